Source: an optimization exercise on an open RTL-to-GDS flow (aim: small area). Production flows keep margins and buffers that such runs may drop.
In this exercise RTL edits were held to simulation tests only and were not proved equivalent to the original.
Order is by start time. A run may have started before the one above it ended, and the first run may already hold edits.
Not every run is shown, and edits may drop behaviour that the tests do not exercise.
Power figures rest on the tool's default switching activity, not on a simulated workload.

### flow/design.v
module gbr_engine (
    input  wire        clk,
    input  wire        rst,
    input  wire        start,
    input  wire [23:0] resume_lin,    
    input  wire [8:0]  resume_bank,   
    output reg         busy,
    output reg         done,
    output reg  [2:0]  err_code,
    output reg  [1:0]  err_ctx,
    output reg  [2:0]  variant,
    output reg         out_valid,
    output reg  [7:0]  out_data,
    output reg  [8:0]  out_bank,
    output reg  [15:0] addr,
    output reg         rd_n,
    output reg         wr_n,
    output reg         cs_n,
    output reg         rst_n,
    output reg         xfer_req,
    output reg  [23:0] xfer_tx,
    input  wire        xfer_ack,
    input  wire        xfer_fail,
    input  wire [7:0]  xfer_rdata
);
    localparam [2:0]  EXP_DEV    = 3'd0;
    localparam [7:0]  OP_WRITE   = 8'h40 | {4'd0, EXP_DEV, 1'b0};
    localparam [7:0]  OP_READ    = 8'h41 | {4'd0, EXP_DEV, 1'b0};
    localparam [7:0]  REG_IODIR  = 8'h00;
    localparam [7:0]  REG_IOCON  = 8'h05;
    localparam [7:0]  REG_GPIO   = 8'h09;
    localparam [7:0]  DIR_IN     = 8'hFF;
    localparam [7:0]  DIR_OUT    = 8'h00;
    localparam [7:0]  IOCON_INIT = 8'h20;
    localparam [2:0]  T_CS      = 3'd3;
    localparam [2:0]  T_RD      = 3'd4;
    localparam [2:0]  T_WR_PRE  = 3'd1;
    localparam [2:0]  T_WR_POST = 3'd5;
    localparam [2:0]  V_NONE = 3'd0, V_ROM = 3'd1, V_MBC1 = 3'd2,
                      V_MBC2 = 3'd3, V_MBC3 = 3'd4, V_MBC5 = 3'd5;
    localparam [2:0]  E_OK = 3'd0, E_BUS = 3'd1, E_UNSUP = 3'd3, E_HDR = 3'd4;
    localparam [1:0]  C_INIT = 2'd0, C_HDR = 2'd1, C_BSEL = 2'd2, C_DATA = 2'd3;
    localparam [3:0] B_IDLE  = 4'd0,
                     B_DIR   = 4'd1,    
                     B_DIRW  = 4'd2,
                     B_RDL   = 4'd3,    
                     B_CSL   = 4'd4,    
                     B_XFER  = 4'd5,    
                     B_XFERW = 4'd6,
                     B_RDH   = 4'd7,    
                     B_WRL   = 4'd8,    
                     B_WRH   = 4'd9,    
                     B_CSH   = 4'd10,   
                     B_WAIT  = 4'd11,   
                     B_DONE  = 4'd12;
    reg  [3:0]  bstate, b_next;
    reg  [2:0]  wcnt;
    reg         dir_in;           
    reg         bus_go;
    reg         bus_wr;
    reg  [15:0] bus_addr;
    reg  [7:0]  bus_wdata;
    reg  [7:0]  bus_rdata;
    reg         bus_done;
    reg         bus_fail;
    reg         init_go;
    reg  [23:0] init_tx;
    reg         init_done;
    reg         init_fail;
    localparam [3:0] S_IDLE   = 4'd0,
                     S_INIT1  = 4'd1,
                     S_INIT2  = 4'd2,
                     S_HDR0   = 4'd3,
                     S_HDR1   = 4'd4,
                     S_DISP   = 4'd5,
                     S_CHECK  = 4'd6,
                     S_BSEL1  = 4'd7,
                     S_BSEL2  = 4'd8,
                     S_READ   = 4'd9,
                     S_TD_RD  = 4'd10,
                     S_TD_WR  = 4'd11,
                     S_TD_CS  = 4'd12,
                     S_TD_RST = 4'd13,
                     S_DONE   = 4'd14;
    reg  [3:0]  sstate;
    reg         s_issued;         
    reg  [7:0]  hdr_type;
    reg  [7:0]  hdr_size;
    reg  [23:0] declared;
    reg  [23:0] linear;
    reg  [8:0]  bank;
    reg  [8:0]  next_bank;
    always @(*) begin
        next_bank = bank;
        case (variant)
            V_MBC1: begin
                next_bank = {1'b0, bank[7:0] + 8'd1};
                if (next_bank[7:0] == 8'h20 || next_bank[7:0] == 8'h40 ||
                    next_bank[7:0] == 8'h60)
                    next_bank = next_bank + 9'd1;
            end
            V_MBC2, V_MBC3: next_bank = {1'b0, bank[7:0] + 8'd1};
            V_MBC5:         next_bank = bank + 9'd1;
            default:        next_bank = bank;
        endcase
    end
    reg  [15:0] bsel_addr1, bsel_addr2;
    reg  [7:0]  bsel_data1, bsel_data2;
    reg         bsel_two;
    always @(*) begin
        bsel_addr1 = 16'h2000;
        bsel_data1 = bank[7:0];
        bsel_addr2 = 16'h4000;
        bsel_data2 = 8'h00;
        bsel_two   = 1'b0;
        case (variant)
            V_MBC1: begin
                bsel_data1 = {3'b000, bank[4:0]};
                bsel_addr2 = 16'h4000;
                bsel_data2 = {6'b000000, bank[6:5]};
                bsel_two   = 1'b1;
            end
            V_MBC2: begin
                bsel_addr1 = 16'h2100;
                bsel_data1 = {4'b0000, bank[3:0]};
            end
            V_MBC3: begin
                bsel_data1 = bank[7:0];
            end
            V_MBC5: begin
                bsel_data1 = bank[7:0];
                bsel_addr2 = 16'h3000;
                bsel_data2 = {7'b0000000, bank[8]};
                bsel_two   = 1'b1;
            end
            default: ;
        endcase
    end
    reg  [2:0]  dec_variant;
    always @(*) begin
        case (hdr_type)
            8'h00:                                  dec_variant = V_ROM;
            8'h01, 8'h02, 8'h03:                    dec_variant = V_MBC1;
            8'h05, 8'h06:                           dec_variant = V_MBC2;
            8'h0F, 8'h10, 8'h11, 8'h12, 8'h13:      dec_variant = V_MBC3;
            8'h19, 8'h1A, 8'h1B, 8'h1C, 8'h1D, 8'h1E: dec_variant = V_MBC5;
            default:                                dec_variant = V_NONE;
        endcase
    end
    wire [15:0] translated = (linear < 24'h004000) ? linear[15:0]
                                                   : {2'b01, linear[13:0]};
    wire        in_range   = (linear < declared);
    wire        trigger    = (variant != V_ROM) && (linear != 24'd0) &&
                             (linear[13:0] == 14'd0);
    always @(posedge clk) begin
        if (rst) begin
            sstate    <= S_IDLE;
            s_issued  <= 1'b0;
            busy      <= 1'b0;
            done      <= 1'b0;
            err_code  <= E_OK;
            err_ctx   <= C_INIT;
            variant   <= V_NONE;
            out_valid <= 1'b0;
            out_data  <= 8'h00;
            out_bank  <= 9'd0;
            hdr_type  <= 8'h00;
            hdr_size  <= 8'h00;
            declared  <= 24'd0;
            linear    <= 24'd0;
            bank      <= 9'd0;
            bus_go    <= 1'b0;
            bus_wr    <= 1'b0;
            bus_addr  <= 16'h0000;
            bus_wdata <= 8'h00;
            init_go   <= 1'b0;
            init_tx   <= 24'h000000;
        end else begin
            done      <= 1'b0;
            out_valid <= 1'b0;
            bus_go    <= 1'b0;
            init_go   <= 1'b0;
            case (sstate)
                S_IDLE: begin
                    if (start) begin
                        busy     <= 1'b1;
                        err_code <= E_OK;
                        err_ctx  <= C_INIT;
                        variant  <= V_NONE;
                        s_issued <= 1'b0;
                        sstate   <= S_INIT1;
                    end
                end
                S_INIT1: begin
                    if (!s_issued) begin
                        init_go  <= 1'b1;
                        init_tx  <= {OP_WRITE, REG_IOCON, IOCON_INIT};
                        s_issued <= 1'b1;
                    end else if (init_done) begin
                        s_issued <= 1'b0;
                        if (init_fail) begin
                            err_code <= E_BUS;
                            err_ctx  <= C_INIT;
                            sstate   <= S_TD_RD;
                        end else begin
                            sstate <= S_INIT2;
                        end
                    end
                end
                S_INIT2: begin
                    if (!s_issued) begin
                        init_go  <= 1'b1;
                        init_tx  <= {OP_WRITE, REG_IODIR, DIR_IN};
                        s_issued <= 1'b1;
                    end else if (init_done) begin
                        s_issued <= 1'b0;
                        if (init_fail) begin
                            err_code <= E_BUS;
                            err_ctx  <= C_INIT;
                            sstate   <= S_TD_RD;
                        end else begin
                            sstate <= S_HDR0;
                        end
                    end
                end
                S_HDR0, S_HDR1: begin
                    if (!s_issued) begin
                        bus_go    <= 1'b1;
                        bus_wr    <= 1'b0;
                        bus_addr  <= (sstate == S_HDR0) ? 16'h0147 : 16'h0148;
                        s_issued  <= 1'b1;
                    end else if (bus_done) begin
                        s_issued <= 1'b0;
                        if (bus_fail) begin
                            err_code <= E_BUS;
                            err_ctx  <= C_HDR;
                            sstate   <= S_TD_RD;
                        end else if (sstate == S_HDR0) begin
                            hdr_type <= bus_rdata;
                            sstate   <= S_HDR1;
                        end else begin
                            hdr_size <= bus_rdata;
                            sstate   <= S_DISP;
                        end
                    end
                end
                S_DISP: begin
                    if (hdr_size > 8'd8) begin
                        err_code <= E_HDR;
                        err_ctx  <= C_HDR;
                        sstate   <= S_TD_RD;
                    end else if (dec_variant == V_NONE) begin
                        err_code <= E_UNSUP;
                        err_ctx  <= C_HDR;
                        sstate   <= S_TD_RD;
                    end else begin
                        variant  <= dec_variant;
                        declared <= (dec_variant == V_ROM) ? 24'h008000
                                                           : (24'h008000 << hdr_size[3:0]);
                        linear   <= resume_lin;
                        case (dec_variant)
                            V_ROM:   bank <= 9'd0;
                            V_MBC5:  bank <= resume_bank;
                            default: bank <= {1'b0, resume_bank[7:0]};
                        endcase
                        sstate   <= S_CHECK;
                    end
                end
                S_CHECK: begin
                    if (!in_range) begin
                        sstate <= S_TD_RD;
                    end else if (trigger) begin
                        bank   <= next_bank;
                        sstate <= S_BSEL1;
                    end else begin
                        sstate <= S_READ;
                    end
                end
                S_BSEL1, S_BSEL2: begin
                    if (!s_issued) begin
                        bus_go    <= 1'b1;
                        bus_wr    <= 1'b1;
                        bus_addr  <= (sstate == S_BSEL1) ? bsel_addr1 : bsel_addr2;
                        bus_wdata <= (sstate == S_BSEL1) ? bsel_data1 : bsel_data2;
                        s_issued  <= 1'b1;
                    end else if (bus_done) begin
                        s_issued <= 1'b0;
                        if (bus_fail) begin
                            err_code <= E_BUS;
                            err_ctx  <= C_BSEL;
                            sstate   <= S_TD_RD;
                        end else if (sstate == S_BSEL1 && bsel_two) begin
                            sstate <= S_BSEL2;
                        end else begin
                            sstate <= S_READ;
                        end
                    end
                end
                S_READ: begin
                    if (!s_issued) begin
                        bus_go   <= 1'b1;
                        bus_wr   <= 1'b0;
                        bus_addr <= translated;
                        s_issued <= 1'b1;
                    end else if (bus_done) begin
                        s_issued <= 1'b0;
                        if (bus_fail) begin
                            err_code <= E_BUS;
                            err_ctx  <= C_DATA;
                            sstate   <= S_TD_RD;
                        end else begin
                            out_valid <= 1'b1;
                            out_data  <= bus_rdata;
                            out_bank  <= bank;
                            linear    <= linear + 24'd1;
                            sstate    <= S_CHECK;
                        end
                    end
                end
                S_TD_RD:  sstate <= S_TD_WR;
                S_TD_WR:  sstate <= S_TD_CS;
                S_TD_CS:  sstate <= S_TD_RST;
                S_TD_RST: sstate <= S_DONE;
                S_DONE: begin
                    done   <= 1'b1;
                    busy   <= 1'b0;
                    sstate <= S_IDLE;
                end
                default: sstate <= S_IDLE;
            endcase
        end
    end
    always @(posedge clk) begin
        if (rst) begin
            bstate    <= B_IDLE;
            b_next    <= B_IDLE;
            wcnt      <= 3'd0;
            dir_in    <= 1'b1;
            addr      <= 16'h0000;
            rd_n      <= 1'b1;
            wr_n      <= 1'b1;
            cs_n      <= 1'b1;
            rst_n     <= 1'b1;
            xfer_req  <= 1'b0;
            xfer_tx   <= 24'h000000;
            bus_rdata <= 8'h00;
            bus_done  <= 1'b0;
            bus_fail  <= 1'b0;
            init_done <= 1'b0;
            init_fail <= 1'b0;
        end else begin
            bus_done  <= 1'b0;
            bus_fail  <= 1'b0;
            init_done <= 1'b0;
            init_fail <= 1'b0;
            if (sstate == S_IDLE && start) begin
                rd_n  <= 1'b1;
                wr_n  <= 1'b1;
                cs_n  <= 1'b1;
                rst_n <= 1'b1;
            end
            if (sstate == S_TD_RD)  rd_n  <= 1'b1;
            if (sstate == S_TD_WR)  wr_n  <= 1'b1;
            if (sstate == S_TD_CS)  cs_n  <= 1'b1;
            if (sstate == S_TD_RST) rst_n <= 1'b1;
            if (sstate == S_INIT2 && init_done && !init_fail)
                dir_in <= 1'b1;
            if (init_go) begin
                xfer_req <= 1'b1;
                xfer_tx  <= init_tx;
            end
            if (xfer_req && xfer_ack && (sstate == S_INIT1 || sstate == S_INIT2)) begin
                xfer_req  <= 1'b0;
                init_done <= 1'b1;
                init_fail <= xfer_fail;
            end
            case (bstate)
                B_IDLE: begin
                    if (bus_go) begin
                        addr   <= bus_addr;
                        bstate <= B_DIR;
                    end
                end
                B_DIR: begin
                    if (bus_wr == dir_in) begin
                        xfer_req <= 1'b1;
                        xfer_tx  <= {OP_WRITE, REG_IODIR, bus_wr ? DIR_OUT : DIR_IN};
                        bstate   <= B_DIRW;
                    end else begin
                        bstate <= bus_wr ? B_CSL : B_RDL;
                    end
                end
                B_DIRW: begin
                    if (xfer_ack) begin
                        xfer_req <= 1'b0;
                        if (xfer_fail) begin
                            bus_done <= 1'b1;
                            bus_fail <= 1'b1;
                            bstate   <= B_IDLE;
                        end else begin
                            dir_in <= ~bus_wr;
                            bstate <= bus_wr ? B_CSL : B_RDL;
                        end
                    end
                end
                B_RDL: begin
                    rd_n   <= 1'b0;
                    wcnt   <= T_RD - 3'd1;
                    b_next <= B_CSL;
                    bstate <= B_WAIT;
                end
                B_CSL: begin
                    cs_n   <= 1'b0;
                    wcnt   <= T_CS - 3'd1;
                    b_next <= B_XFER;
                    bstate <= B_WAIT;
                end
                B_XFER: begin
                    xfer_req <= 1'b1;
                    xfer_tx  <= bus_wr ? {OP_WRITE, REG_GPIO, bus_wdata}
                                       : {OP_READ,  REG_GPIO, 8'h00};
                    bstate   <= B_XFERW;
                end
                B_XFERW: begin
                    if (xfer_ack) begin
                        xfer_req <= 1'b0;
                        if (xfer_fail) begin
                            bus_done <= 1'b1;
                            bus_fail <= 1'b1;
                            bstate   <= B_IDLE;
                        end else if (bus_wr) begin
                            wcnt   <= T_WR_PRE - 3'd1;
                            b_next <= B_WRL;
                            bstate <= B_WAIT;
                        end else begin
                            bus_rdata <= xfer_rdata;
                            bstate    <= B_RDH;
                        end
                    end
                end
                B_RDH: begin
                    rd_n   <= 1'b1;
                    wcnt   <= T_RD - 3'd1;
                    b_next <= B_CSH;
                    bstate <= B_WAIT;
                end
                B_WRL: begin
                    wr_n   <= 1'b0;
                    bstate <= B_WRH;
                end
                B_WRH: begin
                    wr_n   <= 1'b1;
                    wcnt   <= T_WR_POST - 3'd1;
                    b_next <= B_CSH;
                    bstate <= B_WAIT;
                end
                B_CSH: begin
                    cs_n   <= 1'b1;
                    wcnt   <= T_CS - 3'd1;
                    b_next <= B_DONE;
                    bstate <= B_WAIT;
                end
                B_WAIT: begin
                    if (wcnt == 3'd0)
                        bstate <= b_next;
                    else
                        wcnt <= wcnt - 3'd1;
                end
                B_DONE: begin
                    bus_done <= 1'b1;
                    bstate   <= B_IDLE;
                end
                default: bstate <= B_IDLE;
            endcase
        end
    end
endmodule
### flow/run.sh
#!/bin/bash
# synth_recipe.tcl (not shown) runs the flow's synth.tcl, then flattens the netlist and writes it again
# the make line also repeats each setting of config.mk as NAME=value (left out here)
make -C /OpenROAD-flow-scripts/flow DESIGN_CONFIG=/design/flow/config.mk WORK_HOME=/design/flow/orfs CLKGATE_MAP_FILE= SYNTH_SCRIPT=/design/flow/synth_recipe.tcl finish
### flow/config.mk
export PLATFORM = sky130hd
export DESIGN_NAME = gbr_engine
export DESIGN_NICKNAME = gbr_engine
export VERILOG_FILES = /design/flow/design.v
export SDC_FILE = /design/flow/constraint.sdc
export NUM_CORES = 4
export LEC_CHECK = 0
export CAP_MARGIN = 20
export CORE_MARGIN = 2
export CORE_UTILIZATION = 40
export PLACE_DENSITY = 0.6
export SLEW_MARGIN = 20
### flow/constraint.sdc
create_clock -name core_clock -period 10.0 [get_ports {clk}]
set_input_delay 2.0000 -clock core_clock [delete_from_list [all_inputs] [get_ports {clk}]]
set_output_delay 2.0000 -clock core_clock [all_outputs]
set_load 0.01 [all_outputs]
==> metrics.csv, run 1 <==
stage,metric,value,unit
outcome,status,"complete, no violations",
sta,final setup vio count,0,
clock_tree,clk latency of the worst-skew pair,440,ps
die,die area,25400,um2
sta,Tcrit/Tclk final,39.2,%
yosys,Syn. warnings,1,
yosys,"EDFF count, synth",0,
power,LEAKAGE,3.93,nW
clock_tree,H-tree Lvls,4,
critical_path,CP peak stage delay,760,ps
clock_tree,Setup Buffers After CTS,0,
sta,Worst Skew,15.4,ps
global_route,antenna violations before repair,0,
yosys,post-synthesis adder-cell area fraction,2.84,%
placed_design,Post-DP HPWL,19600,um
global_route,pin count of the biggest net entering global routing,88,
global_route,number of global-route vias before repair,8379,
die,FP Rows,56,
clock_tree,Root Driver,clkbuf_16,
critical_path,critical path data arrival time,4260,ps
critical_path,critical path required time,10330,ps
sta,final worst path period need,3920,ps
critical_path,Setup crit end kind,flop,
min_path,worst hold stages,2,
global_route,global-route wire length before repair,45100,um
sta,RSZ-0062 raised after global routing,false,
yosys,largest family of logic cells by synthesized area,compound AO/OA/AOI/OAI gates,
route,via count,8981,
route,post-DR wirelength/cell,17.6,um
placed_design,PortBufs,117,
critical_path,r2r startpoint,sstate[0],
route,Via density,5.62,
yosys,"Seq/Total Area, Yosys",39.7,%
min_path,Hold Crit Start,bus_addr[9],
clock_tree,PostCTS Resize Cnt,0,
route,final WL,28100,um
global_route,Total Routing Usage GR,21.6,%
critical_path,CP cell instances,buf_4 -> buf_4 -> buf_4 -> nor2_1 -> a32o_1,
job,max cap viols,0,
critical_path,RR Endpoint,linear[17],
finish,diodes inserted,0,
finish,fraction of layout cells with a size suffix above 1,6.18,%
yosys,top-area cell type share of the netlist area,39.7,%
finish,fillers,2335,
critical_path,Crit path buffers/inverters,3,
clock_tree,CTS tree,built,
power,Peak VDD IR,108,uV
yosys,area share of and/or/nand/nor cells after synthesis,23.3,%
clock_tree,"Reg clk slew, reported paths",80,ps
critical_path,worst-path fanout max,87,
route,1st-iter DRT viols,757,
critical_path,"CP delay by family, top",buffers and inverters,
critical_path,"reg-to-reg slack, setup",6830,ps
sta,"Hold Vio Cnt, Final",0,
clock_tree,cts bufs inserted,17,
yosys,Mapped Cells,1205,
die,Die W,160,um
critical_path,"Top cell by count, worst path",buf_4,
power,total power draw,2.25,mW
die,Core ar.,23600,um2
yosys,#FFs+latches synth,192,
sta,f_max,0.255,GHz
sta,Worst Max-Slew Pin Slew,981,ps
power,P per Cell Area,194,nW/um2
yosys,Synth top cells by count,"dfxtp_1, nand2_1, nor2_1, a21oi_1, o21ai_0",
sta,Relative slew margins,34.4,%
die,I/O Pins,119,
clock_tree,hold_buf cts,0,
yosys,post-synthesis compound-gate area fraction,24.7,%
critical_path,Worst Setup Start Kind,input port,
yosys,top_reg_cell synth,dfxtp_1,
placed_design,routability cong.,0.871,
yosys,cell taking the most area after synthesis,dfxtp_1,
yosys,"top cells by area, synth","dfxtp_1, a21oi_1, nand2_1",
route,Pre-antenna DRT Iters,5,
sta,setup TNS,0,ps
sta,Final Slew Violations,0,
die,Die Ht,160,um
finish,final net count,1334,
clock_tree,worst-case clock buffer depth,2,
critical_path,worst reg-to-reg path cell count,7,
clock_tree,CTS sink cnt,192,
yosys,async set-or-reset flop fraction in the synthesized netlist,0,%
yosys,Post-Syn Area,9680,um2
yosys,Synth Area per Inst,8.03,um2
yosys,top-count cell post-synth,dfxtp_1,
yosys,mux share of post-synthesis cell area,3.67,%
yosys,Synth cell types,88,
route,Remaining DRCs,0,
global_route,total gr overflow,0,
route,Final ANT Viol Nets,0,
yosys,XOR/XNOR share of the synthesized area,0.453,%
die,initial core utilization,41.0,%
min_path,hold-critical path endpoint,addr[9],
critical_path,crit path kind,in2reg,
min_path,Worst Hold Class,reg2reg,
finish,Area Overhead vs Synth,19.9,%
critical_path,Worst path slowest cell,buf_4,
cells by family after synthesis:
family	Yosys count
compound gates	362
xor+xnor	5
fa+ha+maj	22
buf+inv	124
flops	192
mux	35
other cells	1
simple gates	464
layout by cell type (no fill, tap or decap), drive strengths merged, types with 11 or more instances in the layout:
master and n:
a22oi 21, clkdlybuf4s50 116, dfxtp 192, clkbuf 17, o21ai 63, nor2 134
mux2i 31, nor2b 11, nand4 12, a211oi 23, nand2b 12, nor3 31
nand2 156, ha 22, inv 43, and2 24, buf 13, nand3 33
a311oi 11, a21oi 126
layout make-up:
class                   count  area, um2  share of cell area (%)
multi-input cells         889       5330                    46.0
well taps                 319        399                    3.44
clock buffers              17        425                    3.67
clock inverters            15        204                    1.76
repair buffers            129       1260                    10.8
flip-flops and latches    192       3840                    33.1
inverters                  37        139                    1.20
worst min-delay path: stages (launching register included):
cell	delay, ps
dfxtp_1	310
nand2_1	50
a21oi_1	50
layer usage:
metal,wire (um),GRT usage [%]
met3,1370,3.99
met4,428,6.03
met1,13300,29.7
met5,0,0
met2,12900,34.8
power by group:
part           total [mW]  switching [mW]  internal, mW  leakage (nW)
clock               0.705           0.359         0.346         0.302
sequential          0.897          0.0768         0.820          1.55
combinational       0.643           0.406         0.237          2.08
per-stage QoR:
step                      hold WS [ps]  instances  instance area, um2  util (%)  setup WS [ps]
after detailed placement           443       1566               11000      46.5           5630
after CTS                          454       1598               11600      49.1           6100
after global placement             439       1566               11000      46.5           5630
after global routing               470       1598               11600      49.1           5870
final                              454       1598               11600      49.1           6080
after floorplan                    427       1205                9680         -           6530
flip-flops by register name (all words and copies together) (netlist names), 9 cells and up, named ones only:
register	flops
bank	9
bus_addr	16
linear	24
declared	9
out_bank	9
addr	16
xfer_tx	24
worst max path at each step:
stage / start / to / slack (ps) / cells after the start
2_1_floorplan: rst / flop / 6530 / 7
3_3_place_gp: rst / linear[17] / 5630 / 5
3_5_place_dp: rst / linear[22] / 5630 / 5
4_1_cts: rst / linear[22] / 6100 / 5
5_1_grt: rst / linear[20] / 5870 / 5
6_report: rst / linear[23] / 6080 / 5
==> run 2: changes to the inputs <==
==> flow/design.v (replaced) <==
module gbr_engine (
    input  wire        clk,
    input  wire        rst,
    input  wire        start,
    input  wire [23:0] resume_lin,
    input  wire [8:0]  resume_bank,
    output wire        busy,
    output wire        done,
    output wire [2:0]  err_code,
    output wire [1:0]  err_ctx,
    output wire [2:0]  variant,
    output wire        out_valid,
    output reg  [7:0]  out_data,
    output wire [8:0]  out_bank,
    output wire [15:0] addr,
    output wire        rd_n,
    output wire        wr_n,
    output wire        cs_n,
    output wire        rst_n,
    output wire        xfer_req,
    output wire [23:0] xfer_tx,
    input  wire        xfer_ack,
    input  wire        xfer_fail,
    input  wire [7:0]  xfer_rdata
);
    localparam [2:0] P_IDLE = 3'd0, P_INIT = 3'd1, P_H0 = 3'd2, P_H1 = 3'd3,
                     P_CHK  = 3'd4, P_RD   = 3'd5, P_BS1 = 3'd6, P_BS2 = 3'd7;
    reg  [2:0]  ph;
    reg         dn;          
    reg         fail;        
    reg         dir;         
    reg  [4:0]  c;           
    reg  [23:0] lin;
    reg  [8:0]  bank;
    reg  [2:0]  vr;          
    reg  [3:0]  zr;          
    wire [1:0] st   = c[4:3];
    wire       t7   = &c[2:0];
    wire       s0   = (st == 2'd0);
    wire       s2   = (st == 2'd2);
    wire       s3   = (st == 2'd3);
    wire       last = s3 & t7;
    wire isinit = (ph == P_INIT);
    wire iswr   = ph[2] & ph[1];
    wire isbus  = ph[1] | (ph[2] & ph[0]);
    wire v_rom  = (vr == 3'd1);
    wire v_mbc1 = (vr == 3'd2);
    wire v_mbc2 = (vr == 3'd3);
    wire v_mbc5 = (vr == 3'd5);
    wire req_dir  = (isbus | isinit) & s0 & t7 & (dir == iswr);
    wire req_gpio = isbus & s2 & t7;
    wire req_ioc  = isinit & last & ~fail;
    assign xfer_req = req_dir | req_gpio | req_ioc;
    wire hold = xfer_req & ~xfer_ack;
    wire ackf = xfer_ack & xfer_fail;
    assign rd_n  = ~(isbus & ~iswr & (st == 2'd1 | s2));
    assign cs_n  = ~(isbus & (s2 | (s3 & ~t7)));
    assign wr_n  = ~(iswr & s3 & (c[2:0] == 3'd1) & ~fail);
    assign rst_n = 1'b1;
    assign busy = (ph != P_IDLE) & ~dn;
    assign done = dn;
    wire zbad    = zr[3] & (zr[2] | zr[1] | zr[0]);
    wire hdr_err = zbad | (vr == 3'd0);
    assign err_code = fail ? 3'd1 : hdr_err ? (zbad ? 3'd4 : 3'd3) : 3'd0;
    assign err_ctx  = fail ? {ph[2], ph[2] ? (ph[0] & ~ph[1]) : ph[1]}
                           : {1'b0, hdr_err};
    assign variant  = (ph[2] & ~zbad) ? vr : 3'd0;
    assign out_valid = (ph == P_RD) & last & ~fail;
    assign out_bank  = bank;
    wire       hi = |lin[23:14];
    wire [15:0] waddr = (ph[0] == 1'b0) ? (v_mbc2 ? 16'h2100 : 16'h2000)
                                        : (v_mbc1 ? 16'h4000 : 16'h3000);
    wire [15:0] haddr = (ph[1] & ph[0]) ? 16'h0148 : 16'h0147;
    assign addr = iswr ? waddr : (ph[2] ? {1'b0, hi, lin[13:0]} : haddr);
    wire [7:0] wv1 = v_mbc1 ? {3'b000, bank[4:0]} :
                     v_mbc2 ? {4'b0000, bank[3:0]} : bank[7:0];
    wire [7:0] wv2 = v_mbc1 ? {6'b000000, bank[6:5]} : {7'b0000000, bank[8]};
    wire [7:0] wv  = ph[0] ? wv2 : wv1;
    wire [7:0] tx_lo = s3 ? 8'h20 :
                       s0 ? (iswr ? 8'h00 : 8'hFF) :
                            (iswr ? wv : 8'h00);
    assign xfer_tx = {7'b0100000, s2 & ~iswr,
                      4'b0000, s2, s3, 1'b0, st[1],
                      tx_lo};
    wire [3:0] zeff = v_rom ? 4'd0 : zr;
    reg        in_range;
    integer    k;
    always @(*) begin
        in_range = ~lin[23];
        for (k = 0; k < 8; k = k + 1)
            if (k >= zeff) in_range = in_range & ~lin[15 + k];
    end
    wire trigger = ~v_rom & hi & (lin[13:0] == 14'd0);
    reg [8:0] nb;
    always @(*) begin
        nb[7:0] = bank[7:0] + 8'd1;
        if (v_mbc1 && nb[4:0] == 5'd0 && !nb[7] && (nb[6] | nb[5]))
            nb[0] = 1'b1;
        nb[8] = bank[8] ^ (v_mbc5 & (&bank[7:0]));
    end
    wire [3:0] zin = (|out_data[7:4]) ? 4'hF : out_data[3:0];
    reg  [2:0] vdec;
    always @(*) begin
        case (out_data)
            8'h00:                                    vdec = 3'd1;
            8'h01, 8'h02, 8'h03:                      vdec = 3'd2;
            8'h05, 8'h06:                             vdec = 3'd3;
            8'h0F, 8'h10, 8'h11, 8'h12, 8'h13:        vdec = 3'd4;
            8'h19, 8'h1A, 8'h1B, 8'h1C, 8'h1D, 8'h1E: vdec = 3'd5;
            default:                                  vdec = 3'd0;
        endcase
    end
    wire chk = (ph == P_CHK) & c[2];
    wire endc = last & ~hold;
    always @(posedge clk) begin
        if (!hold)
            c <= (c + 5'd1) | {5{ackf & ~s2}};
        if (xfer_ack) begin
            if (xfer_fail) fail <= 1'b1;
            if (s0) dir <= ~iswr;
            if (s2) out_data <= xfer_rdata;
            if (s0 & isinit & ~xfer_fail) ph <= P_H0;
        end
        if (chk) begin
            if (hdr_err | ~in_range)
                dn <= 1'b1;
            else if (trigger) begin
                bank <= nb;
                ph   <= P_BS1;
            end else
                ph <= P_RD;
        end
        if (endc && ph != P_IDLE) begin
            if (fail)
                dn <= 1'b1;
            else case (ph)
                P_H0: begin
                    vr <= vdec;
                    ph <= P_H1;
                end
                P_H1: begin
                    zr   <= zin;
                    lin  <= resume_lin;
                    bank <= v_mbc5 ? resume_bank :
                            v_rom  ? 9'd0 : {1'b0, resume_bank[7:0]};
                    ph   <= P_CHK;
                end
                P_RD: begin
                    lin <= lin + 24'd1;
                    ph  <= P_CHK;
                end
                P_BS1: ph <= (v_mbc1 | v_mbc5) ? P_BS2 : P_RD;
                P_BS2: ph <= P_RD;
                default: ;
            endcase
        end
        if (dn) begin
            dn <= 1'b0;
            ph <= P_IDLE;
        end
        if ((ph == P_IDLE || dn) && start) begin
            ph   <= P_INIT;
            fail <= 1'b0;
            dir  <= 1'b0;
            c    <= 5'h1F;
        end
        if (rst) begin
            ph <= P_IDLE;
            dn <= 1'b0;
        end
    end
endmodule
==> run 2 against run 1 <==
- largest power group unchanged
- first-iteration DRC count shrank 63%
- worst setup slack lost 1100 ps
- sequential power shrank 67%
- worst hold slack gained 68 ps
- die area shrank 55%
- clock-buffer cell count shrank 4
- combinational power shrank about 70%
- global-route usage shrank 1.0 points
- via count shrank 57%
- non-clock buffer count shrank 24
- highest routed layer unchanged
- critical path type is now reg2out
- clock skew shrank 8.3 ps
==> metrics.csv, run 2 <==
stage,metric,value,unit,change
placed_design,PortBufs,104,,was 117
power,register share of total power,41.5,%,was 40.0%
die,initial core utilization,41.2,%,was 41.0%
power,LEAKAGE,2.01,nW,was 3.93 nW
power,internal power,0.500,mW,was 1.40 mW
route,Final ANT Viol Nets,0,,unchanged
sta,Final Slew Violations,0,,unchanged
route,via count,3881,,was 8981
die,I/O Pins,119,,unchanged
die,die area,11400,um2,was 25400 um2
critical_path,critical path data arrival time,3040,ps,was 4260 ps
finish,"most common cell after layout, fill and taps aside",clkdlybuf4s50_1,,was dfxtp_1
route,post-DR wirelength/cell,15.8,um,was 17.6 um
route,1st-iter DRT viols,277,,was 757
sta,RSZ-0062 raised after global routing,false,,unchanged
sta,Tcrit/Tclk final,50.4,%,was 39.2%
global_route,pin count of the biggest net entering global routing,48,,was 88
global_route,total gr overflow,0,,unchanged
global_route,Total Routing Usage GR,20.6,%,was 21.6%
min_path,Worst Hold Class,reg2reg,,unchanged
finish,final core occ,53.2,%,was 49.1%
clock_tree,CTS tree,built,,unchanged
placed_design,placed insts,715,,was 1566
sta,setup TNS,0,ps,unchanged
clock_tree,H-tree Lvls,3,,was 4
clock_tree,hold_buf cts,0,,unchanged
die,FP Rows,37,,was 56
yosys,top-area cell type share of the netlist area,27.7,%,was 39.7%
critical_path,critical path required time,8000,ps,was 10330 ps
global_route,global-route wire length before repair,18300,um,was 45100 um
placed_design,routability cong.,0.834,,was 0.871
route,final WL,11600,um,was 28100 um
power,combinational fraction of design power,26.8,%,was 28.6%
finish,"commonest non-fill, non-tap cells in the layout","clkdlybuf4s50_1, nand2_1, o21ai_0",,"was dfxtp_1, nand2_1, nor2_1"
sta,f_max,0.199,GHz,was 0.255 GHz
clock_tree,worst-case clock buffer depth,2,,unchanged
finish,final net count,650,,was 1334
finish,Area Overhead vs Synth,29.2,%,was 19.9%
die,Die Ht,107,um,was 160 um
finish,Multi-input gate area,2410,um2,was 5330 um2
clock_tree,clk latency of the worst-skew pair,340,ps,was 440 ps
finish,Biggest register,lin,,
route,Remaining DRCs,0,,unchanged
clock_tree,"Reg clk slew, reported paths",70,ps,was 80 ps
clock_tree,Root Driver,clkbuf_8,,was clkbuf_16
yosys,cell taking the most area after synthesis,edfxtp_1,,was dfxtp_1
sta,Worst Max-Slew Pin Slew,998,ps,was 981 ps
sta,final setup vio count,0,,unchanged
sta,Worst Skew,7.04,ps,was 15.4 ps
yosys,Synth cell types,68,,was 88
global_route,number of global-route vias before repair,3643,,was 8379
yosys,async set-or-reset flop fraction in the synthesized netlist,0,%,unchanged
clock_tree,Setup Buffers After CTS,0,,unchanged
sta,"Hold Vio Cnt, Final",0,,unchanged
yosys,top-count cell post-synth,nand2_1,,was dfxtp_1
yosys,"EDFF count, synth",39,,was 0
finish,Regs by FF count,"lin x24, bank x9, out_data x8",,"was linear x24, xfer_tx x24"
job,max cap viols,0,,unchanged
route,Via density,5.31,,was 5.62
finish,max reg flops,24,,
global_route,antenna violations before repair,0,,unchanged
sta,Relative slew margins,32.9,%,was 34.4%
critical_path,worst-path fanout max,47,,was 87
clock_tree,PostCTS Resize Cnt,0,,unchanged
yosys,top_reg_cell synth,edfxtp_1,,was dfxtp_1
outcome,status,"complete, no violations",,unchanged
power,P per Cell Area,130,nW/um2,was 194 nW/um2
power,sw frac,29.9,%,was 37.5%
power,net switching power,0.213,mW,was 0.842 mW
finish,post-route cell area,5470,um2,was 11600 um2
finish,area occupied by registers,1570,um2,was 3840 um2
min_path,worst hold stages,1,,was 2
die,Core ar.,10300,um2,was 23600 um2
critical_path,Setup crit end kind,primary output,,was flop
finish,fillers,983,,was 2335
yosys,Synth Area per Inst,8.45,um2,was 8.03 um2
die,Die W,107,um,was 160 um
clock_tree,cts bufs inserted,9,,was 17
yosys,#FFs+latches synth,59,,was 192
yosys,"Seq/Total Area, Yosys",37.1,%,was 39.7%
sta,final worst path period need,5040,ps,was 3920 ps
yosys,Synth top cells by count,"nand2_1, o21ai_0, nor2_1, edfxtp_1, dfxtp_1",,"was dfxtp_1, nand2_1, nor2_1, a21oi_1, o21ai_0"
critical_path,Worst Setup Start Kind,flop,,was input port
clock_tree,CTS sink cnt,59,,was 192
critical_path,crit path kind,reg2out,,was in2reg
yosys,"top cells by area, synth","edfxtp_1, dfxtp_1, nand2_1",,"was dfxtp_1, a21oi_1, nand2_1"
yosys,Post-Syn Area,4230,um2,was 9680 um2
route,Pre-antenna DRT Iters,4,,was 5
finish,diodes inserted,0,,unchanged
finish,final std cells w/o fill,731,,was 1598
power,Peak VDD IR,72.6,uV,was 108 uV
yosys,Mapped Cells,501,,was 1205
placed_design,Post-DP HPWL,8740,um,was 19600 um
finish,fraction of layout cells with a size suffix above 1,6.22,%,was 6.18%
critical_path,worst reg-to-reg path cell count,6,,was 7
placed_design,placed cell area,5270,um2,was 11000 um2
power,clock power share,31.6,%,was 31.4%
yosys,Syn. warnings,1,,unchanged
-- run 2: cell count changes after synthesis, moves of 16 or more --
cell	change
buf_4	+16
a211oi_1	-19
mux2i_1	-29
clkbuf_1	-38
nor2_1	-91
a21oi_1	-108
nand2_1	-83
o21ai_0	-16
dfxtp_1	-172
inv_1	-17
a22oi_1	-18
edfxtp_1	+39
-- run 2: layer usage --
layer  GRT usage [%]  part of all wire, %
met4            6.59                  1.3
met1            26.5                   46
met3            5.35                  6.0
met5               0                    0
met2            34.0                   47
-- run 2: final cells by class --
type                            count  area share (%)
Multi-Input combinational cell    396            44.0
Timing Repair Buffer              105            19.2
Inverter                           19            1.30
Clock inverter                      3           0.710
Tap cell                          136            3.11
Sequential cell                    59            28.8
Clock buffer                       13            2.91
-- run 2: worst paths after layout --
check / start / end / slack, ps
setup reg to reg: ph[2] / bank[6] / 6450
setup / recovery: ph[2] / out_valid / 4960
hold / removal: dn / dn / 520
hold reg to reg: dn / dn / 520
-- run 2: per-stage QoR --
| step | setup slack [ps] | hold slack [ps] | total power, mW |
|---|---|---|---|
| 5_1_grt | 4730 | 565 | 0.755 |
| 4_1_cts | 5020 | 527 | 0.721 |
| 6_report | 4960 | 522 | 0.713 |
| 3_3_place_gp | 5460 | 509 | 0.491 |
| 2_1_floorplan | 6330 | 482 | 0.418 |
| 3_5_place_dp | 5410 | 513 | 0.493 |
-- run 2: power by group through the flow --
stage	sequential, mW	combinational, mW	clock [mW]
finish	0.296	0.191	0.226
detailed placement	0.301	0.192	0
global placement	0.301	0.191	0
CTS	0.296	0.193	0.232
floorplan	0.295	0.123	0
global route	0.299	0.212	0.245
-- run 2: worst max-delay path, stage by stage, from the launching register on --
cell and delay, ps:
dfxtp_1 810, nor2b_1 750, nand2_1 110, buf_4 280, nor2_1 150, clkdlybuf4s50_1 560
-- run 2: kinds of logic after synthesis --
family	share of synthesized area, %
simple gates	27.2
compound gates	18.0
flops	37.1
buf+inv	7.10
xor+xnor	5.17
fa+ha+maj	4.14
mux	1.01
other cells	0.177
==> run 3: changes to the inputs <==
--- a/flow/design.v
+++ b/flow/design.v
@@ -33,2 +33,3 @@
     reg  [23:0] lin;
+    reg         cy;          
     reg  [8:0]  bank;
@@ -112,3 +113,4 @@
     end
-    wire chk = (ph == P_CHK) & c[2];
+    wire rot = (ph == P_CHK) & (st == 2'd0);
+    wire chk = (ph == P_CHK) & (st == 2'd1);
     wire endc = last & ~hold;
@@ -123,3 +125,7 @@
         end
+        if (rot)
+            lin <= {lin[2:0] + {2'b00, cy}, lin[23:3]};
+        cy <= rot ? (cy & (&lin[2:0])) : (ph == P_RD);
         if (chk) begin
+            c[3] <= 1'b0;
             if (hdr_err | ~in_range)
@@ -147,6 +153,3 @@
                 end
-                P_RD: begin
-                    lin <= lin + 24'd1;
-                    ph  <= P_CHK;
-                end
+                P_RD: ph <= P_CHK;
                 P_BS1: ph <= (v_mbc1 | v_mbc5) ? P_BS2 : P_RD;
==> flow/flow/run.sh (new file) <==
#!/bin/bash
# Standard ORFS layout (standard.sh, standard synthesis), with the
# port buffers that global placement inserts made of the smallest buffer cell.
set -euo pipefail
export BUFFER_PORTS_ARGS="-buffer_cell sky130_fd_sc_hd__buf_1"
bash standard.sh > standard_flow.log 2>&1
==> flow/standard.sh (new file) <==
#!/bin/bash
# synth_recipe.tcl (not shown) runs the flow's synth.tcl, then flattens the netlist and writes it again
# the make line also repeats each setting of config.mk as NAME=value (left out here)
make -C /OpenROAD-flow-scripts/flow DESIGN_CONFIG=/design/flow/config.mk WORK_HOME=/design/flow/orfs CLKGATE_MAP_FILE= SYNTH_SCRIPT=/design/flow/synth_recipe.tcl "${@:-finish}"
--- a/flow/config.mk
+++ b/flow/config.mk
@@ -9,4 +9,4 @@
 export CORE_MARGIN = 2
-export CORE_UTILIZATION = 40
-export PLACE_DENSITY = 0.6
+export CORE_UTILIZATION = 70
+export PLACE_DENSITY = 0.8
 export SLEW_MARGIN = 20
removed: flow/run.sh
==> run 3 against run 2 <==
- via count fell by 3.9%
- design area fell by 21%
- sequential power rose by 4%
- die area fell by 47%
- worst setup slack improved by 600 ps
- non-clock buffer count did not move
- worst hold slack improved by 1.7 ps
- register-to-register slack improved by 80 ps
- clock skew rose by 1.3 ps
- sequential share of layout area rose by 2.7 points
- critical path depth did not move
- synthesized cell count fell by 6.8%
- critical path type unchanged
==> metrics.csv, run 3 <==
stage,metric,value,unit,change
outcome,status,"complete, no violations",,unchanged
yosys,async set-or-reset flop fraction in the synthesized netlist,0,%,unchanged
clock_tree,"Reg clk slew, reported paths",70,ps,about the same
power,Peak VDD IR,118,uV,was 72.6 uV
yosys,Syn. warnings,1,,unchanged
sta,"Hold Vio Cnt, Final",0,,unchanged
yosys,"Seq/Total Area, Yosys",35.7,%,was 37.1%
sta,setup TNS,0,ps,unchanged
clock_tree,hold_buf cts,0,,unchanged
clock_tree,PostCTS Resize Cnt,0,,unchanged
finish,max reg flops,24,,unchanged
min_path,Hold Crit Start,dn,,unchanged
route,via count,3731,,was 3881
sta,Relative slew margins,47.9,%,was 32.9%
critical_path,worst-path fanout max,23,,was 47
clock_tree,worst-case clock buffer depth,2,,unchanged
route,Final ANT Viol Nets,0,,unchanged
global_route,number of global-route vias before repair,3372,,was 3643
die,FP Rows,26,,was 37
clock_tree,CTS tree,built,,unchanged
die,die area,6010,um2,was 11400 um2
finish,Biggest register,lin,,unchanged
clock_tree,cts bufs inserted,9,,unchanged
route,post-DR wirelength/cell,15.4,um,was 15.8 um
critical_path,Setup crit end kind,primary output,,unchanged
finish,diodes inserted,0,,unchanged
sta,RSZ-0062 raised after global routing,false,,unchanged
die,Core ar.,5170,um2,was 10300 um2
route,final WL,9630,um,was 11600 um
clock_tree,Root Driver,clkbuf_8,,unchanged
critical_path,critical path data arrival time,2440,ps,was 3040 ps
die,initial core utilization,73.1,%,was 41.2%
sta,Final Slew Violations,0,,unchanged
min_path,Worst Hold Class,reg2reg,,unchanged
global_route,antenna violations before repair,0,,unchanged
die,Die Ht,77.5,um,was 107 um
finish,Regs by FF count,"lin x24, bank x9, out_data x8",,unchanged
yosys,"EDFF count, synth",15,,was 39
yosys,Synth Area per Inst,8.10,um2,was 8.45 um2
sta,f_max,0.225,GHz,was 0.199 GHz
yosys,Mapped Cells,467,,was 501
yosys,top-area cell type share of the netlist area,23.8,%,was 27.7%
yosys,top-count cell post-synth,nand2_1,,unchanged
finish,Area Overhead vs Synth,13.7,%,was 29.2%
critical_path,worst reg-to-reg path cell count,6,,unchanged
yosys,Synth top cells by count,"nand2_1, o21ai_0, dfxtp_1, nor2_1, mux2i_1",,"was nand2_1, o21ai_0, nor2_1, edfxtp_1, dfxtp_1"
finish,final net count,613,,was 650
clock_tree,Setup Buffers After CTS,0,,unchanged
finish,"commonest non-fill, non-tap cells in the layout","buf_1, nand2_1, o21ai_0",,"was clkdlybuf4s50_1, nand2_1, o21ai_0"
critical_path,r2r startpoint,ph[2],,unchanged
yosys,#FFs+latches synth,60,,was 59
yosys,Post-Syn Area,3780,um2,was 4230 um2
yosys,top_reg_cell synth,dfxtp_1,,was edfxtp_1
power,P per Cell Area,167,nW/um2,was 130 nW/um2
route,Remaining DRCs,0,,unchanged
sta,Worst Skew,8.34,ps,was 7.04 ps
route,Via density,5.95,,was 5.31
die,I/O Pins,119,,unchanged
clock_tree,CTS sink cnt,60,,was 59
critical_path,RR Endpoint,lin[22],,was bank[6]
finish,fraction of layout cells with a size suffix above 1,4.31,%,was 6.22%
sta,final setup vio count,0,,unchanged
route,1st-iter DRT viols,373,,was 277
job,max cap viols,0,,unchanged
yosys,"top cells by area, synth","dfxtp_1, edfxtp_1, mux2i_1",,"was edfxtp_1, dfxtp_1, nand2_1"
critical_path,"reg-to-reg slack, setup",6530,ps,was 6450 ps
sta,Tcrit/Tclk final,44.4,%,was 50.4%
sta,final worst path period need,4440,ps,was 5040 ps
placed_design,PortBufs,104,,unchanged
critical_path,critical path required time,8000,ps,about the same
route,Pre-antenna DRT Iters,7,,was 4
critical_path,Worst Setup Start Kind,flop,,unchanged
placed_design,routability cong.,0.917,,was 0.834
placed_design,Post-DP HPWL,6620,um,was 8740 um
critical_path,crit path kind,reg2out,,unchanged
global_route,Total Routing Usage GR,33.2,%,was 20.6%
global_route,pin count of the biggest net entering global routing,59,,was 48
global_route,total gr overflow,0,,unchanged
power,total power draw,0.716,mW,was 0.713 mW
min_path,worst hold stages,1,,unchanged
critical_path,worst setup path start,ph[1],,was ph[2]
finish,"most common cell after layout, fill and taps aside",buf_1,,was clkdlybuf4s50_1
clock_tree,H-tree Lvls,3,,unchanged
power,LEAKAGE,1.59,nW,was 2.01 nW
yosys,cell taking the most area after synthesis,dfxtp_1,,was edfxtp_1
min_path,hold-critical path endpoint,dn,,unchanged
yosys,Synth cell types,53,,was 68
sta,Worst Max-Slew Pin Slew,780,ps,was 998 ps
die,Die W,77.5,um,was 107 um
clock_tree,clk latency of the worst-skew pair,350,ps,was 340 ps
global_route,global-route wire length before repair,16000,um,was 18300 um
==> run 3: power by group <==
part | total, mW | switching, mW | internal [mW]
Clock | 0.244 | 0.103 | 0.141
Combinational | 0.164 | 0.0978 | 0.0663
Sequential | 0.308 | 0.0340 | 0.274
==> run 3: kinds of logic (layout without fill, tap and decap cells) <==
kind of cell	Yosys count	after routing	synth area share (%)
adder cells (fa/ha/maj)	15	15	4.96
buffers and inverters	63	141	8.01
other	2	14	0.199
multiplexers	27	27	7.18
flip-flops	60	60	35.7
AO/OA/AOI/OAI	120	120	19.4
XOR/XNOR	5	5	1.16
AND/OR/NAND/NOR	175	175	23.4
==> run 3: how the worst max path moves through the flow <==
stage,end,slack [ps],cells past startpoint
after CTS,xfer_tx[6],5640,5
after global routing,xfer_tx[7],5380,5
after detailed placement,xfer_tx[6],6030,5
after floorplan,zr[0],6430,6
final,xfer_tx[6],5560,5
after global placement,zr[2],6080,4
==> run 3: worst max-delay path, stage by stage, from the launching register on <==
cell     delay (ps)
dfxtp_1         770
nand2_1         360
nor4_1          530
a21oi_1         140
nor2_1          120
buf_1           170
==> run 3: routing by layer <==
metal | part of all wire, % | vias to the layer above | GRT usage (%)
met5 | 0 | - | 0
met4 | 1.8 | 0 | 11.1
met3 | 5.9 | 19 | 4.88
met2 | 50 | 178 | 57.6
met1 | 42 | 1731 | 42.4
li1 | - | 1803 | -
==> run 3: final cells by class <==
cell class	count	area (um2)
inverters	20	75.1
repair buffers	105	398
multi-input cells	356	2170
clock inverters	6	87.6
fillers	343	872
flip-flops and latches	60	1350
well taps	70	87.6
clock buffers	10	128
==> run 3: through the flow <==
stage / worst slack [ps] / utilization [%] / hold WS, ps / instances / cell area [um2]
3_5_place_dp: 6030 / 79.0 / 505 / 611 / 4090
5_1_grt: 5380 / 83.1 / 568 / 627 / 4300
2_1_floorplan: 6430 / - / 484 / 479 / 3830
4_1_cts: 5640 / 83.1 / 507 / 627 / 4300
3_3_place_gp: 6080 / 79.0 / 496 / 611 / 4090
6_report: 5560 / 83.1 / 524 / 627 / 4300
==> run 4: changes to the inputs <==
==> flow/flow/run.sh (replaced) <==
#!/bin/bash
# Standard ORFS layout (standard.sh, standard synthesis) with:
# - port buffers of the smallest buffer cell (every port still gets one),
# - a clock tree of clkbuf_4 cells without dummy balancing loads.
set -euo pipefail
export BUFFER_PORTS_ARGS="-buffer_cell sky130_fd_sc_hd__buf_1"
export CTS_ARGS="-sink_clustering_enable -repair_clock_nets -dont_use_dummy_load -buf_list sky130_fd_sc_hd__clkbuf_4 -root_buf sky130_fd_sc_hd__clkbuf_4 -sink_clustering_size 20 -sink_clustering_max_diameter 100"
bash standard.sh > standard_flow.log 2>&1
==> run 4 against run 3 <==
- first-iteration DRC count down 19%
- combinational power down 3%
- critical path depth unchanged
- die area unchanged
- worst setup slack worse by 9.9 ps
==> metrics.csv, run 4 <==
stage,metric,value,unit,change
outcome,status,"complete, no violations",,unchanged
sta,Final Slew Violations,0,,unchanged
sta,final worst path period need,4450,ps,was 4440 ps
global_route,Total Routing Usage GR,30.2,%,was 33.2%
yosys,"EDFF count, synth",15,,unchanged
min_path,Hold Crit Start,dn,,unchanged
sta,RSZ-0062 raised after global routing,false,,unchanged
yosys,"top cells by area, synth","dfxtp_1, edfxtp_1, mux2i_1",,unchanged
clock_tree,H-tree Lvls,3,,unchanged
route,via count,3637,,was 3731
yosys,Synth Area per Inst,8.10,um2,unchanged
route,1st-iter DRT viols,303,,was 373
yosys,async set-or-reset flop fraction in the synthesized netlist,0,%,unchanged
power,P per Cell Area,141,nW/um2,was 167 nW/um2
yosys,"Seq/Total Area, Yosys",35.7,%,unchanged
sta,"Hold Vio Cnt, Final",0,,unchanged
placed_design,Post-DP HPWL,6620,um,unchanged
critical_path,r2r startpoint,ph[2],,unchanged
power,total power draw,0.584,mW,was 0.716 mW
global_route,number of global-route vias before repair,3245,,was 3372
global_route,global-route wire length before repair,14800,um,was 16000 um
die,Die W,77.5,um,unchanged
global_route,pin count of the biggest net entering global routing,59,,unchanged
yosys,#FFs+latches synth,60,,unchanged
die,initial core utilization,73.1,%,unchanged
power,Peak VDD IR,120,uV,was 118 uV
yosys,Synth top cells by count,"nand2_1, o21ai_0, dfxtp_1, nor2_1, mux2i_1",,unchanged
clock_tree,clk latency of the worst-skew pair,400,ps,was 350 ps
clock_tree,worst-case clock buffer depth,2,,unchanged
die,die area,6010,um2,unchanged
min_path,Worst Hold Class,reg2reg,,unchanged
yosys,cell taking the most area after synthesis,dfxtp_1,,unchanged
sta,worst hold slack,523,ps,was 524 ps
sta,f_max,0.225,GHz,about the same
clock_tree,cts bufs inserted,9,,unchanged
clock_tree,CTS tree,built,,unchanged
critical_path,Crit path buffers/inverters,1,,unchanged
die,Die Ht,77.5,um,unchanged
clock_tree,CTS sink cnt,60,,unchanged
yosys,top-area cell type share of the netlist area,23.8,%,unchanged
critical_path,CP cell instances,nand2_1 -> nor4_1 -> a21oi_1 -> nor2_1 -> buf_1,,unchanged
sta,Tcrit/Tclk final,44.5,%,was 44.4%
finish,"commonest non-fill, non-tap cells in the layout","buf_1, nand2_1, o21ai_0",,unchanged
clock_tree,hold_buf cts,0,,unchanged
sta,Worst Max-Slew Pin Slew,771,ps,was 780 ps
job,max cap viols,0,,unchanged
die,Core ar.,5170,um2,unchanged
finish,diodes inserted,0,,unchanged
yosys,Synth cell types,53,,unchanged
sta,final setup vio count,0,,unchanged
clock_tree,Root Driver,clkbuf_4,,was clkbuf_8
finish,Regs by FF count,"lin x24, bank x9, out_data x8",,unchanged
critical_path,Worst path slowest cell,dfxtp_1,,unchanged
yosys,Syn. warnings,1,,unchanged
route,Final ANT Viol Nets,0,,unchanged
finish,max reg flops,24,,unchanged
finish,Biggest register,lin,,unchanged
yosys,Post-Syn Area,3780,um2,unchanged
clock_tree,Setup Buffers After CTS,0,,unchanged
critical_path,Setup crit end kind,primary output,,unchanged
yosys,top-count cell post-synth,nand2_1,,unchanged
placed_design,PortBufs,104,,unchanged
critical_path,Worst Setup Start Kind,flop,,unchanged
finish,fraction of layout cells with a size suffix above 1,3.27,%,was 4.31%
route,Via density,5.87,,was 5.95
route,Remaining DRCs,0,,unchanged
placed_design,routability cong.,0.917,,unchanged
critical_path,critical path data arrival time,2450,ps,was 2440 ps
route,final WL,8980,um,was 9630 um
critical_path,CP peak stage delay,750,ps,was 770 ps
global_route,antenna violations before repair,0,,unchanged
yosys,Mapped Cells,467,,unchanged
critical_path,crit path kind,reg2out,,unchanged
power,LEAKAGE,1.52,nW,was 1.59 nW
die,FP Rows,26,,unchanged
sta,setup TNS,0,ps,unchanged
sta,Relative slew margins,48.5,%,was 47.9%
sta,Worst Skew,40.2,ps,was 8.34 ps
die,I/O Pins,119,,unchanged
critical_path,"CP delay by family, top",simple AND/OR/NAND/NOR gates,,unchanged
yosys,top_reg_cell synth,dfxtp_1,,unchanged
finish,Area Overhead vs Synth,9.79,%,was 13.7%
clock_tree,"Reg clk slew, reported paths",70,ps,about the same
clock_tree,PostCTS Resize Cnt,0,,unchanged
critical_path,critical path required time,8000,ps,about the same
route,Pre-antenna DRT Iters,5,,was 7
finish,final net count,613,,unchanged
route,post-DR wirelength/cell,14.5,um,was 15.4 um
finish,final core occ,80.3,%,was 83.1%
finish,"most common cell after layout, fill and taps aside",buf_1,,unchanged
global_route,total gr overflow,0,,unchanged
critical_path,worst setup path start,ph[1],,unchanged
critical_path,worst-path fanout max,23,,unchanged
run 4: cell count changes in the layout (fill, tap and decap cells not counted):
cell,previous run,this run
clkinv_2,2,0
inv_6,1,0
bufinv_16,2,0
clkinv_4,1,0
clkbuf_1,1,0
clkbuf_4,0,9
clkbuf_8,9,0
run 4: final timing paths:
| kind | slack [ps] | end | cells past startpoint |
|---|---|---|---|
| setup / recovery | 5550 | xfer_tx[6] | 5 |
| setup reg to reg | 6660 | zr[3] | 5 |
| hold reg to reg | 520 | dn | 1 |
| hold / removal | 520 | dn | 1 |
run 4: kinds of logic (layout without fill, tap and decap cells):
kind of cell	Yosys count	count (layout)	share of synthesized area (%)
AND/OR/NAND/NOR	175	175	23.4
multiplexers	27	27	7.18
adder cells (fa/ha/maj)	15	15	4.96
XOR/XNOR	5	5	1.16
AO/OA/AOI/OAI	120	120	19.4
buffers and inverters	63	134	8.01
flip-flops	60	60	35.7
other	2	14	0.199
run 4: where the power goes:
part	total, mW	internal, mW	switching (mW)	leakage (nW)
sequential	0.307	0.274	0.0328	0.513
clock	0.118	0.0418	0.0763	0.0414
combinational	0.159	0.0655	0.0940	0.963
run 4: per-stage QoR:
stage	cells	setup WS, ps	area [um2]
3_3_place_gp	611	6080	4090
3_5_place_dp	611	6030	4090
6_report	620	5550	4150
4_1_cts	620	5630	4150
5_1_grt	620	5390	4150
2_1_floorplan	479	6430	3830
run 4: layer usage:
metal	track usage (%)	share of wire, %
met3	4.07	6.1
met2	52.5	50
met1	38.9	43
met5	0	0
met4	9.29	1.5
run 4: final cells by class:
cell class,count,area (um2)
multi-input cells,356,2170
flip-flops and latches,60,1350
fillers,376,1020
repair buffers,105,398
well taps,70,87.6
inverters,20,75.1
clock buffers,9,67.6
==> run 5: changes to the inputs <==
--- a/flow/flow/run.sh
+++ b/flow/flow/run.sh
@@ -3,2 +3,3 @@
 # - port buffers of the smallest buffer cell (every port still gets one),
+# - one tie cell per constant level instead of one per port,
 # - a clock tree of clkbuf_4 cells without dummy balancing loads.
@@ -6,2 +7,3 @@
 export BUFFER_PORTS_ARGS="-buffer_cell sky130_fd_sc_hd__buf_1"
+export SKIP_REPAIR_TIE_FANOUT=1
 export CTS_ARGS="-sink_clustering_enable -repair_clock_nets -dont_use_dummy_load -buf_list sky130_fd_sc_hd__clkbuf_4 -root_buf sky130_fd_sc_hd__clkbuf_4 -sink_clustering_size 20 -sink_clustering_max_diameter 100"
==> run 5 against run 4 <==
- still clean
- core utilization down 0.87 points
- worst hold slack got worse by 19 ps
- sequential share of layout area is 0.36 points higher
- synthesized cell count is the same
- total power grew 0.53%
- final cell count is 1.9% lower
- via count rose by 0.63%
- synthesized area stayed put
- clock-buffer cell count is the same
- design area fell by 1.1%
- critical path type unchanged
==> metrics.csv, run 5 <==
stage,metric,value,unit,change
clock_tree,cts bufs inserted,9,,unchanged
clock_tree,CTS sink cnt,60,,unchanged
placed_design,Post-DP HPWL,6800,um,was 6620 um
critical_path,CP peak stage delay,770,ps,was 750 ps
placed_design,placed insts,599,,was 611
finish,Regs by FF count,"lin x24, bank x9, out_data x8",,unchanged
global_route,met3 Use GR,6.28,%,was 4.07%
clock_tree,clk latency of the worst-skew pair,420,ps,was 400 ps
critical_path,RR Endpoint,lin[12],,was zr[3]
die,Core ar.,5170,um2,unchanged
clock_tree,PostCTS Resize Cnt,0,,unchanged
yosys,Post-Syn Area,3780,um2,unchanged
clock_tree,Setup Buffers After CTS,0,,unchanged
finish,final net count,601,,was 613
critical_path,Crit path buffers/inverters,1,,unchanged
critical_path,r2r startpoint,ph[2],,unchanged
min_path,worst hold stages,1,,unchanged
die,I/O Pins,119,,unchanged
critical_path,Worst Setup Start Kind,flop,,unchanged
yosys,#FFs+latches synth,60,,unchanged
sta,Worst Max-Slew Pin Slew,781,ps,was 771 ps
critical_path,CP cell instances,nand2_1 -> nor4_1 -> a21oi_1 -> nor2_1 -> buf_1,,unchanged
yosys,cell taking the most area after synthesis,dfxtp_1,,unchanged
die,Die Ht,77.5,um,unchanged
die,die area,6010,um2,unchanged
yosys,"Seq/Total Area, Yosys",35.7,%,unchanged
route,via count,3660,,was 3637
power,P per Cell Area,143,nW/um2,was 141 nW/um2
sta,RSZ-0062 raised after global routing,false,,unchanged
placed_design,Place WS,6000,ps,was 6030 ps
critical_path,worst reg-to-reg path cell count,7,,was 5
min_path,Hold Crit Start,dn,,unchanged
yosys,Synth cell types,53,,unchanged
clock_tree,worst-case clock buffer depth,2,,unchanged
die,FP Rows,26,,unchanged
sta,Worst Skew,25.9,ps,was 40.2 ps
yosys,"EDFF count, synth",15,,unchanged
critical_path,"CP delay by family, top",simple AND/OR/NAND/NOR gates,,unchanged
finish,"commonest non-fill, non-tap cells in the layout","buf_1, nand2_1, o21ai_0",,unchanged
die,initial core utilization,73.1,%,unchanged
route,1st-iter DRT viols,325,,was 303
yosys,"top cells by area, synth","dfxtp_1, edfxtp_1, mux2i_1",,unchanged
route,Via density,6.02,,was 5.87
clock_tree,Root Driver,clkbuf_4,,unchanged
yosys,top_reg_cell synth,dfxtp_1,,unchanged
outcome,status,"complete, no violations",,unchanged
sta,Relative slew margins,47.9,%,was 48.5%
global_route,pin count of the biggest net entering global routing,59,,unchanged
finish,Area Overhead vs Synth,8.60,%,was 9.79%
route,post-DR wirelength/cell,15.2,um,was 14.5 um
yosys,async set-or-reset flop fraction in the synthesized netlist,0,%,unchanged
clock_tree,H-tree Lvls,3,,unchanged
clock_tree,CTS tree,built,,unchanged
yosys,Syn. warnings,1,,unchanged
yosys,top-count cell post-synth,nand2_1,,unchanged
placed_design,routability cong.,0.931,,was 0.917
sta,f_max,0.222,GHz,was 0.225 GHz
route,final WL,9260,um,was 8980 um
route,Final ANT Viol Nets,0,,unchanged
yosys,Synth top cells by count,"nand2_1, o21ai_0, dfxtp_1, nor2_1, mux2i_1",,unchanged
yosys,Synth Area per Inst,8.10,um2,unchanged
global_route,most used routing layer,met2,,unchanged
global_route,met1 usage in global routing,39.1,%,was 38.9%
finish,"most common cell after layout, fill and taps aside",buf_1,,unchanged
global_route,global-route wire length before repair,15400,um,was 14800 um
power,Peak VDD IR,114,uV,was 120 uV
sta,final worst path period need,4500,ps,was 4450 ps
global_route,number of global-route vias before repair,3359,,was 3245
job,max cap viols,0,,unchanged
critical_path,critical path data arrival time,2500,ps,was 2450 ps
sta,worst setup margin,5500,ps,was 5550 ps
global_route,Total Routing Usage GR,31.9,%,was 30.2%
placed_design,PortBufs,104,,unchanged
critical_path,Worst path slowest cell,dfxtp_1,,unchanged
min_path,Worst Hold Class,reg2reg,,unchanged
min_path,hold-critical path endpoint,dn,,unchanged
global_route,antenna violations before repair,0,,unchanged
critical_path,"reg-to-reg slack, setup",6590,ps,was 6660 ps
sta,Tcrit/Tclk final,45.0,%,was 44.5%
critical_path,crit path kind,reg2out,,unchanged
global_route,total gr overflow,0,,unchanged
finish,diodes inserted,0,,unchanged
sta,Final Slew Violations,0,,unchanged
sta,setup TNS,0,ps,unchanged
die,Die W,77.5,um,unchanged
global_route,met2 GRT Util,55.5,%,was 52.5%
route,Remaining DRCs,0,,unchanged
clock_tree,hold_buf cts,0,,unchanged
finish,fraction of layout cells with a size suffix above 1,3.35,%,was 3.27%
critical_path,worst-path fanout max,23,,unchanged
finish,Biggest register,lin,,unchanged
yosys,top-area cell type share of the netlist area,23.8,%,unchanged
finish,max reg flops,24,,unchanged
sta,final setup vio count,0,,unchanged
finish,final std cells w/o fill,608,,was 620
sta,"Hold Vio Cnt, Final",0,,unchanged
critical_path,Setup crit end kind,primary output,,unchanged
yosys,Mapped Cells,467,,unchanged
route,Pre-antenna DRT Iters,5,,unchanged
power,LEAKAGE,1.48,nW,was 1.52 nW
critical_path,critical path required time,8000,ps,about the same
clock_tree,"Reg clk slew, reported paths",80,ps,was 70 ps
-- run 5: cells by family after synthesis --
family	share of synthesized area, %
fa+ha+maj	4.96
buf+inv	8.01
compound gates	19.4
other cells	0.199
flops	35.7
mux	7.18
simple gates	23.4
xor+xnor	1.16
-- run 5: report_power, final --
group	switching [mW]	leakage, nW	internal, mW
Combinational	0.0934	0.924	0.0661
Clock	0.0790	0.0414	0.0417
Sequential	0.0335	0.513	0.274
Total	0.206	1.48	0.382
-- run 5: worst max-delay path by stage --
| stage | start | to | depth (start not counted) |
|---|---|---|---|
| after CTS | ph[1] | xfer_tx[6] | 5 |
| final | ph[1] | xfer_tx[6] | 5 |
| after global placement | xfer_ack | zr[2] | 4 |
| after global routing | ph[1] | xfer_tx[6] | 5 |
| after detailed placement | ph[1] | xfer_tx[6] | 5 |
| after floorplan | xfer_ack | zr[0] | 6 |
-- run 5: final cells by class --
class,count,area (um2)
Sequential cell,60,1350
Clock buffer,9,67.6
Timing Repair Buffer,105,398
Multi-Input combinational cell,344,2130
Inverter,20,75.1
Tap cell,70,87.6
Fill cell,392,1060
-- run 5: per-stage QoR --
step	util (%)	hold WS [ps]	instance area, um2	power [mW]
after floorplan	-	484	3780	0.431
after global placement	78.1	494	4040	0.461
after detailed placement	78.1	494	4040	0.470
after CTS	79.4	506	4110	0.586
after global routing	79.4	549	4110	0.622
final	79.4	504	4110	0.588
-- run 5: per-layer routing --
layer / up-vias / part of all wire [%]
li1: 1783 / -
met1: 1689 / 41
met2: 172 / 50
met3: 16 / 7.9
met4: 0 / 1.3
met5: - / 0
==> run 6: changes to the inputs <==
--- a/flow/design.v
+++ b/flow/design.v
@@ -30,3 +30,2 @@
     reg         fail;        
-    reg         dir;         
     reg  [4:0]  c;           
@@ -50,3 +49,3 @@
     wire v_mbc5 = (vr == 3'd5);
-    wire req_dir  = (isbus | isinit) & s0 & t7 & (dir == iswr);
+    wire req_dir  = s0 & t7 & (isinit | (ph == P_BS1) | ((ph == P_RD) & cy));
     wire req_gpio = isbus & s2 & t7;
@@ -121,4 +120,3 @@
             if (xfer_fail) fail <= 1'b1;
-            if (s0) dir <= ~iswr;
-            if (s2) out_data <= xfer_rdata;
+            out_data <= xfer_rdata;
             if (s0 & isinit & ~xfer_fail) ph <= P_H0;
@@ -127,5 +125,7 @@
             lin <= {lin[2:0] + {2'b00, cy}, lin[23:3]};
-        cy <= rot ? (cy & (&lin[2:0])) : (ph == P_RD);
+        if (rot)
+            cy <= cy & (&lin[2:0]);
         if (chk) begin
             c[3] <= 1'b0;
+            cy   <= trigger;
             if (hdr_err | ~in_range)
@@ -149,2 +149,3 @@
                     lin  <= resume_lin;
+                    cy   <= 1'b0;
                     bank <= v_mbc5 ? resume_bank :
@@ -153,3 +154,6 @@
                 end
-                P_RD: ph <= P_CHK;
+                P_RD: begin
+                    cy <= 1'b1;
+                    ph <= P_CHK;
+                end
                 P_BS1: ph <= (v_mbc1 | v_mbc5) ? P_BS2 : P_RD;
@@ -166,3 +170,2 @@
             fail <= 1'b0;
-            dir  <= 1'b0;
             c    <= 5'h1F;
==> run 6 against run 5 <==
- still clean
- first-iteration DRC count shrank 1.2%
- register-to-register slack worse by 50 ps
- clock power fell by 4%
- clock skew is 3.3 ps higher
- design area decreased by 0.24%
- non-clock buffer count rose by 1
- critical path depth grew 1
- synthesized area down 0.26%
- clock-buffer cell count unchanged
- sequential share of layout area shrank 0.41 points
- via count fell by 2.2%
- highest routed layer unchanged
==> metrics.csv, run 6 <==
stage,metric,value,unit,change
outcome,status,"complete, no violations",,unchanged
placed_design,Post-DP HPWL,7200,um,was 6800 um
sta,final worst path period need,4410,ps,was 4500 ps
sta,setup TNS,0,ps,unchanged
finish,Area Overhead vs Synth,8.62,%,was 8.60%
min_path,Worst Hold Class,reg2reg,,unchanged
critical_path,worst reg-to-reg path cell count,7,,unchanged
critical_path,worst setup path start,ph[2],,was ph[1]
yosys,top-area cell type share of the netlist area,23.3,%,was 23.8%
finish,final net count,591,,was 601
sta,Tcrit/Tclk final,44.1,%,was 45.0%
clock_tree,CTS sink cnt,59,,was 60
global_route,met1 usage in global routing,40.2,%,was 39.1%
critical_path,Setup crit end kind,primary output,,unchanged
finish,"commonest non-fill, non-tap cells in the layout","buf_1, nand2_1, dfxtp_1",,"was buf_1, nand2_1, o21ai_0"
yosys,cell taking the most area after synthesis,dfxtp_1,,unchanged
critical_path,Worst Setup Start Kind,flop,,unchanged
power,Peak VDD IR,119,uV,was 114 uV
critical_path,RR Endpoint,bank[0],,was lin[12]
die,die area,5990,um2,was 6010 um2
sta,final setup vio count,0,,unchanged
clock_tree,Root Driver,clkbuf_4,,unchanged
critical_path,critical path required time,8000,ps,about the same
clock_tree,hold_buf cts,0,,unchanged
sta,RSZ-0062 raised after global routing,false,,unchanged
yosys,async set-or-reset flop fraction in the synthesized netlist,0,%,unchanged
die,FP Rows,26,,unchanged
die,initial core utilization,73.4,%,was 73.1%
placed_design,routability cong.,0.889,,was 0.931
critical_path,r2r startpoint,ph[2],,unchanged
placed_design,placed cell area,4030,um2,was 4040 um2
clock_tree,CTS tree,built,,unchanged
yosys,Syn. warnings,1,,unchanged
critical_path,"reg-to-reg slack, setup",6540,ps,was 6590 ps
yosys,"top cells by area, synth","dfxtp_1, edfxtp_1, mux2i_1",,unchanged
placed_design,PortBufs,104,,unchanged
min_path,hold-critical path endpoint,dn,,unchanged
yosys,Post-Syn Area,3770,um2,was 3780 um2
yosys,Mapped Cells,453,,was 467
critical_path,worst-path fanout max,23,,unchanged
finish,post-route cell area,4100,um2,was 4110 um2
global_route,met3 Use GR,6.40,%,was 6.28%
critical_path,critical path data arrival time,2410,ps,was 2500 ps
clock_tree,Setup Buffers After CTS,0,,unchanged
clock_tree,worst-case clock buffer depth,2,,unchanged
global_route,number of global-route vias before repair,3366,,was 3359
sta,Worst Skew,29.2,ps,was 25.9 ps
yosys,Synth top cells by count,"nand2_1, dfxtp_1, o21ai_0, nor2_1, mux2i_1",,"was nand2_1, o21ai_0, dfxtp_1, nor2_1, mux2i_1"
finish,Regs by FF count,"lin x24, bank x9, out_data x8",,unchanged
sta,Final Slew Violations,0,,unchanged
sta,Worst Max-Slew Pin Slew,980,ps,was 781 ps
clock_tree,H-tree Lvls,3,,unchanged
finish,diodes inserted,0,,unchanged
global_route,Total Routing Usage GR,33.0,%,was 31.9%
route,Final ANT Viol Nets,0,,unchanged
die,Die W,77.4,um,was 77.5 um
sta,Relative slew margins,34.1,%,was 47.9%
yosys,#FFs+latches synth,59,,was 60
min_path,worst hold stages,1,,unchanged
yosys,top-count cell post-synth,nand2_1,,unchanged
route,1st-iter DRT viols,321,,was 325
clock_tree,"Reg clk slew, reported paths",100,ps,was 80 ps
die,Die Ht,77.4,um,was 77.5 um
yosys,"EDFF count, synth",15,,unchanged
clock_tree,clk latency of the worst-skew pair,400,ps,was 420 ps
global_route,total gr overflow,0,,unchanged
finish,Biggest register,lin,,unchanged
critical_path,crit path kind,reg2out,,unchanged
finish,fraction of layout cells with a size suffix above 1,4.73,%,was 3.35%
route,via count,3578,,was 3660
route,Remaining DRCs,0,,unchanged
finish,max reg flops,24,,unchanged
power,total power draw,0.524,mW,was 0.588 mW
yosys,top_reg_cell synth,dfxtp_1,,unchanged
yosys,Synth cell types,61,,was 53
job,max cap viols,0,,unchanged
clock_tree,cts bufs inserted,9,,unchanged
yosys,"Seq/Total Area, Yosys",35.3,%,was 35.7%
clock_tree,PostCTS Resize Cnt,0,,unchanged
global_route,global-route wire length before repair,15700,um,was 15400 um
power,P per Cell Area,128,nW/um2,was 143 nW/um2
yosys,Synth Area per Inst,8.33,um2,was 8.10 um2
power,LEAKAGE,1.53,nW,was 1.48 nW
global_route,pin count of the biggest net entering global routing,40,,was 59
global_route,most used routing layer,met2,,unchanged
global_route,antenna violations before repair,0,,unchanged
min_path,Hold Crit Start,dn,,unchanged
route,Via density,5.98,,was 6.02
die,I/O Pins,119,,unchanged
sta,f_max,0.227,GHz,was 0.222 GHz
finish,"most common cell after layout, fill and taps aside",buf_1,,unchanged
sta,"Hold Vio Cnt, Final",0,,unchanged
die,Core ar.,5140,um2,was 5170 um2
route,post-DR wirelength/cell,16.0,um,was 15.2 um
route,final WL,9540,um,was 9260 um
route,Pre-antenna DRT Iters,5,,unchanged
global_route,met2 GRT Util,58.6,%,was 55.5%
[run 6: cell count changes in the layout (fill, tap and decap cells not counted), moves of 7 or more]
cell	change
a31oi_1	-7
and2_1	-8
and3_1	+7
inv_1	-7
nor2_1	+12
[run 6: layout make-up]
cell class | count | area (um2)
clock buffers | 9 | 67.6
flip-flops and latches | 59 | 1330
well taps | 70 | 87.6
repair buffers | 106 | 405
multi-input cells | 342 | 2160
inverters | 12 | 45.0
fillers | 391 | 1040
[run 6: how the worst max path moves through the flow]
| stage | endpoint | depth (start not counted) |
|---|---|---|
| floorplan | xfer_tx[0] | 6 |
| global placement | err_ctx[0] | 6 |
| detailed placement | bank[0] | 6 |
| CTS | xfer_tx[0] | 7 |
| global route | xfer_tx[7] | 5 |
| finish | err_ctx[0] | 6 |
[run 6: cell families after synthesis]
logic type	count (synthesis)	synth area share [%]
AO/OA/AOI/OAI	104	17.9
XOR/XNOR	11	2.55
adder cells (fa/ha/maj)	15	4.98
buffers and inverters	52	7.43
flip-flops	59	35.3
multiplexers	27	7.20
other	2	0.199
AND/OR/NAND/NOR	183	24.4
[run 6: stage by stage]
| step | instances | setup WS, ps | hold WS [ps] | util (%) |
|---|---|---|---|---|
| floorplan | 453 | 6370 | 515 | - |
| global placement | 589 | 6080 | 493 | 78.4 |
| detailed placement | 589 | 5970 | 502 | 78.4 |
| CTS | 598 | 5620 | 519 | 79.7 |
| global route | 598 | 5380 | 540 | 79.7 |
| finish | 598 | 5590 | 528 | 79.7 |
[run 6: report_power, final]
| part | switching [mW] | internal, mW | leakage, nW |
|---|---|---|---|
| Clock | 0.0743 | 0.0417 | 0.0414 |
| Combinational | 0.0753 | 0.0544 | 0.985 |
| Sequential | 0.0193 | 0.259 | 0.499 |
[run 6: worst max-delay path, cell delays in order (launching register included)]
cell and delay, ps:
dfxtp_1 800, inv_1 400, nand2_1 250, o21ai_0 190, nand2_1 120, o21ai_0 100
buf_1 160
[run 6: metal layers]
layer / vias to the layer above / wire [um]
met3: 14 / 703
met2: 158 / 4740
li1: 1744 / -
met1: 1662 / 3980
met5: - / 0
met4: 0 / 122
==> run 7: changes to the inputs <==
--- a/flow/flow/run.sh
+++ b/flow/flow/run.sh
@@ -1,3 +1,6 @@
 #!/bin/bash
-# Standard ORFS layout (standard.sh, standard synthesis) with:
+# Standard ORFS layout (standard.sh, with its synthesis script) with:
+# - an area-oriented ABC mapping script in synthesis (flow/abc_area_opt.script
+#   replaces abc_speed.script in a private copy of the ORFS scripts folder;
+#   every other script is ORFS's own, unchanged),
 # - port buffers of the smallest buffer cell (every port still gets one),
@@ -6,2 +9,7 @@
 set -euo pipefail
+here=$(pwd)
+rm -rf "$here/orfs_scripts"
+cp -r "$FLOW_HOME/scripts" "$here/orfs_scripts"
+cp "$here/flow/abc_area_opt.script" "$here/orfs_scripts/abc_speed.script"
+export SCRIPTS_DIR="$here/orfs_scripts"
 export BUFFER_PORTS_ARGS="-buffer_cell sky130_fd_sc_hd__buf_1"
==> flow/flow/abc_area_opt.script (new file) <==
&get -n
&st
&dch -f
&nf -R 1000 -p -a -F 10 -A 10
&st
&dch -f
&nf -R 1000 -p -a -F 10 -A 10
&put
topo
stime -c
==> run 7 against run 6 <==
- still clean on timing, DRC and antenna
- die area shrank 8.9%
- core utilization grew 2.0 points
- sequential cell count is the same
- sequential power grew 6%
- maximum frequency shrank 7.5%
- worst hold slack gained 12 ps
- critical path depth shrank 1
- total power grew 4.1%
- final cell count shrank 4.0%
- largest power group unchanged
==> metrics.csv, run 7 <==
stage,metric,value,unit,change
die,I/O Pins,119,,unchanged
sta,setup TNS,0,ps,unchanged
yosys,top_reg_cell synth,dfxtp_1,,unchanged
critical_path,critical path required time,8000,ps,about the same
yosys,top-count cell post-synth,nand2_1,,unchanged
global_route,total gr overflow,0,,unchanged
route,post-DR wirelength/cell,15.1,um,was 16.0 um
critical_path,worst reg-to-reg path cell count,12,,was 7
critical_path,"reg-to-reg slack, setup",5840,ps,was 6540 ps
clock_tree,"Reg clk slew, reported paths",90,ps,was 100 ps
placed_design,PortBufs,104,,unchanged
sta,Worst Skew,16.3,ps,was 29.2 ps
clock_tree,worst-case clock buffer depth,2,,unchanged
yosys,async set-or-reset flop fraction in the synthesized netlist,0,%,unchanged
yosys,cell taking the most area after synthesis,dfxtp_1,,unchanged
min_path,Worst Hold Class,reg2reg,,unchanged
finish,Area Overhead vs Synth,12.9,%,was 8.62%
critical_path,Worst Setup Start Kind,flop,,unchanged
finish,Regs by FF count,"lin x24, bank x9, out_data x8",,unchanged
sta,RSZ-0062 raised after global routing,false,,unchanged
sta,final worst path period need,4770,ps,was 4410 ps
placed_design,placed insts,565,,was 589
clock_tree,H-tree Lvls,3,,unchanged
placed_design,routability cong.,0.942,,was 0.889
finish,final std cells w/o fill,574,,was 598
job,max cap viols,0,,unchanged
route,via count,3406,,was 3578
critical_path,critical path data arrival time,2770,ps,was 2410 ps
sta,Relative slew margins,36.7,%,was 34.1%
route,1st-iter DRT viols,303,,was 321
route,Pre-antenna DRT Iters,6,,was 5
global_route,global-route wire length before repair,13600,um,was 15700 um
yosys,top-area cell type share of the netlist area,25.8,%,was 23.3%
global_route,Total Routing Usage GR,32.6,%,was 33.0%
power,P per Cell Area,141,nW/um2,was 128 nW/um2
critical_path,crit path kind,reg2out,,unchanged
sta,Worst Max-Slew Pin Slew,926,ps,was 980 ps
finish,Biggest register,lin,,unchanged
sta,worst hold slack,540,ps,was 528 ps
sta,Tcrit/Tclk final,47.7,%,was 44.1%
critical_path,Setup crit end kind,primary output,,unchanged
critical_path,worst-path fanout max,26,,was 23
finish,fillers,346,,was 391
power,Peak VDD IR,117,uV,was 119 uV
clock_tree,clk latency of the worst-skew pair,410,ps,was 400 ps
route,final WL,8680,um,was 9540 um
clock_tree,CTS tree,built,,unchanged
die,initial core utilization,72.3,%,was 73.4%
yosys,#FFs+latches synth,59,,unchanged
clock_tree,hold_buf cts,0,,unchanged
yosys,"top cells by area, synth","dfxtp_1, edfxtp_1, mux2i_1",,unchanged
die,Die Ht,73.9,um,was 77.4 um
global_route,pin count of the biggest net entering global routing,46,,was 40
power,total power draw,0.546,mW,was 0.524 mW
finish,max reg flops,24,,unchanged
global_route,number of global-route vias before repair,3027,,was 3366
finish,"commonest non-fill, non-tap cells in the layout","buf_1, nand2_1, o21ai_0",,"was buf_1, nand2_1, dfxtp_1"
power,LEAKAGE,1.32,nW,was 1.53 nW
yosys,Synth cell types,40,,was 61
clock_tree,CTS sink cnt,59,,unchanged
die,die area,5460,um2,was 5990 um2
sta,"Hold Vio Cnt, Final",0,,unchanged
finish,"most common cell after layout, fill and taps aside",buf_1,,unchanged
route,Via density,5.93,,was 5.98
clock_tree,Setup Buffers After CTS,0,,unchanged
outcome,status,"complete, no violations",,unchanged
clock_tree,Root Driver,clkbuf_4,,unchanged
route,Remaining DRCs,0,,unchanged
die,FP Rows,25,,was 26
yosys,"EDFF count, synth",15,,unchanged
min_path,worst hold stages,2,,was 1
die,Die W,73.9,um,was 77.4 um
min_path,hold-critical path endpoint,c[1],,was dn
yosys,"Seq/Total Area, Yosys",39.0,%,was 35.3%
route,Final ANT Viol Nets,0,,unchanged
critical_path,RR Endpoint,bank[1],,was bank[0]
yosys,Syn. warnings,1,,unchanged
min_path,Hold Crit Start,c[1],,was dn
sta,Final Slew Violations,0,,unchanged
finish,diodes inserted,0,,unchanged
yosys,Post-Syn Area,3420,um2,was 3770 um2
yosys,Synth Area per Inst,8.38,um2,was 8.33 um2
yosys,Synth top cells by count,"nand2_1, o21ai_0, dfxtp_1, nor2_1, mux2i_1",,"was nand2_1, dfxtp_1, o21ai_0, nor2_1, mux2i_1"
sta,f_max,0.210,GHz,was 0.227 GHz
sta,final setup vio count,0,,unchanged
placed_design,Post-DP HPWL,6380,um,was 7200 um
clock_tree,PostCTS Resize Cnt,0,,unchanged
die,Core ar.,4720,um2,was 5140 um2
clock_tree,cts bufs inserted,9,,unchanged
critical_path,r2r startpoint,ph[2],,unchanged
global_route,antenna violations before repair,0,,unchanged
finish,fraction of layout cells with a size suffix above 1,2.56,%,was 4.73%
yosys,Mapped Cells,408,,was 453
finish,final net count,570,,was 591
==> run 7: per-layer routing <==
layer	up-vias	global-route usage, %	routed length [um]
met5	-	0	0
met4	0	14.7	174
met3	25	6.31	687
met2	167	54.6	4210
met1	1540	40.3	3600
li1	1674	-	-
==> run 7: worst max-delay path, stage by stage (launching register included) <==
cell and delay (ps):
dfxtp_1 800, nand2_1 500, nor4_1 610, a221oi_1 150, nor2_1 150, buf_1 160
==> run 7: cell families (layout without fill, tap and decap cells) <==
family / Yosys count / after routing / synth area share (%)
AND/OR/NAND/NOR: 169 / 169 / 23.4
AO/OA/AOI/OAI: 95 / 95 / 15.8
flip-flops: 59 / 59 / 39.0
multiplexers: 30 / 30 / 8.79
buffers and inverters: 29 / 128 / 5.05
adder cells (fa/ha/maj): 15 / 15 / 5.49
XOR/XNOR: 9 / 9 / 2.31
other: 2 / 2 / 0.220
==> run 7: area by class of cell <==
class	instances	area [um2]	area share, %
sequential	59	1330	34.5
tap	67	83.8	2.17
timing repair buffer	107	413	10.7
inverter	12	45.0	1.17
clock buffer	9	67.6	1.75
multi-input combinational	320	1920	49.7
==> run 7: power by group <==
part	leakage, nW	switching [mW]	internal [mW]
registers	0.511	0.0287	0.265
clock network	0.0414	0.0776	0.0417
logic	0.772	0.0793	0.0529
==> run 7: through the flow <==
step / util (%) / instance area (um2) / worst slack [ps]
after floorplan: - / 3420 / 3410
after global placement: 80.3 / 3790 / 5530
after detailed placement: 80.3 / 3790 / 5390
after CTS: 81.7 / 3860 / 5310
after global routing: 81.7 / 3860 / 4980
final: 81.7 / 3860 / 5230
==> run 7: worst max path at each step <==
stage | endpoint | startpoint
floorplan | bank[0] | xfer_ack
CTS | xfer_tx[1] | ph[2]
finish | xfer_tx[1] | ph[2]
global route | xfer_tx[5] | ph[2]
detailed placement | bank[1] | xfer_ack
global placement | bank[7] | xfer_ack
==> run 8: changes to the inputs <==
--- a/flow/flow/run.sh
+++ b/flow/flow/run.sh
@@ -5,2 +5,4 @@
 #   every other script is ORFS's own, unchanged),
+# - adders left as plain logic for ABC (no ADDER_MAP_FILE half/full-adder
+#   cells); registers are mapped exactly as in the standard synthesis,
 # - port buffers of the smallest buffer cell (every port still gets one),
@@ -8,2 +10,4 @@
 # - a clock tree of clkbuf_4 cells without dummy balancing loads.
+# standard.sh's output goes to standard_flow.log; ORFS writes each step's
+# tool log under orfs/logs/.
 set -euo pipefail
@@ -14,2 +18,3 @@
 export SCRIPTS_DIR="$here/orfs_scripts"
+export ADDER_MAP_FILE=
 export BUFFER_PORTS_ARGS="-buffer_cell sky130_fd_sc_hd__buf_1"
==> run 8 against run 7 <==
- critical endpoint is now out_valid
- combinational power is about 20% lower
- die area is 5.9% lower
- global-route usage is 2.1 points higher
- via count is 1.7% lower
- clock skew is 5.1 ps higher
- wire length is 0.73% lower
- core utilization is 0.72 points higher
==> metrics.csv, run 8 <==
stage,metric,value,unit,change
clock_tree,cts bufs inserted,9,,unchanged
yosys,post-synthesis compound-gate area fraction,17.7,%,was 15.8%
sta,"Hold Vio Cnt, Final",0,,unchanged
yosys,area share of and/or/nand/nor cells after synthesis,27.1,%,was 23.4%
sta,Worst Skew,21.4,ps,was 16.3 ps
critical_path,Setup crit end kind,primary output,,unchanged
placed_design,routability cong.,0.898,,was 0.942
yosys,Syn. warnings,1,,unchanged
die,initial core utilization,73.1,%,was 72.3%
yosys,#FFs+latches synth,59,,unchanged
finish,final core occ,82.4,%,was 81.7%
sta,Relative slew margins,32.7,%,was 36.7%
die,Die W,71.6,um,was 73.9 um
power,LEAKAGE,1.48,nW,was 1.32 nW
global_route,met3 Use GR,6.61,%,was 6.31%
yosys,Synth Area per Inst,8.15,um2,was 8.38 um2
route,Final ANT Viol Nets,0,,unchanged
clock_tree,PostCTS Resize Cnt,0,,unchanged
route,Via density,6.16,,was 5.93
finish,fillers,306,,was 346
sta,Final Slew Violations,0,,unchanged
yosys,top-count cell post-synth,a21oi_1,,was nand2_1
finish,max reg flops,24,,unchanged
clock_tree,worst-case clock buffer depth,2,,unchanged
yosys,top-area cell type share of the netlist area,27.5,%,was 25.8%
sta,RSZ-0062 raised after global routing,false,,unchanged
job,max cap viols,0,,unchanged
clock_tree,CTS tree,built,,unchanged
sta,f_max,0.183,GHz,was 0.210 GHz
yosys,"EDFF count, synth",15,,unchanged
yosys,"top cells by area, synth","dfxtp_1, edfxtp_1, a21oi_1",,"was dfxtp_1, edfxtp_1, mux2i_1"
finish,"commonest non-fill, non-tap cells in the layout","buf_1, a21oi_1, nor2_1",,"was buf_1, nand2_1, o21ai_0"
yosys,Mapped Cells,393,,was 408
outcome,status,"complete, no violations",,unchanged
yosys,top_reg_cell synth,dfxtp_1,,unchanged
die,Core ar.,4380,um2,was 4720 um2
die,Die Ht,71.6,um,was 73.9 um
critical_path,critical path required time,8000,ps,about the same
global_route,total gr overflow,0,,unchanged
global_route,global-route wire length before repair,14000,um,was 13600 um
clock_tree,"Reg clk slew, reported paths",70,ps,was 90 ps
sta,Tcrit/Tclk final,54.7,%,was 47.7%
power,P per Cell Area,139,nW/um2,was 141 nW/um2
route,Pre-antenna DRT Iters,5,,was 6
yosys,XOR/XNOR share of the synthesized area,1.64,%,was 2.31%
clock_tree,H-tree Lvls,3,,unchanged
yosys,mux share of post-synthesis cell area,6.56,%,was 8.79%
global_route,Total Routing Usage GR,34.6,%,was 32.6%
route,Remaining DRCs,0,,unchanged
finish,diodes inserted,0,,unchanged
yosys,Synth top cells by count,"a21oi_1, nor2_1, dfxtp_1, nand2_1, o21ai_0",,"was nand2_1, o21ai_0, dfxtp_1, nor2_1, mux2i_1"
die,die area,5130,um2,was 5460 um2
placed_design,PortBufs,104,,unchanged
clock_tree,Root Driver,clkbuf_4,,unchanged
yosys,Post-Syn Area,3200,um2,was 3420 um2
finish,fraction of layout cells with a size suffix above 1,2.24,%,was 2.56%
clock_tree,hold_buf cts,0,,unchanged
sta,Worst Max-Slew Pin Slew,985,ps,was 926 ps
critical_path,Worst Setup Start Kind,input port,,was flop
clock_tree,clk latency of the worst-skew pair,410,ps,about the same
sta,final setup vio count,0,,unchanged
route,post-DR wirelength/cell,15.9,um,was 15.1 um
global_route,met1 usage in global routing,46.2,%,was 40.3%
die,FP Rows,24,,was 25
finish,Biggest register,lin,,unchanged
route,1st-iter DRT viols,294,,was 303
global_route,antenna violations before repair,0,,unchanged
sta,setup TNS,0,ps,unchanged
yosys,async set-or-reset flop fraction in the synthesized netlist,0,%,unchanged
sta,final worst path period need,5470,ps,was 4770 ps
yosys,Synth cell types,41,,was 40
yosys,largest family of logic cells by synthesized area,simple AND/OR/NAND/NOR gates,,unchanged
placed_design,Post-DP HPWL,6290,um,was 6380 um
min_path,Worst Hold Class,reg2reg,,unchanged
global_route,number of global-route vias before repair,3105,,was 3027
die,I/O Pins,119,,unchanged
finish,Regs by FF count,"lin x24, bank x9, out_data x8",,unchanged
global_route,met2 GRT Util,54.5,%,was 54.6%
route,final WL,8620,um,was 8680 um
finish,final net count,539,,was 570
yosys,"Seq/Total Area, Yosys",41.6,%,was 39.0%
critical_path,worst-path fanout max,14,,was 26
finish,"most common cell after layout, fill and taps aside",buf_1,,unchanged
yosys,post-synthesis adder-cell area fraction,0,%,was 5.49%
clock_tree,CTS sink cnt,59,,unchanged
finish,Area Overhead vs Synth,12.8,%,was 12.9%
critical_path,critical path data arrival time,3470,ps,was 2770 ps
global_route,most used routing layer,met2,,unchanged
clock_tree,Setup Buffers After CTS,0,,unchanged
yosys,cell taking the most area after synthesis,dfxtp_1,,unchanged
route,via count,3347,,was 3406
global_route,pin count of the biggest net entering global routing,43,,was 46
power,Peak VDD IR,120,uV,was 117 uV
critical_path,crit path kind,in2out,,was reg2out
-- run 8: cell count changes in the layout (fill, tap and decap cells not counted), moves of 5 or more --
cell / delta
a21oi_1: +33
a31oi_1: -6
ha_1: -15
mux2i_1: -9
nand2_1: -21
nand2b_1: +5
nand3_1: +6
nor2_1: +12
o21ai_0: -23
-- run 8: worst paths after layout --
path | start | end | slack, ps | cells past startpoint
worst max-delay path | xfer_ack | out_valid | 4530 | 6
worst min-delay path | c[0] | c[0] | 480 | 1
worst max register to register | ph[2] | ph[0] | 5970 | 14
worst min register to register | c[0] | c[0] | 480 | 1
-- run 8: worst max-delay path, cell delays in order --
cell     delay, ps
buf_1          470
nor2_1         140
nor2_1         140
nand2_1        130
nor4_1         360
buf_1          230
-- run 8: logic make-up (layout without fill, tap and decap cells) --
| kind of cell | count (synthesis) | after routing |
|---|---|---|
| other | 2 | 2 |
| XOR/XNOR | 6 | 6 |
| AND/OR/NAND/NOR | 177 | 177 |
| buffers and inverters | 27 | 125 |
| multiplexers | 21 | 21 |
| flip-flops | 59 | 59 |
| AO/OA/AOI/OAI | 101 | 101 |
-- run 8: per-layer routing --
layer | vias to the layer above | routed length [um] | part of all wire, %
li1 | 1612 | - | -
met1 | 1508 | 3500 | 41
met2 | 199 | 3980 | 46
met3 | 28 | 898 | 10
met4 | 0 | 238 | 2.8
met5 | - | 0 | 0
-- run 8: cell type report --
| cell class | count | area (um2) | share of cell area, % |
|---|---|---|---|
| timing repair buffer | 106 | 405 | 11.2 |
| inverter | 10 | 37.5 | 1.04 |
| multi-input combinational | 307 | 1710 | 47.2 |
| tap | 52 | 65.1 | 1.80 |
| sequential | 59 | 1330 | 36.8 |
| clock buffer | 9 | 67.6 | 1.87 |
-- run 8: stage by stage --
| step | hold WS [ps] | power (mW) | cell area [um2] | setup WS (ps) | std cells |
|---|---|---|---|---|---|
| 3_3_place_gp | 449 | 0.383 | 3550 | 4620 | 534 |
| 4_1_cts | 471 | 0.498 | 3610 | 4540 | 543 |
| 3_5_place_dp | 455 | 0.386 | 3550 | 4550 | 534 |
| 6_report | 478 | 0.501 | 3610 | 4530 | 543 |
| 2_1_floorplan | 430 | 0.360 | 3200 | 5280 | 393 |
| 5_1_grt | 526 | 0.527 | 3610 | 4370 | 543 |
-- run 8: report_power, final --
group / switching (mW) / internal [mW]
Combinational: 0.0683 / 0.0373
Clock: 0.0750 / 0.0416
Sequential: 0.0211 / 0.257
Total: 0.164 / 0.336
==> run 9: changes to the inputs <==
--- a/flow/config.mk
+++ b/flow/config.mk
@@ -10,2 +10,3 @@
 export CORE_UTILIZATION = 70
+export GPL_TIMING_DRIVEN = 0
 export PLACE_DENSITY = 0.8
==> run 9 against run 8 <==
- global-route usage decreased by 0.82 points
- maximum frequency decreased by 2.2%
- die area unchanged
- critical path depth unchanged
- worst setup slack got worse by 120 ps
- sequential power about the same
- largest power group unchanged
- worst hold slack improved by 4.7 ps
- highest routed layer unchanged
- register-to-register slack improved by 170 ps
- still clean
==> metrics.csv, run 9 <==
stage,metric,value,unit,change
power,clock power share,22.3,%,was 23.3%
global_route,global-route wire length before repair,13800,um,was 14000 um
die,Die Ht,71.6,um,unchanged
sta,Worst Max-Slew Pin Slew,923,ps,was 985 ps
clock_tree,PostCTS Resize Cnt,0,,unchanged
finish,"commonest non-fill, non-tap cells in the layout","buf_1, a21oi_1, nor2_1",,unchanged
power,P per Cell Area,135,nW/um2,was 139 nW/um2
power,register share of total power,54.6,%,was 55.6%
power,internal power,0.346,mW,was 0.336 mW
placed_design,PortBufs,104,,unchanged
route,Pre-antenna DRT Iters,8,,was 5
sta,Final Slew Violations,0,,unchanged
sta,setup TNS,0,ps,unchanged
yosys,Mapped Cells,393,,unchanged
sta,Tcrit/Tclk final,55.9,%,was 54.7%
die,FP Rows,24,,unchanged
finish,max reg flops,24,,unchanged
global_route,number of global-route vias before repair,3104,,was 3105
die,Die W,71.6,um,unchanged
route,1st-iter DRT viols,331,,was 294
min_path,Hold Crit Start,c[0],,unchanged
yosys,"top cells by area, synth","dfxtp_1, edfxtp_1, a21oi_1",,unchanged
critical_path,RR Endpoint,ph[0],,unchanged
power,sw frac,31.9,%,was 32.8%
finish,final net count,556,,was 539
route,final WL,8540,um,was 8620 um
global_route,antenna violations before repair,0,,unchanged
critical_path,Crit path buffers/inverters,2,,unchanged
yosys,"Seq/Total Area, Yosys",41.6,%,unchanged
clock_tree,CTS tree,built,,unchanged
sta,final setup vio count,0,,unchanged
yosys,Post-Syn Area,3200,um2,unchanged
clock_tree,hold_buf cts,0,,unchanged
critical_path,critical path data arrival time,3590,ps,was 3470 ps
critical_path,worst-path fanout max,14,,unchanged
sta,worst hold slack,483,ps,was 478 ps
power,combinational fraction of design power,23.1,%,was 21.1%
finish,diodes inserted,0,,unchanged
critical_path,CP cell instances,buf_1 -> nor2_1 -> nor2_1 -> nand2_1 -> nor4_1 -> buf_1,,unchanged
min_path,worst hold stages,1,,unchanged
job,max cap viols,0,,unchanged
die,Core ar.,4380,um2,unchanged
min_path,Worst Hold Class,reg2reg,,unchanged
yosys,cell taking the most area after synthesis,dfxtp_1,,unchanged
placed_design,Post-DP HPWL,6350,um,was 6290 um
sta,final worst path period need,5590,ps,was 5470 ps
route,post-DR wirelength/cell,15.3,um,was 15.9 um
global_route,total gr overflow,0,,unchanged
route,Final ANT Viol Nets,0,,unchanged
finish,Biggest register,lin,,unchanged
clock_tree,H-tree Lvls,3,,unchanged
critical_path,crit path kind,in2out,,unchanged
sta,"Hold Vio Cnt, Final",0,,unchanged
sta,Relative slew margins,36.9,%,was 32.7%
clock_tree,CTS sink cnt,59,,unchanged
critical_path,worst reg-to-reg path cell count,14,,unchanged
sta,f_max,0.179,GHz,was 0.183 GHz
power,net switching power,0.162,mW,was 0.164 mW
yosys,Synth Area per Inst,8.15,um2,unchanged
die,I/O Pins,119,,unchanged
die,initial core utilization,73.1,%,unchanged
critical_path,"CP delay by family, top",simple AND/OR/NAND/NOR gates,,unchanged
sta,Worst Skew,23.4,ps,was 21.4 ps
yosys,async set-or-reset flop fraction in the synthesized netlist,0,%,unchanged
power,Peak VDD IR,96.8,uV,was 120 uV
critical_path,critical path required time,8000,ps,about the same
outcome,status,"complete, no violations",,unchanged
yosys,Synth cell types,41,,unchanged
finish,fraction of layout cells with a size suffix above 1,5.91,%,was 2.24%
global_route,pin count of the biggest net entering global routing,50,,was 43
finish,Regs by FF count,"lin x24, bank x9, out_data x8",,unchanged
critical_path,Setup crit end kind,primary output,,unchanged
critical_path,CP peak stage delay,470,ps,about the same
clock_tree,Root Driver,clkbuf_4,,unchanged
route,Via density,6.17,,was 6.16
clock_tree,Setup Buffers After CTS,0,,unchanged
clock_tree,cts bufs inserted,9,,unchanged
finish,Area Overhead vs Synth,18.0,%,was 12.8%
finish,fillers,285,,was 306
yosys,top-count cell post-synth,a21oi_1,,unchanged
die,die area,5130,um2,unchanged
clock_tree,clk latency of the worst-skew pair,390,ps,was 410 ps
yosys,top_reg_cell synth,dfxtp_1,,unchanged
yosys,#FFs+latches synth,59,,unchanged
critical_path,"reg-to-reg slack, setup",6140,ps,was 5970 ps
route,via count,3456,,was 3347
yosys,top-area cell type share of the netlist area,27.5,%,unchanged
min_path,hold-critical path endpoint,c[0],,unchanged
critical_path,Worst path slowest cell,buf_1,,unchanged
global_route,Total Routing Usage GR,33.8,%,was 34.6%
power,LEAKAGE,1.59,nW,was 1.48 nW
yosys,Synth top cells by count,"a21oi_1, nor2_1, dfxtp_1, nand2_1, o21ai_0",,unchanged
critical_path,r2r startpoint,ph[2],,unchanged
placed_design,routability cong.,0.924,,was 0.898
yosys,"EDFF count, synth",15,,unchanged
route,Remaining DRCs,0,,unchanged
critical_path,Worst Setup Start Kind,input port,,unchanged
sta,RSZ-0062 raised after global routing,false,,unchanged
clock_tree,worst-case clock buffer depth,2,,unchanged
finish,"most common cell after layout, fill and taps aside",buf_1,,unchanged
clock_tree,"Reg clk slew, reported paths",70,ps,about the same
yosys,Syn. warnings,1,,unchanged
==> run 9: cell counts after synthesis <==
Identical to the previous run, type by type.
==> run 9: cells by family (layout without fill, tap and decap cells) <==
kind of cell / Yosys count / in the layout / share of synthesized area, %
and+or+nand+nor: 177 / 177 / 27.1
muxes: 21 / 21 / 6.56
AOI/OAI and AO/OA: 101 / 101 / 17.7
buffers and inverters: 27 / 142 / 5.16
xor gates and xnor gates: 6 / 6 / 1.64
other: 2 / 2 / 0.234
DFF: 59 / 59 / 41.6
==> run 9: worst max-delay path by stage <==
stage | from | end | slack (ps) | cells past startpoint
floorplan | xfer_ack | out_valid | 5280 | 4
global placement | xfer_ack | out_valid | 4410 | 6
detailed placement | xfer_ack | out_valid | 4410 | 6
CTS | xfer_ack | out_valid | 4390 | 6
global route | xfer_ack | out_valid | 4190 | 6
finish | xfer_ack | out_valid | 4410 | 6
==> run 9: area by class of cell <==
cell class | count | area (um2) | area share (%)
multi-input combinational | 307 | 1710 | 45.3
timing repair buffer | 106 | 438 | 11.6
inverter | 10 | 37.5 | 0.993
tap | 52 | 65.1 | 1.72
clock buffer | 9 | 67.6 | 1.79
sequential | 59 | 1330 | 35.2
buffer | 17 | 128 | 3.38
==> run 9: routing by layer <==
metal	track usage (%)	wire [um]	up-vias
met1	43.1	3450	1558
li1	-	-	1644
met4	13.6	171	0
met2	54.6	4060	235
met3	9.14	861	19
met5	0	0	-
==> run 9: metrics by stage <==
step	power (mW)	setup WS, ps	utilization (%)	cell area (um2)	std cells
after floorplan	0.360	5280	-	3200	393
after global placement	0.394	4410	83.4	3660	549
after detailed placement	0.398	4410	84.7	3710	551
after CTS	0.506	4390	86.2	3780	560
after global routing	0.533	4190	86.2	3780	560
final	0.509	4410	86.2	3780	560
==> run 9: power by group through the flow <==
stage | logic (mW) | registers (mW) | clock network, mW
2_1_floorplan | 0.0811 | 0.278 | 0
3_3_place_gp | 0.113 | 0.281 | 0
3_5_place_dp | 0.116 | 0.282 | 0
4_1_cts | 0.116 | 0.277 | 0.113
5_1_grt | 0.130 | 0.280 | 0.123
6_report | 0.118 | 0.278 | 0.113

==> what the ideal ports hide <==
How much do the figures lean on ideal ports? The routed layouts below were timed once more, with nothing changed but the port constraints.
Step 1, drivers: a clkbuf_16 drives clk and a buf_2 each remaining input, both assumed.
Step 2 also shifts input and output timing later by t, the mid clock arrival at the registers, as if the neighbouring blocks saw the same clock.
Three values: no drivers, after step 1, after step 2; two values: the first two.
| run | t, ns | setup WS [ns] | latest minus earliest clock arrival (ns) | worst register clock-pin slew, ns |
|---|---|---|---|---|
| run 1 | 0.481 | 6.078 / 6.078 / 5.596 | 0.017 / 0.017 | 0.09 / 0.09 |
| run 2 | 0.372 | 4.964 / 4.928 / 5.301 | 0.007 / 0.007 | 0.07 / 0.07 |
| run 3 | 0.378 | 5.560 / 5.531 / 5.909 | 0.009 / 0.009 | 0.07 / 0.07 |
| run 4 | 0.404 | 5.550 / 5.523 / 5.927 | 0.040 / 0.041 | 0.11 / 0.11 |
| run 5 | 0.429 | 5.496 / 5.470 / 5.900 | 0.026 / 0.027 | 0.11 / 0.11 |
| run 6 | 0.415 | 5.586 / 5.557 / 5.898 | 0.030 / 0.030 | 0.10 / 0.10 |
| run 7 | 0.430 | 5.228 / 5.201 / 5.288 | 0.016 / 0.016 | 0.09 / 0.09 |
| run 8 | 0.427 | 4.527 / 4.502 / 4.502 | 0.022 / 0.021 | 0.10 / 0.10 |
| run 9 | 0.406 | 4.406 / 4.380 / 4.380 | 0.023 / 0.024 | 0.10 / 0.10 |
After both steps every run listed still meets setup and hold. The setup slack of run 1, which loses most, moves by 0.000 ns with the drivers and by -0.482 ns with both steps.
